From an optimization exercise on the open Yosys and OpenROAD flow, aimed at small area; shortcuts taken in it are not production practice. In this exercise RTL edits were held to simulation tests only and were not proved equivalent to the original. Runs are listed by start time; runs that overlapped did not see each other's results, and the first one shown may already differ from the original design. Some runs may be left out. An edit can pass the tests and still lose a function that they never use. Power and IR drop assume default switching activity.

==> flow/design.v <==
module owc (
    input  wire       clk,
    input  wire       rst,
    input  wire       host_we,
    input  wire [5:0] host_addr,
    input  wire [7:0] host_wdata,
    output reg  [7:0] host_rdata,
    input  wire       ms_tick,
    output wire       t_req,
    output reg  [2:0] t_op,
    output reg  [7:0] t_arg,
    input  wire       t_done,
    input  wire       t_busy,
    input  wire [7:0] t_rdata
);
    localparam [2:0] TOP_RESET  = 3'd0,
                     TOP_WBYTE  = 3'd1,
                     TOP_RBYTE  = 3'd2,
                     TOP_WBIT   = 3'd3,
                     TOP_RBIT   = 3'd4,
                     TOP_TRIP   = 3'd5,
                     TOP_CONFIG = 3'd6,
                     TOP_SELCH  = 3'd7;
    localparam [7:0] OP_NOP        = 8'h00,
                     OP_CRC_CLEAR  = 8'h01,
                     OP_CRC_UPDATE = 8'h02,
                     OP_OW_RESET   = 8'h10,
                     OP_OW_WBYTE   = 8'h11,
                     OP_OW_RBYTE   = 8'h12,
                     OP_OW_WBIT    = 8'h13,
                     OP_OW_RBIT    = 8'h14,
                     OP_OW_TRIP    = 8'h15,
                     OP_OW_SELCH   = 8'h16,
                     OP_MATCH_ROM  = 8'h20,
                     OP_SKIP_ROM   = 8'h21,
                     OP_SRCH_RESET = 8'h28,
                     OP_SEARCH     = 8'h29,
                     OP_START_CONV = 8'h30,
                     OP_READ_SP    = 8'h31,
                     OP_WRITE_SP   = 8'h32,
                     OP_POWER_MODE = 8'h33;
    localparam [7:0] OW_SEARCH_ROM  = 8'hF0,
                     OW_MATCH_ROM   = 8'h55,
                     OW_SKIP_ROM    = 8'hCC,
                     OW_CONVERT_T   = 8'h44,
                     OW_READ_SP     = 8'hBE,
                     OW_WRITE_SP    = 8'h4E,
                     OW_COPY_SP     = 8'h48,
                     OW_READ_POWER  = 8'hB4;
    localparam [3:0] E_OK = 4'd0, E_TIMEOUT = 4'd1, E_NODEV = 4'd2, E_SHORT = 4'd3,
                     E_CRC = 4'd4, E_SEARCH = 4'd5, E_CONFIG = 4'd7, E_ILLEGAL = 4'd8;
    localparam [4:0] S_IDLE     = 5'd0,
                     S_RAW      = 5'd1,    
                     S_RESET    = 5'd2,    
                     S_MATCH    = 5'd3,    
                     S_ROM      = 5'd4,    
                     S_SKIP     = 5'd5,    
                     S_CFG      = 5'd6,    
                     S_FUNC     = 5'd7,    
                     S_WDATA    = 5'd8,    
                     S_RDATA    = 5'd9,    
                     S_SPCHK    = 5'd10,   
                     S_POLL     = 5'd11,   
                     S_DELAY    = 5'd12,   
                     S_PWRBIT   = 5'd13,   
                     S_SROM     = 5'd14,   
                     S_TRIP     = 5'd15,   
                     S_SRCHK    = 5'd16;   
    function [7:0] crc8_update;
        input [7:0] c;
        input [7:0] b;
        integer i;
        reg [7:0] r;
        reg mix;
        begin
            r = c;
            for (i = 0; i < 8; i = i + 1) begin
                mix = r[0] ^ b[i];
                r = {1'b0, r[7:1]};
                if (mix) r = r ^ 8'h8C;
            end
            crc8_update = r;
        end
    endfunction
    reg  [7:0] cmd;
    reg        st_rvalid, st_sdone, st_spu, st_pwr;
    reg  [3:0] err;
    reg  [5:0] flags;
    reg  [7:0] data;
    reg  [7:0] family;
    reg  [7:0] crc;
    reg  [2:0] channel;
    reg  [7:0] trom [0:7];
    reg  [7:0] srom [0:7];
    reg  [6:0] lastdisc;
    reg  [7:0] alarm_h, alarm_l, config_b;
    reg  [7:0] sp   [0:8];
    reg  [7:0] spbuf[0:8];
    reg [15:0] temp_c;
    reg [31:0] temp_f;
    reg  [1:0] r_res;
    reg  [4:0] state;
    reg  [6:0] cnt;         
    reg  [6:0] last_zero;
    reg        pass2;       
    reg  [9:0] dly;
    wire busy = (state != S_IDLE);
    wire f_all     = flags[0];
    wire f_wait    = flags[1];
    wire f_powered = flags[2];
    wire f_filt    = flags[3];
    wire [1:0] f_res = flags[5:4];
    always @(*) begin
        host_rdata = 8'h00;
        case (host_addr)
            6'h00: host_rdata = cmd;
            6'h01: host_rdata = {2'b00, st_pwr, (crc == 8'h00), st_spu, st_sdone, st_rvalid, busy};
            6'h02: host_rdata = {4'h0, err};
            6'h03: host_rdata = {2'b00, flags};
            6'h04: host_rdata = data;
            6'h05: host_rdata = family;
            6'h06: host_rdata = crc;
            6'h07: host_rdata = {5'b00000, channel};
            6'h08, 6'h09, 6'h0A, 6'h0B, 6'h0C, 6'h0D, 6'h0E, 6'h0F:
                   host_rdata = trom[host_addr[2:0]];
            6'h10, 6'h11, 6'h12, 6'h13, 6'h14, 6'h15, 6'h16, 6'h17:
                   host_rdata = srom[host_addr[2:0]];
            6'h18: host_rdata = {1'b0, lastdisc};
            6'h19: host_rdata = alarm_h;
            6'h1A: host_rdata = alarm_l;
            6'h1B: host_rdata = config_b;
            6'h20, 6'h21, 6'h22, 6'h23, 6'h24, 6'h25, 6'h26, 6'h27, 6'h28:
                   host_rdata = sp[host_addr[3:0]];
            6'h2C: host_rdata = temp_c[7:0];
            6'h2D: host_rdata = temp_c[15:8];
            6'h30: host_rdata = temp_f[7:0];
            6'h31: host_rdata = temp_f[15:8];
            6'h32: host_rdata = temp_f[23:16];
            6'h33: host_rdata = temp_f[31:24];
            6'h34: host_rdata = {6'b000000, r_res};
            default: host_rdata = 8'h00;
        endcase
    end
    wire [5:0] sbit_idx = cnt[5:0] - 6'd1;           
    wire       srom_bit = srom[sbit_idx[5:3]][sbit_idx[2:0]];
    wire       trip_dir = (cnt < lastdisc) ? srom_bit :
                          (cnt == lastdisc) ? 1'b1 : 1'b0;
    reg [7:0] func_byte;
    always @(*) begin
        case (cmd)
            OP_START_CONV: func_byte = OW_CONVERT_T;
            OP_READ_SP:    func_byte = OW_READ_SP;
            OP_WRITE_SP:   func_byte = pass2 ? OW_COPY_SP : OW_WRITE_SP;
            default:       func_byte = OW_READ_POWER;
        endcase
    end
    assign t_req = (state == S_RAW)   || (state == S_RESET) || (state == S_MATCH) ||
                   (state == S_ROM)   || (state == S_SKIP)  || (state == S_CFG)   ||
                   (state == S_FUNC)  || (state == S_WDATA) || (state == S_RDATA) ||
                   (state == S_POLL)  || (state == S_PWRBIT)|| (state == S_SROM)  ||
                   (state == S_TRIP);
    always @(*) begin
        t_op  = TOP_RESET;
        t_arg = 8'h00;
        case (state)
            S_RAW: begin
                case (cmd)
                    OP_OW_RESET: t_op = TOP_RESET;
                    OP_OW_WBYTE: begin t_op = TOP_WBYTE; t_arg = data; end
                    OP_OW_RBYTE: t_op = TOP_RBYTE;
                    OP_OW_WBIT:  begin t_op = TOP_WBIT; t_arg = {7'd0, data[0]}; end
                    OP_OW_RBIT:  t_op = TOP_RBIT;
                    OP_OW_TRIP:  begin t_op = TOP_TRIP; t_arg = {7'd0, data[0]}; end
                    default:     begin t_op = TOP_SELCH; t_arg = {5'd0, channel}; end
                endcase
            end
            S_RESET:  t_op = TOP_RESET;
            S_MATCH:  begin t_op = TOP_WBYTE; t_arg = OW_MATCH_ROM; end
            S_ROM:    begin t_op = TOP_WBYTE; t_arg = trom[cnt[2:0]]; end
            S_SKIP:   begin t_op = TOP_WBYTE; t_arg = OW_SKIP_ROM; end
            S_CFG:    begin t_op = TOP_CONFIG; t_arg = 8'h01; end
            S_FUNC:   begin t_op = TOP_WBYTE; t_arg = func_byte; end
            S_WDATA:  begin
                t_op = TOP_WBYTE;
                t_arg = (cnt == 7'd0) ? alarm_h : (cnt == 7'd1) ? alarm_l : config_b;
            end
            S_RDATA:  t_op = TOP_RBYTE;
            S_POLL:   t_op = TOP_RBIT;
            S_PWRBIT: t_op = TOP_RBIT;
            S_SROM:   begin t_op = TOP_WBYTE; t_arg = OW_SEARCH_ROM; end
            S_TRIP:   begin t_op = TOP_TRIP; t_arg = {7'd0, trip_dir}; end
            default:  ;
        endcase
    end
    reg [7:0] srom_crc;
    reg [7:0] sp_crc;
    integer k;
    always @(*) begin
        srom_crc = 8'h00;
        for (k = 0; k < 8; k = k + 1) srom_crc = crc8_update(srom_crc, srom[k]);
        sp_crc = 8'h00;
        for (k = 0; k < 9; k = k + 1) sp_crc = crc8_update(sp_crc, spbuf[k]);
    end
    wire signed [15:0] tc_new   = {spbuf[1], spbuf[0]};
    wire signed [19:0] tc_x9    = tc_new * 20'sd9;
    wire signed [19:0] tc_div5  = tc_x9 / 20'sd5;
    wire signed [31:0] tf_new   = {{12{tc_div5[19]}}, tc_div5} + 32'sd512;
    wire rst_short    = t_rdata[1];
    wire rst_presence = t_rdata[0];
    wire tr_sbr = t_rdata[0];
    wire tr_tsb = t_rdata[1];
    wire tr_dir = t_rdata[2];
    task automatic finish_cmd;
        begin
            state <= S_IDLE;
        end
    endtask
    task automatic abort_cmd(input [3:0] code);
        begin
            err       <= code;
            st_rvalid <= 1'b0;
            if (cmd == OP_SEARCH) st_sdone <= 1'b1;
            state     <= S_IDLE;
        end
    endtask
    task automatic after_select;
        begin
            if ((cmd == OP_MATCH_ROM) || (cmd == OP_SKIP_ROM))
                finish_cmd;
            else if ((cmd == OP_START_CONV || cmd == OP_WRITE_SP && pass2) && !f_powered)
                state <= S_CFG;
            else
                state <= S_FUNC;
        end
    endtask
    integer i;
    always @(posedge clk) begin
        if (rst) begin
            cmd       <= 8'h00;
            st_rvalid <= 1'b0;
            st_sdone  <= 1'b1;
            st_spu    <= 1'b0;
            st_pwr    <= 1'b0;
            err       <= 4'h0;
            flags     <= 6'h00;
            crc       <= 8'h00;
            channel   <= 3'd0;
            lastdisc  <= 7'd0;
            state     <= S_IDLE;
            cnt       <= 7'd0;
            last_zero <= 7'd0;
            pass2     <= 1'b0;
            dly       <= 10'd0;
        end else if (state == S_IDLE) begin
            if (host_we) begin
                case (host_addr)
                    6'h00: begin
                        cmd       <= host_wdata;
                        err       <= E_OK;
                        st_rvalid <= 1'b0;
                        cnt       <= 7'd0;
                        pass2     <= 1'b0;
                        case (host_wdata)
                            OP_NOP: ;
                            OP_CRC_CLEAR:  crc <= 8'h00;
                            OP_CRC_UPDATE: crc <= crc8_update(crc, data);
                            OP_SRCH_RESET: st_sdone <= 1'b1;
                            OP_OW_RESET, OP_OW_WBYTE, OP_OW_RBYTE, OP_OW_WBIT,
                            OP_OW_RBIT, OP_OW_TRIP, OP_OW_SELCH:
                                state <= S_RAW;
                            OP_MATCH_ROM, OP_SKIP_ROM, OP_START_CONV, OP_READ_SP,
                            OP_WRITE_SP, OP_POWER_MODE:
                                state <= S_RESET;
                            OP_SEARCH: begin
                                if (st_sdone) begin
                                    for (i = 0; i < 8; i = i + 1) srom[i] <= 8'h00;
                                    if (f_filt) begin
                                        srom[0]  <= family;
                                        lastdisc <= 7'd64;
                                    end else begin
                                        lastdisc <= 7'd0;
                                    end
                                    st_sdone <= 1'b0;
                                end
                                state <= S_RESET;
                            end
                            default: err <= E_ILLEGAL;
                        endcase
                    end
                    6'h03: flags    <= host_wdata[5:0];
                    6'h04: data     <= host_wdata;
                    6'h05: family   <= host_wdata;
                    6'h06: crc      <= host_wdata;
                    6'h07: channel  <= host_wdata[2:0];
                    6'h08, 6'h09, 6'h0A, 6'h0B, 6'h0C, 6'h0D, 6'h0E, 6'h0F:
                           trom[host_addr[2:0]] <= host_wdata;
                    6'h19: alarm_h  <= host_wdata;
                    6'h1A: alarm_l  <= host_wdata;
                    6'h1B: config_b <= host_wdata;
                    default: ;
                endcase
            end
        end else begin
            case (state)
                S_RAW: if (t_done) begin
                    if (t_busy) abort_cmd(E_TIMEOUT);
                    else begin
                        case (cmd)
                            OP_OW_RESET: begin
                                if (rst_short) abort_cmd(E_SHORT);
                                else if (!rst_presence) abort_cmd(E_NODEV);
                                else finish_cmd;
                            end
                            OP_OW_RBYTE: begin
                                data <= t_rdata;
                                st_rvalid <= 1'b1;
                                finish_cmd;
                            end
                            OP_OW_RBIT: begin
                                data <= {7'd0, t_rdata[0]};
                                st_rvalid <= 1'b1;
                                finish_cmd;
                            end
                            OP_OW_TRIP: begin
                                data <= {5'd0, t_rdata[2:0]};
                                st_rvalid <= 1'b1;
                                finish_cmd;
                            end
                            OP_OW_SELCH: begin
                                if (!t_rdata[0]) abort_cmd(E_CONFIG);
                                else finish_cmd;
                            end
                            default: finish_cmd;
                        endcase
                    end
                    if (cmd == OP_OW_RESET) st_spu <= 1'b0;
                end
                S_RESET: if (t_done) begin
                    st_spu <= 1'b0;
                    if (t_busy) abort_cmd(E_TIMEOUT);
                    else if (rst_short) abort_cmd(E_SHORT);
                    else if (!rst_presence) abort_cmd(E_NODEV);
                    else if (cmd == OP_SEARCH) state <= S_SROM;
                    else if (cmd == OP_SKIP_ROM ||
                             ((cmd == OP_START_CONV || cmd == OP_POWER_MODE) && f_all))
                        state <= S_SKIP;
                    else state <= S_MATCH;
                end
                S_MATCH: if (t_done) begin
                    if (t_busy) abort_cmd(E_TIMEOUT);
                    else begin
                        cnt   <= 7'd0;
                        state <= S_ROM;
                    end
                end
                S_ROM: if (t_done) begin
                    if (t_busy) abort_cmd(E_TIMEOUT);
                    else if (cnt == 7'd7) after_select;
                    else cnt <= cnt + 7'd1;
                end
                S_SKIP: if (t_done) begin
                    if (t_busy) abort_cmd(E_TIMEOUT);
                    else after_select;
                end
                S_CFG: if (t_done) begin
                    if (t_busy) abort_cmd(E_TIMEOUT);
                    else if (!t_rdata[0]) abort_cmd(E_CONFIG);
                    else state <= S_FUNC;
                end
                S_FUNC: if (t_done) begin
                    if (t_busy) abort_cmd(E_TIMEOUT);
                    else begin
                        cnt <= 7'd0;
                        case (cmd)
                            OP_START_CONV: begin
                                if (!f_powered) st_spu <= 1'b1;
                                if (!f_wait) finish_cmd;
                                else if (f_powered) state <= S_POLL;
                                else begin
                                    dly   <= 10'd94 << f_res;
                                    state <= S_DELAY;
                                end
                            end
                            OP_READ_SP: state <= S_RDATA;
                            OP_WRITE_SP: begin
                                if (!pass2) state <= S_WDATA;
                                else if (f_powered) state <= S_POLL;
                                else begin
                                    st_spu <= 1'b1;
                                    dly    <= 10'd10;
                                    state  <= S_DELAY;
                                end
                            end
                            default: state <= S_PWRBIT;
                        endcase
                    end
                end
                S_WDATA: if (t_done) begin
                    if (t_busy) abort_cmd(E_TIMEOUT);
                    else if (cnt == 7'd2) begin
                        pass2 <= 1'b1;
                        state <= S_RESET;
                    end else cnt <= cnt + 7'd1;
                end
                S_RDATA: if (t_done) begin
                    if (t_busy) abort_cmd(E_TIMEOUT);
                    else begin
                        spbuf[cnt[3:0]] <= t_rdata;
                        if (cnt == 7'd8) state <= S_SPCHK;
                        else cnt <= cnt + 7'd1;
                    end
                end
                S_SPCHK: begin
                    if (sp_crc != 8'h00) abort_cmd(E_CRC);
                    else begin
                        for (i = 0; i < 9; i = i + 1) sp[i] <= spbuf[i];
                        temp_c    <= {spbuf[1], spbuf[0]};
                        temp_f    <= tf_new;
                        r_res     <= spbuf[4][6:5];
                        st_rvalid <= 1'b1;
                        finish_cmd;
                    end
                end
                S_POLL: if (t_done) begin
                    if (t_busy) abort_cmd(E_TIMEOUT);
                    else if (t_rdata[0]) finish_cmd;
                end
                S_DELAY: begin
                    if (ms_tick) begin
                        if (dly == 10'd1) begin
                            st_spu <= 1'b0;
                            finish_cmd;
                        end
                        dly <= dly - 10'd1;
                    end
                end
                S_PWRBIT: if (t_done) begin
                    if (t_busy) abort_cmd(E_TIMEOUT);
                    else begin
                        st_pwr    <= t_rdata[0];
                        st_rvalid <= 1'b1;
                        finish_cmd;
                    end
                end
                S_SROM: if (t_done) begin
                    if (t_busy) abort_cmd(E_TIMEOUT);
                    else begin
                        last_zero <= 7'd0;
                        cnt       <= 7'd1;
                        state     <= S_TRIP;
                    end
                end
                S_TRIP: if (t_done) begin
                    if (t_busy) abort_cmd(E_TIMEOUT);
                    else if (tr_sbr && tr_tsb) abort_cmd(E_SEARCH);
                    else begin
                        if (!tr_sbr && !tr_tsb && !tr_dir) last_zero <= cnt;
                        srom[sbit_idx[5:3]][sbit_idx[2:0]] <= tr_dir;
                        if (cnt == 7'd64) state <= S_SRCHK;
                        else cnt <= cnt + 7'd1;
                    end
                end
                S_SRCHK: begin
                    if (srom_crc != 8'h00) abort_cmd(E_CRC);
                    else if (f_filt && (srom[0] != family)) begin
                        st_sdone <= 1'b1;
                        finish_cmd;
                    end else begin
                        lastdisc <= last_zero;
                        if (last_zero == 7'd0) st_sdone <= 1'b1;
                        st_rvalid <= 1'b1;
                        finish_cmd;
                    end
                end
                default: state <= S_IDLE;
            endcase
        end
    end
endmodule
==> flow/run.sh <==
#!/bin/bash
# synth_recipe.tcl (not shown) runs the flow's synth.tcl, then flattens the netlist and writes it again
# the make line also repeats each setting of config.mk as NAME=value (left out here)
make -C /OpenROAD-flow-scripts/flow DESIGN_CONFIG=/design/flow/config.mk WORK_HOME=/design/flow/orfs CLKGATE_MAP_FILE= SYNTH_SCRIPT=/design/flow/synth_recipe.tcl finish
==> flow/config.mk <==
export PLATFORM = sky130hd
export DESIGN_NAME = owc
export DESIGN_NICKNAME = owc
export VERILOG_FILES = /design/flow/design.v
export SDC_FILE = /design/flow/constraint.sdc
export NUM_CORES = 4
export LEC_CHECK = 0
export CAP_MARGIN = 20
export CORE_MARGIN = 2
export CORE_UTILIZATION = 40
export SLEW_MARGIN = 20
==> flow/constraint.sdc <==
create_clock -name core_clock -period 12.0 [get_ports {clk}]
set_input_delay 2.4000 -clock core_clock [delete_from_list [all_inputs] [get_ports {clk}]]
set_output_delay 2.4000 -clock core_clock [all_outputs]
set_load 0.01 [all_outputs]
==> results of run 1 <==
## cells by family (layout without fill, tap and decap cells)
| logic type | after synthesis | count (layout) | synth area share |
|---|---|---|---|
| buf+inv | 204 | 244 | 0.0337 |
| fa+ha+maj | 55 | 55 | 0.0244 |
| xor+xnor | 377 | 377 | 0.116 |
| simple gates | 955 | 955 | 0.164 |
| compound gates | 808 | 808 | 0.197 |
| other cells | 0 | 1 | 0 |
| mux | 114 | 114 | 0.0620 |
| flops | 406 | 406 | 0.403 |
## final timing paths
path / start / endpoint / slack [ns] / cells after the start
worst min-delay path: spbuf[3][5] / sp[3][5] / 0.47 / 0
worst max register to register: spbuf[0][1] / temp_f[18] / 0.55 / 45
worst min register to register: spbuf[3][5] / sp[3][5] / 0.47 / 0
worst max-delay path: spbuf[0][1] / temp_f[18] / 0.55 / 45
## timing repair
item | in CTS | in global routing
gates resized for setup | 0 | 35
setup endpoints to repair | 0 | 11
setup buffers | 0 | 5
hold buffers | 0 | 0
## per-stage QoR
stage,instance area (um2),hold slack [ns],utilization,total power (W)
finish,31500,0.466,0.449,0.00309
global route,31500,0.472,0.449,0.00316
CTS,31300,0.467,0.445,0.00310
detailed placement,29800,0.454,0.424,0.00168
global placement,29800,0.456,0.424,0.00168
floorplan,28400,0.436,-,0.00161
## synth_stat cells, types with 37 or more instances
library cell and count:
clkbuf_1 112, dfxtp_1 73, nand3_1 83, mux2i_1 61
nand2_1 244, nor3_1 81, edfxtp_1 333, inv_1 45
nor2_1 290, a22oi_1 51, mux4_2 49, xnor2_1 281
a21oi_1 157, o21ai_0 195, o22ai_1 37, xor2_1 96
ha_1 53
## flip-flops by register name (all words and copies together) (netlist names), 3 cells and up, named ones only
| name | flops |
|---|---|
| spbuf | 72 |
| sp | 71 |
| srom | 64 |
| trom | 64 |
| temp_f | 21 |
| dly | 10 |
| alarm_h | 8 |
| alarm_l | 8 |
| cmd | 8 |
| config_b | 8 |
| crc | 8 |
| data | 8 |
| family | 8 |
| cnt | 7 |
| last_zero | 7 |
| lastdisc | 7 |
| flags | 6 |
| state | 5 |
| err | 4 |
| channel | 3 |
## power breakdown
part / internal, W / leakage [nW] / switching [W]
sequential: 0.00151 / 3.52 / 0.00000134
combinational: 0.0000457 / 5.84 / 0.0000970
clock: 0.000829 / 0.717 / 0.000605
## critical path: cells and delay by family (launching register included)
kind,cells,cell delay (ns)
buf+inv,3,0.38
xor+xnor,1,0.22
mux,2,0.68
fa+ha+maj,5,1.43
flops,1,0.49
compound gates,22,4.90
simple gates,12,3.09
## metal layers
metal  GRT usage  routed length [um]
met2       0.422               45800
met5           0                 100
met3      0.0506                8610
met4      0.0913                3750
met1       0.349               40900
## area by class of cell
cell class,instances,area share
antenna,1,0.0000794
clock buffer,59,0.0387
clock inverter,21,0.00881
tap,940,0.0373
sequential,406,0.364
inverter,45,0.00536
multi-input combinational,2309,0.514
timing repair buffer,119,0.0318
==> qor.yml, run 1 <==
dr_total_vias: 24800
core_area_mm2: 0.0703
crit_type: "register to register"
numCtsBuffers: 45
powerDensity_mw_per_mm2: 98.1
postSynthCellCount: 2919
max_clock_freq_mhz: 87.4
slowest_delay_ns: 0.60
clkTransAtPathRegs_ns: 0.06
cp_data_required_time_ns: 12.37
synth-edff-count: 333
antenna_found_initial: 8
cts_root_buf: "clkbuf_16"
ys_ff_latch: 406
cp_max_fo: 13
fin_tns_setup_ns: 0
synth_warnings: 2
period_needed_ns: 11.45
dp_slack_ns: 0.522
yosys.area.top_type_share: 0.352
multi_input_area_mm2: 0.0162
clk_latency_ns: 0.62
layout_commonest_cell: "edfxtp_1"
yosysSeqAreaShare: 0.403
finClkSkew_ns: 0.0346
track_usage: 0.261
h-tree-depth: 2
grt_max_degree: 66
grt-ovfl-total: 0
crit_slowest_cell: "or4_1"
final_cell_mix: "edfxtp_1, nor2_1, xnor2_1"
final-hold-violation-count: 0
synth.distinct_cells: 141
routed_wirelength_mm: 99.2
vias_per_cell: 6.36
firstDrtPassIters: 6
seqCellArea_mm2: 0.0115
grt_first_pass_wirelength_mm: 148
peakVddDrop_mv: 0.0905
drc_errors: 0
dieArea_mm2: 0.0732
synth_top_area_cell: "edfxtp_1"
cp-start-kind: "register"
drtIter0Drc: 3058
grt_pass1_vias: 23400
synth_area_leaders: "edfxtp_1, xnor2_1, dfxtp_1"
async_flop_share: 0
synth.avg_cell_area_um2: 9.74
dieHeight_um: 271
final_cells: 3900
area_growth_pct: 10.8
end_kind: "register"
maxCapViolations: 0
layout-drive-gt1-share: 0.107
setup_viol: 0
place.gp.congestion: 0.979
hold_path_class: "register to register"
tightest_slew_ns: 1.09
fin_nets: 3008
fill_cells: 6568
syn_nets: 3001
drv_slew: 0
wire_per_inst_um: 25.4
initial_core_util: 0.405
ios: 48
slew_headroom: 0.273
crit_top_cell: "a211oi_2"
synth_flop_cell: "edfxtp_1"
leakage_nw: 10.1
cts_sinks: 406
std_cell_rows: 97
dp_hpwl_mm: 73.4
status: "complete, no violations"
die_w_um: 271
cts_tree: "done"
io_buffers: 47
clock_path_buffers: 3
arrival_ns: 11.81
dp_cells: 3814
ant_nets: 0
synthesis.area_mm2: 0.0284
layout_setup_ws_ns: 0.553
final.period_utilization: 0.954
==> run 2, diff against run 1 <==
==> flow/design.v (replaced) <==
module owc (
    input  wire       clk,
    input  wire       rst,
    input  wire       host_we,
    input  wire [5:0] host_addr,
    input  wire [7:0] host_wdata,
    output reg  [7:0] host_rdata,
    input  wire       ms_tick,
    output wire       t_req,
    output reg  [2:0] t_op,
    output reg  [7:0] t_arg,
    input  wire       t_done,
    input  wire       t_busy,
    input  wire [7:0] t_rdata
);
    localparam [2:0] TOP_RESET  = 3'd0,
                     TOP_WBYTE  = 3'd1,
                     TOP_RBYTE  = 3'd2,
                     TOP_RBIT   = 3'd4,
                     TOP_TRIP   = 3'd5,
                     TOP_CONFIG = 3'd6;
    localparam [3:0] E_OK = 4'd0, E_TIMEOUT = 4'd1, E_NODEV = 4'd2, E_SHORT = 4'd3,
                     E_CRC = 4'd4, E_SEARCH = 4'd5, E_CONFIG = 4'd7, E_ILLEGAL = 4'd8;
    localparam [4:0] S_IDLE  = 5'd0,
                     S_RAW   = 5'd1,    
                     S_RST   = 5'd2,    
                     S_M55   = 5'd3,    
                     S_ROM   = 5'd4,    
                     S_SKIP  = 5'd5,    
                     S_CFG   = 5'd6,    
                     S_FUNC  = 5'd7,    
                     S_WDATA = 5'd8,    
                     S_RDATA = 5'd9,    
                     S_POLL  = 5'd10,   
                     S_PWR   = 5'd11,   
                     S_SF0   = 5'd12,   
                     S_TRIP  = 5'd13,   
                     S_RSH   = 5'd16,   
                     S_DELAY = 5'd17,   
                     S_SROT  = 5'd18,   
                     S_SCHK  = 5'd19,   
                     S_TF    = 5'd20;   
    reg  [7:0] cmd;
    reg        st_rvalid, st_sdone, st_spu, st_pwr;
    reg  [3:0] err;
    reg  [5:0] flags;
    reg  [7:0] data;
    reg  [7:0] family;
    reg  [7:0] crc;
    reg  [2:0] channel;
    reg [63:0] trom;
    reg [63:0] srom;        
    reg  [6:0] lastdisc;
    reg  [7:0] alarm_h, alarm_l, config_b;
    reg [63:0] sp;          
    reg  [7:0] sp8;         
    reg [16:0] tf;          
    reg [63:0] spbuf;       
    reg  [7:0] wcrc;        
    reg  [4:0] state;
    reg  [6:0] cnt;
    reg  [6:0] last_zero;
    reg        pass2;
    reg  [9:0] dly;
    reg  [2:0] racc;        
    reg  [1:0] ca;          
    reg        cd;          
    reg  [2:0] dl;          
    wire busy = (state != S_IDLE);
    wire f_all     = flags[0];
    wire f_wait    = flags[1];
    wire f_powered = flags[2];
    wire f_filt    = flags[3];
    wire [1:0] f_res = flags[5:4];
    wire c_search = cmd[3];
    wire c_ds     = cmd[4];                        
    wire c_conv   = c_ds & (cmd[1:0] == 2'd0);
    wire c_rsp    = c_ds & (cmd[1:0] == 2'd1);
    wire c_wsp    = c_ds & (cmd[1:0] == 2'd2);
    wire c_pm     = c_ds & (cmd[1:0] == 2'd3);
    wire c_romcmd = ~c_ds;                         
    wire c_skip   = ~c_ds & cmd[0];                
    always @(*) begin
        host_rdata = 8'h00;
        case (host_addr)
            6'h00: host_rdata = cmd;
            6'h01: host_rdata = {2'b00, st_pwr, (crc == 8'h00), st_spu, st_sdone, st_rvalid, busy};
            6'h02: host_rdata = {4'h0, err};
            6'h03: host_rdata = {2'b00, flags};
            6'h04: host_rdata = data;
            6'h05: host_rdata = family;
            6'h06: host_rdata = crc;
            6'h07: host_rdata = {5'b00000, channel};
            6'h08, 6'h09, 6'h0A, 6'h0B, 6'h0C, 6'h0D, 6'h0E, 6'h0F:
                   host_rdata = trom[{host_addr[2:0], 3'b000} +: 8];
            6'h10, 6'h11, 6'h12, 6'h13, 6'h14, 6'h15, 6'h16, 6'h17:
                   host_rdata = srom[{host_addr[2:0], 3'b000} +: 8];
            6'h18: host_rdata = {1'b0, lastdisc};
            6'h19: host_rdata = alarm_h;
            6'h1A: host_rdata = alarm_l;
            6'h1B: host_rdata = config_b;
            6'h20, 6'h21, 6'h22, 6'h23, 6'h24, 6'h25, 6'h26, 6'h27:
                   host_rdata = sp[{host_addr[2:0], 3'b000} +: 8];
            6'h28: host_rdata = sp8;
            6'h2C: host_rdata = sp[7:0];
            6'h2D: host_rdata = sp[15:8];
            6'h30: host_rdata = tf[7:0];
            6'h31: host_rdata = tf[15:8];
            6'h32: host_rdata = {{7{tf[16]}}, tf[16]};
            6'h33: host_rdata = {8{tf[16]}};
            6'h34: host_rdata = {6'b000000, sp[38:37]};
            default: host_rdata = 8'h00;
        endcase
    end
    wire trip_dir = (cnt < lastdisc) ? srom[0] : (cnt == lastdisc);
    reg [7:0] func_byte;
    always @(*) begin
        case (cmd[1:0])
            2'd0:    func_byte = 8'h44;                       
            2'd1:    func_byte = 8'hBE;                       
            2'd2:    func_byte = pass2 ? 8'h48 : 8'h4E;       
            default: func_byte = 8'hB4;                       
        endcase
    end
    assign t_req = busy && (state[4] == 1'b0);
    always @(*) begin
        t_op  = TOP_RESET;
        t_arg = 8'h00;
        case (state)
            S_RAW: begin
                t_op  = {cmd[2:1], cmd[0] | (cmd[2] & cmd[1])};
                t_arg = (cmd[2:0] == 3'd6) ? {5'd0, channel} : data;
            end
            S_RST:   t_op = TOP_RESET;
            S_M55:   begin t_op = TOP_WBYTE; t_arg = 8'h55; end
            S_ROM:   begin t_op = TOP_WBYTE; t_arg = trom[{cnt[2:0], 3'b000} +: 8]; end
            S_SKIP:  begin t_op = TOP_WBYTE; t_arg = 8'hCC; end
            S_CFG:   begin t_op = TOP_CONFIG; t_arg = 8'h01; end
            S_FUNC:  begin t_op = TOP_WBYTE; t_arg = func_byte; end
            S_WDATA: begin
                t_op  = TOP_WBYTE;
                t_arg = cnt[1] ? config_b : cnt[0] ? alarm_l : alarm_h;
            end
            S_RDATA: t_op = TOP_RBYTE;
            S_POLL:  t_op = TOP_RBIT;
            S_PWR:   t_op = TOP_RBIT;
            S_SF0:   begin t_op = TOP_WBYTE; t_arg = 8'hF0; end
            S_TRIP:  begin t_op = TOP_TRIP; t_arg = {7'd0, trip_dir}; end
            default: ;
        endcase
    end
    function [7:0] crc8_bit;
        input [7:0] c;
        input       b;
        reg m;
        begin
            m = c[0] ^ b;
            crc8_bit = {m, c[7:5], c[4] ^ m, c[3] ^ m, c[2:1]};
        end
    endfunction
    function [7:0] crc8_update;
        input [7:0] c;
        input [7:0] b;
        integer i;
        reg [7:0] r;
        begin
            r = c;
            for (i = 0; i < 8; i = i + 1) r = crc8_bit(r, b[i]);
            crc8_update = r;
        end
    endfunction
    wire       sp_bit  = spbuf[{3'b111, cnt[2:0]}];
    wire [7:0] wcrc_sp = crc8_bit(wcrc, sp_bit);
    wire [7:0] wcrc_tr = crc8_bit(wcrc, t_rdata[2]);
    wire        tc_s   = sp[15];
    wire        tc_j   = cnt[5] ? tc_s : sp[cnt[3:0]];
    reg  [2:0]  w_j;
    always @(*) begin
        case (cnt[1:0])
            2'd0: w_j = 3'd1;
            2'd1: w_j = 3'd2;
            2'd2: w_j = 3'd4;
            default: w_j = 3'd3;
        endcase
    end
    wire [3:0]  racc_s  = racc + (tc_j ? w_j : 3'd0);
    wire [2:0]  racc_n  = (racc_s >= 4'd5) ? racc_s - 4'd5 : racc_s[2:0];
    wire [15:0] kval    = (racc == 3'd0) ? (16'd2560 + {tc_s, 2'b00})
                                         : (16'd2555 + {tc_s, 2'b00} + racc);
    wire        k_j     = ~cnt[5] & kval[cnt[3:0]];
    wire [2:0]  zsum    = tc_j + dl[2] + k_j + ca;
    wire        yd2     = tf[15] & (cnt[5:1] != 5'b01000);
    wire        y_j     = zsum[0] ^ yd2 ^ cd;
    wire rst_short    = t_rdata[1];
    wire rst_presence = t_rdata[0];
    wire tr_sbr = t_rdata[0];
    wire tr_tsb = t_rdata[1];
    wire tr_dir = t_rdata[2];
    task automatic abort_cmd(input [3:0] code);
        begin
            err       <= code;
            st_rvalid <= 1'b0;
            if (c_search) st_sdone <= 1'b1;
            state     <= S_IDLE;
        end
    endtask
    task automatic after_select;
        begin
            if (c_romcmd)
                state <= S_IDLE;
            else if ((c_conv || c_wsp && pass2) && !f_powered)
                state <= S_CFG;
            else
                state <= S_FUNC;
        end
    endtask
    wire hwe = host_we && !busy && !rst;
    always @(posedge clk) begin
        if (hwe) begin
            case (host_addr)
                6'h05: family   <= host_wdata;
                6'h08, 6'h09, 6'h0A, 6'h0B, 6'h0C, 6'h0D, 6'h0E, 6'h0F:
                       trom[{host_addr[2:0], 3'b000} +: 8] <= host_wdata;
                6'h19: alarm_h  <= host_wdata;
                6'h1A: alarm_l  <= host_wdata;
                6'h1B: config_b <= host_wdata;
                default: ;
            endcase
        end
    end
    always @(posedge clk) begin
        if (rst) begin
            cmd       <= 8'h00;
            st_rvalid <= 1'b0;
            st_sdone  <= 1'b1;
            st_spu    <= 1'b0;
            st_pwr    <= 1'b0;
            err       <= 4'h0;
            flags     <= 6'h00;
            crc       <= 8'h00;
            channel   <= 3'd0;
            lastdisc  <= 7'd0;
            state     <= S_IDLE;
        end else if (state == S_IDLE) begin
            if (host_we) begin
                case (host_addr)
                    6'h00: begin
                        cmd       <= host_wdata;
                        err       <= E_OK;
                        st_rvalid <= 1'b0;
                        cnt       <= 7'd0;
                        pass2     <= 1'b0;
                        case (host_wdata)
                            8'h00: ;
                            8'h01: crc <= 8'h00;
                            8'h02: crc <= crc8_update(crc, data);
                            8'h28: st_sdone <= 1'b1;
                            8'h10, 8'h11, 8'h12, 8'h13, 8'h14, 8'h15, 8'h16:
                                state <= S_RAW;
                            8'h20, 8'h21, 8'h30, 8'h31, 8'h32, 8'h33:
                                state <= S_RST;
                            8'h29: begin
                                if (st_sdone) begin
                                    srom <= {56'd0, f_filt ? family : 8'h00};
                                    lastdisc <= f_filt ? 7'd64 : 7'd0;
                                    st_sdone <= 1'b0;
                                end
                                state <= S_RST;
                            end
                            default: err <= E_ILLEGAL;
                        endcase
                    end
                    6'h03: flags   <= host_wdata[5:0];
                    6'h04: data    <= host_wdata;
                    6'h06: crc     <= host_wdata;
                    6'h07: channel <= host_wdata[2:0];
                    default: ;
                endcase
            end
        end else begin
            case (state)
                S_RAW: if (t_done) begin
                    if (t_busy) abort_cmd(E_TIMEOUT);
                    else begin
                        state <= S_IDLE;
                        case (cmd[2:0])
                            3'd0: begin
                                if (rst_short) abort_cmd(E_SHORT);
                                else if (!rst_presence) abort_cmd(E_NODEV);
                            end
                            3'd2: begin data <= t_rdata; st_rvalid <= 1'b1; end
                            3'd4: begin data <= {7'd0, t_rdata[0]}; st_rvalid <= 1'b1; end
                            3'd5: begin data <= {5'd0, t_rdata[2:0]}; st_rvalid <= 1'b1; end
                            3'd6: if (!t_rdata[0]) abort_cmd(E_CONFIG);
                            default: ;
                        endcase
                    end
                    if (cmd[2:0] == 3'd0) st_spu <= 1'b0;
                end
                S_RST: if (t_done) begin
                    st_spu <= 1'b0;
                    if (t_busy) abort_cmd(E_TIMEOUT);
                    else if (rst_short) abort_cmd(E_SHORT);
                    else if (!rst_presence) abort_cmd(E_NODEV);
                    else if (c_search) state <= S_SF0;
                    else if (c_skip || ((c_conv || c_pm) && f_all)) state <= S_SKIP;
                    else state <= S_M55;
                end
                S_M55: if (t_done) begin
                    if (t_busy) abort_cmd(E_TIMEOUT);
                    else begin
                        cnt   <= 7'd0;
                        state <= S_ROM;
                    end
                end
                S_ROM: if (t_done) begin
                    if (t_busy) abort_cmd(E_TIMEOUT);
                    else if (cnt[2:0] == 3'd7) after_select;
                    else cnt <= cnt + 7'd1;
                end
                S_SKIP: if (t_done) begin
                    if (t_busy) abort_cmd(E_TIMEOUT);
                    else after_select;
                end
                S_CFG: if (t_done) begin
                    if (t_busy) abort_cmd(E_TIMEOUT);
                    else if (!t_rdata[0]) abort_cmd(E_CONFIG);
                    else state <= S_FUNC;
                end
                S_FUNC: if (t_done) begin
                    if (t_busy) abort_cmd(E_TIMEOUT);
                    else begin
                        cnt  <= 7'd0;
                        wcrc <= 8'h00;
                        if (c_conv) begin
                            if (!f_powered) st_spu <= 1'b1;
                            if (!f_wait) state <= S_IDLE;
                            else if (f_powered) state <= S_POLL;
                            else begin
                                dly   <= 10'd94 << f_res;
                                state <= S_DELAY;
                            end
                        end else if (c_rsp) state <= S_RDATA;
                        else if (c_wsp) begin
                            if (!pass2) state <= S_WDATA;
                            else if (f_powered) state <= S_POLL;
                            else begin
                                st_spu <= 1'b1;
                                dly    <= 10'd10;
                                state  <= S_DELAY;
                            end
                        end else state <= S_PWR;
                    end
                end
                S_WDATA: if (t_done) begin
                    if (t_busy) abort_cmd(E_TIMEOUT);
                    else if (cnt[1]) begin
                        pass2 <= 1'b1;
                        state <= S_RST;
                    end else cnt <= cnt + 7'd1;
                end
                S_RDATA: if (t_done) begin
                    if (t_busy) abort_cmd(E_TIMEOUT);
                    else if (cnt[6]) begin
                        if (wcrc != t_rdata) abort_cmd(E_CRC);
                        else begin
                            sp        <= spbuf;
                            sp8       <= t_rdata;
                            st_rvalid <= 1'b1;
                            cnt       <= 7'd0;
                            racc      <= 3'd0;
                            state     <= S_TF;
                        end
                    end else begin
                        spbuf <= {t_rdata, spbuf[63:8]};
                        state <= S_RSH;
                    end
                end
                S_RSH: begin
                    wcrc <= wcrc_sp;
                    cnt  <= cnt + 7'd1;
                    if (cnt[2:0] == 3'd7) state <= S_RDATA;
                end
                S_TF: begin
                    cnt <= cnt + 7'd1;
                    if (!cnt[5] && !cnt[4]) begin
                        racc <= racc_n;
                        ca   <= 2'd0;
                        cd   <= 1'b0;
                        dl   <= 3'd0;
                    end else begin
                        ca <= zsum[2:1];
                        cd <= (y_j & yd2) | (y_j & cd) | (yd2 & cd);
                        dl <= {dl[1:0], tc_j};
                        tf <= {y_j, tf[16:1]};
                        if (cnt[5]) state <= S_IDLE;
                    end
                end
                S_POLL: if (t_done) begin
                    if (t_busy) abort_cmd(E_TIMEOUT);
                    else if (t_rdata[0]) state <= S_IDLE;
                end
                S_DELAY: begin
                    if (ms_tick) begin
                        if (dly == 10'd1) begin
                            st_spu <= 1'b0;
                            state  <= S_IDLE;
                        end
                        dly <= dly - 10'd1;
                    end
                end
                S_PWR: if (t_done) begin
                    if (t_busy) abort_cmd(E_TIMEOUT);
                    else begin
                        st_pwr    <= t_rdata[0];
                        st_rvalid <= 1'b1;
                        state     <= S_IDLE;
                    end
                end
                S_SF0: if (t_done) begin
                    if (t_busy) abort_cmd(E_TIMEOUT);
                    else begin
                        last_zero <= 7'd0;
                        cnt       <= 7'd1;
                        wcrc      <= 8'h00;
                        state     <= S_TRIP;
                    end
                end
                S_TRIP: if (t_done) begin
                    if (t_busy || (tr_sbr && tr_tsb)) begin
                        abort_cmd(t_busy ? E_TIMEOUT : E_SEARCH);
                        state <= S_SROT;
                    end else begin
                        if (!tr_sbr && !tr_tsb && !tr_dir) last_zero <= cnt;
                        srom <= {tr_dir, srom[63:1]};
                        wcrc <= wcrc_tr;
                        if (cnt[6]) state <= S_SCHK;
                        else cnt <= cnt + 7'd1;
                    end
                end
                S_SROT: begin
                    srom <= {srom[0], srom[63:1]};
                    cnt  <= cnt + 7'd1;
                    if (cnt[6]) state <= S_IDLE;
                end
                S_SCHK: begin
                    if (wcrc != 8'h00) abort_cmd(E_CRC);
                    else if (f_filt && (srom[7:0] != family)) begin
                        st_sdone <= 1'b1;
                        state    <= S_IDLE;
                    end else begin
                        lastdisc <= last_zero;
                        if (last_zero == 7'd0) st_sdone <= 1'b1;
                        st_rvalid <= 1'b1;
                        state     <= S_IDLE;
                    end
                end
                default: state <= S_IDLE;
            endcase
        end
    end
endmodule
==> run 2 against run 1 <==
Still clean. Flip-flop and latch count grew 2. Power grew 1.3%. Register-to-register slack gained 6.3 ns. Cell area shrank 22%. Via count shrank 29%. Maximum frequency grew 19%. Synthesized area shrank 23%. First-iteration DRC count shrank 11%. Sequential share of layout area grew 12 points. Die area shrank 22%. Critical path type is now input port to output port. Critical endpoint is now host_rdata[0]. Largest power group unchanged. Highest routed layer unchanged.
==> qor.yml, run 2 <==
status: "complete, no violations"
postSynthCellCount: 1939
diodes: 0
crit_slowest_cell: "ha_1"
place.gp.congestion: 0.973
period_needed_ns: 9.66
tightest_slew_ns: 1.14
cts_resized: 0
dieArea_mm2: 0.0570
core_area_mm2: 0.0548
grt_max_degree: 83
synth_flop_cell: "edfxtp_1"
max_clock_freq_mhz: 104
hold_path_class: "register to register"
cp_cell_sequence: "clkdlybuf4s50_1 > buf_4 > inv_1 > ha_1 > nor4_4 > or3_1 > buf_4 > a221oi_1 > or4_1 > nor2_1 > a211o_1 > clkdlybuf4s50_1"
synth-edff-count: 363
final_cell_mix: "edfxtp_1, nand2_1, nor2_1"
yosys.area.top_type_share: 0.495
synth.avg_cell_area_um2: 11.4
drc_errors: 0
cts_root_buf: "clkbuf_16"
ios: 48
io_buffers: 47
powerDensity_mw_per_mm2: 127
vias_per_cell: 6.58
cp-start-kind: "input port"
critPathBufInv: 5
grt_pass1_vias: 16600
dr_total_vias: 17600
antenna_found_initial: 2
cp_data_required_time_ns: 9.60
cts_tree: "done"
fin_tns_setup_ns: 0
synth_top_area_cell: "edfxtp_1"
slew_headroom: 0.235
grt-ovfl-total: 0
leakage_nw: 8.32
crit_type: "input port to output port"
firstDrtPassIters: 6
drv_slew: 0
area_growth_pct: 11.5
ant_nets: 0
arrival_ns: 7.26
fill_cells: 5004
std_cell_rows: 86
syn_nets: 2006
synth_warnings: 1
peakVddDrop_mv: 0.105
cp_max_fo: 46
layout_commonest_cell: "edfxtp_1"
routed_wirelength_mm: 83.2
synth.distinct_cells: 96
cpLargestDelayFamily: "buffers and inverters"
wire_per_inst_um: 31.1
dieHeight_um: 239
synthesis.area_mm2: 0.0220
hold_ws_ns: 0.418
track_usage: 0.289
synth_commonest_cells: "edfxtp_1, nand2_1, nor2_1, a22o_1, a21oi_1"
final-hold-violation-count: 0
slowest_delay_ns: 0.67
maxCapViolations: 0
clkTransAtPathRegs_ns: 0.06
async_flop_share: 0
layout-drive-gt1-share: 0.0914
numCtsBuffers: 46
die_w_um: 239
dp_hpwl_mm: 59.5
drtIter0Drc: 2708
finClkSkew_ns: 0.0281
synth_area_leaders: "edfxtp_1, a22o_1, dfxtp_1"
rsz0062_at_grt: "no"
h-tree-depth: 2
yosysMostFrequentCell: "edfxtp_1"
yosysSeqAreaShare: 0.535
cts_sinks: 408
end_kind: "output port"
postCtsSetupBuffers: 0
clk_latency_ns: 0.61
ys_ff_latch: 408
setup_viol: 0
cts_hold_buf: 0
initial_core_util: 0.402
clock_path_buffers: 3
final.period_utilization: 0.805
grt_first_pass_wirelength_mm: 120
fin_nets: 2002
[run 2: cell count changes after synthesis, sizes merged, moves of 43 or more]
cell / before / now
nand2: 246 / 129
xor2: 96 / 18
clkbuf: 120 / 77
a21oi: 162 / 94
and2: 30 / 86
xnor2: 281 / 38
nor2: 295 / 128
a22o: 22 / 111
o21ai: 210 / 79
[run 2: final cells by class]
type | instances | area (um2) | share of cell area
inverters | 54 | 204 | 0.00830
repair buffers | 90 | 788 | 0.0321
clock buffers | 53 | 1180 | 0.0479
multi-input cells | 1335 | 9430 | 0.384
clock inverters | 30 | 298 | 0.0121
flip-flops and latches | 408 | 11800 | 0.480
well taps | 704 | 881 | 0.0358
[run 2: kinds of logic after synthesis]
logic type	Yosys count	synth area share
compound gates	546	0.182
xor+xnor	57	0.0233
fa+ha+maj	40	0.0240
buf+inv	196	0.0400
flops	408	0.535
mux	78	0.0489
simple gates	614	0.146
[run 2: metal layers]
metal | wire (um) | vias to the layer above | track usage
met5 | 10 | - | 0
met4 | 3330 | 2 | 0.106
met3 | 7710 | 177 | 0.0513
met2 | 37000 | 1071 | 0.443
met1 | 35200 | 8816 | 0.412
li1 | - | 7540 | -
[run 2: path summary, 6_finish.rpt]
check / cells after the start / endpoint / slack (ns) / start
min: 0 / sp[4] / 0.42 / spbuf[4]
min reg2reg: 0 / sp[4] / 0.42 / spbuf[4]
max reg2reg: 14 / racc[2] / 6.86 / cnt[0]
max: 12 / host_rdata[0] / 2.34 / host_addr[0]
[run 2: power breakdown]
group | internal [W] | total (W) | switching [W] | leakage (nW)
Sequential | 0.00153 | 0.00154 | 0.00000397 | 3.64
Clock | 0.000797 | 0.00140 | 0.000599 | 0.723
Combinational | 0.0000645 | 0.000198 | 0.000133 | 3.96
[run 2: stage by stage]
step | util | setup slack (ns) | total power (W) | cell area (um2) | instances
finish | 0.449 | 2.34 | 0.00313 | 24600 | 2674
global route | 0.449 | 2.11 | 0.00321 | 24600 | 2674
CTS | 0.449 | 2.39 | 0.00315 | 24600 | 2674
detailed placement | 0.422 | 2.44 | 0.00176 | 23100 | 2591
global placement | 0.422 | 2.53 | 0.00176 | 23100 | 2591
floorplan | - | 3.37 | 0.00168 | 22000 | 1939
==> run 3, diff against run 2 <==
--- a/flow/design.v
+++ b/flow/design.v
@@ -40,5 +40,6 @@
                      S_SROT  = 5'd18,   
                      S_SCHK  = 5'd19,   
-                     S_TF    = 5'd20;   
+                     S_TF    = 5'd20,   
+                     S_SCLR  = 5'd21;   
     reg  [7:0] cmd;
     reg        st_rvalid, st_sdone, st_spu, st_pwr;
@@ -59,12 +60,10 @@
     reg  [7:0] wcrc;        
     reg  [4:0] state;
-    reg  [6:0] cnt;
-    reg  [6:0] last_zero;
+    reg  [9:0] cnt;         
     reg        pass2;
-    reg  [9:0] dly;
     reg  [2:0] racc;        
     reg  [1:0] ca;          
     reg        cd;          
-    reg  [2:0] dl;          
+    wire [6:0] last_zero = {pass2, cd, ca, racc};
     wire busy = (state != S_IDLE);
     wire f_all     = flags[0];
@@ -113,5 +112,5 @@
         endcase
     end
-    wire trip_dir = (cnt < lastdisc) ? srom[0] : (cnt == lastdisc);
+    wire trip_dir = (cnt[6:0] < lastdisc) ? srom[0] : (cnt[6:0] == lastdisc);
     reg [7:0] func_byte;
     always @(*) begin
@@ -171,25 +170,43 @@
     endfunction
     wire       sp_bit  = spbuf[{3'b111, cnt[2:0]}];
-    wire [7:0] wcrc_sp = crc8_bit(wcrc, sp_bit);
-    wire [7:0] wcrc_tr = crc8_bit(wcrc, t_rdata[2]);
+    reg  [2:0]  racc_n;
+    always @(*) begin
+        racc_n = racc;
+        if (sp_bit) begin
+            case ({cnt[1:0], racc})
+                5'b00_000: racc_n = 3'd1;  5'b00_001: racc_n = 3'd2;  5'b00_010: racc_n = 3'd3;
+                5'b00_011: racc_n = 3'd4;  5'b00_100: racc_n = 3'd0;
+                5'b01_000: racc_n = 3'd2;  5'b01_001: racc_n = 3'd3;  5'b01_010: racc_n = 3'd4;
+                5'b01_011: racc_n = 3'd0;  5'b01_100: racc_n = 3'd1;
+                5'b10_000: racc_n = 3'd4;  5'b10_001: racc_n = 3'd0;  5'b10_010: racc_n = 3'd1;
+                5'b10_011: racc_n = 3'd2;  5'b10_100: racc_n = 3'd3;
+                5'b11_000: racc_n = 3'd3;  5'b11_001: racc_n = 3'd4;  5'b11_010: racc_n = 3'd0;
+                5'b11_011: racc_n = 3'd1;  5'b11_100: racc_n = 3'd2;
+                default:   racc_n = racc;
+            endcase
+        end
+    end
     wire        tc_s   = sp[15];
-    wire        tc_j   = cnt[5] ? tc_s : sp[cnt[3:0]];
-    reg  [2:0]  w_j;
+    wire        tc_j   = cnt[4] ? tc_s : spbuf[cnt[2:0]];
+    reg         k_j;
     always @(*) begin
-        case (cnt[1:0])
-            2'd0: w_j = 3'd1;
-            2'd1: w_j = 3'd2;
-            2'd2: w_j = 3'd4;
-            default: w_j = 3'd3;
+        case (cnt[4:0])
+            5'd0:  k_j = racc[0];
+            5'd1:  k_j = racc[1];
+            5'd2:  k_j = ~(tc_s ^ racc[2]);
+            5'd3, 5'd4, 5'd5, 5'd6, 5'd7, 5'd8:
+                   k_j = ~tc_s & ~racc[2];
+            5'd9:  k_j = tc_s | racc[2];
+            5'd11: k_j = 1'b1;
+            default: k_j = 1'b0;
         endcase
     end
-    wire [3:0]  racc_s  = racc + (tc_j ? w_j : 3'd0);
-    wire [2:0]  racc_n  = (racc_s >= 4'd5) ? racc_s - 4'd5 : racc_s[2:0];
-    wire [15:0] kval    = (racc == 3'd0) ? (16'd2560 + {tc_s, 2'b00})
-                                         : (16'd2555 + {tc_s, 2'b00} + racc);
-    wire        k_j     = ~cnt[5] & kval[cnt[3:0]];
-    wire [2:0]  zsum    = tc_j + dl[2] + k_j + ca;
-    wire        yd2     = tf[15] & (cnt[5:1] != 5'b01000);
+    wire        tc_j3   = wcrc[5] & (cnt[4:2] != 3'd0 || cnt[1:0] == 2'd3);
+    wire [2:0]  zsum    = tc_j + tc_j3 + k_j + ca;
+    wire        yd2     = tf[15] & (cnt[4:1] != 4'd0);
     wire        y_j     = zsum[0] ^ yd2 ^ cd;
+    wire       crc_in  = (state == S_TF)   ? (tc_j ^ wcrc[0]) :
+                         (state == S_TRIP) ? t_rdata[2] : sp_bit;
+    wire [7:0] wcrc_n  = crc8_bit(wcrc, crc_in);
     wire rst_short    = t_rdata[1];
     wire rst_presence = t_rdata[0];
@@ -249,5 +266,5 @@
                         err       <= E_OK;
                         st_rvalid <= 1'b0;
-                        cnt       <= 7'd0;
+                        cnt       <= 10'd0;
                         pass2     <= 1'b0;
                         case (host_wdata)
@@ -262,9 +279,9 @@
                             8'h29: begin
                                 if (st_sdone) begin
-                                    srom <= {56'd0, f_filt ? family : 8'h00};
                                     lastdisc <= f_filt ? 7'd64 : 7'd0;
                                     st_sdone <= 1'b0;
-                                end
-                                state <= S_RST;
+                                    state    <= S_SCLR;
+                                end else
+                                    state    <= S_RST;
                             end
                             default: err <= E_ILLEGAL;
@@ -310,5 +327,5 @@
                     if (t_busy) abort_cmd(E_TIMEOUT);
                     else begin
-                        cnt   <= 7'd0;
+                        cnt   <= 10'd0;
                         state <= S_ROM;
                     end
@@ -317,5 +334,5 @@
                     if (t_busy) abort_cmd(E_TIMEOUT);
                     else if (cnt[2:0] == 3'd7) after_select;
-                    else cnt <= cnt + 7'd1;
+                    else cnt <= cnt + 10'd1;
                 end
                 S_SKIP: if (t_done) begin
@@ -331,6 +348,7 @@
                     if (t_busy) abort_cmd(E_TIMEOUT);
                     else begin
-                        cnt  <= 7'd0;
+                        cnt  <= 10'd0;
                         wcrc <= 8'h00;
+                        racc <= 3'd4;
                         if (c_conv) begin
                             if (!f_powered) st_spu <= 1'b1;
@@ -338,5 +356,10 @@
                             else if (f_powered) state <= S_POLL;
                             else begin
-                                dly   <= 10'd94 << f_res;
+                                case (f_res)
+                                    2'd0: cnt <= 10'd930;
+                                    2'd1: cnt <= 10'd836;
+                                    2'd2: cnt <= 10'd648;
+                                    default: cnt <= 10'd272;
+                                endcase
                                 state <= S_DELAY;
                             end
@@ -347,5 +370,5 @@
                             else begin
                                 st_spu <= 1'b1;
-                                dly    <= 10'd10;
+                                cnt    <= 10'd1014;    
                                 state  <= S_DELAY;
                             end
@@ -358,5 +381,5 @@
                         pass2 <= 1'b1;
                         state <= S_RST;
-                    end else cnt <= cnt + 7'd1;
+                    end else cnt <= cnt + 10'd1;
                 end
                 S_RDATA: if (t_done) begin
@@ -368,6 +391,7 @@
                             sp8       <= t_rdata;
                             st_rvalid <= 1'b1;
-                            cnt       <= 7'd0;
-                            racc      <= 3'd0;
+                            cnt       <= 10'd0;
+                            ca        <= 2'd0;
+                            cd        <= 1'b0;
                             state     <= S_TF;
                         end
@@ -378,22 +402,17 @@
                 end
                 S_RSH: begin
-                    wcrc <= wcrc_sp;
-                    cnt  <= cnt + 7'd1;
+                    wcrc <= wcrc_n;
+                    if (cnt[6:4] == 3'd0) racc <= racc_n;
+                    cnt  <= cnt + 10'd1;
                     if (cnt[2:0] == 3'd7) state <= S_RDATA;
                 end
                 S_TF: begin
-                    cnt <= cnt + 7'd1;
-                    if (!cnt[5] && !cnt[4]) begin
-                        racc <= racc_n;
-                        ca   <= 2'd0;
-                        cd   <= 1'b0;
-                        dl   <= 3'd0;
-                    end else begin
-                        ca <= zsum[2:1];
-                        cd <= (y_j & yd2) | (y_j & cd) | (yd2 & cd);
-                        dl <= {dl[1:0], tc_j};
-                        tf <= {y_j, tf[16:1]};
-                        if (cnt[5]) state <= S_IDLE;
-                    end
+                    cnt <= cnt + 10'd1;
+                    ca  <= zsum[2:1];
+                    cd  <= (y_j & yd2) | (y_j & cd) | (yd2 & cd);
+                    wcrc <= wcrc_n;
+                    tf  <= {y_j, tf[16:1]};
+                    if (cnt[2:0] == 3'd7) spbuf <= {t_rdata, spbuf[63:8]};
+                    if (cnt[4]) state <= S_IDLE;
                 end
                 S_POLL: if (t_done) begin
@@ -403,9 +422,9 @@
                 S_DELAY: begin
                     if (ms_tick) begin
-                        if (dly == 10'd1) begin
+                        if (&cnt) begin
                             st_spu <= 1'b0;
                             state  <= S_IDLE;
                         end
-                        dly <= dly - 10'd1;
+                        cnt <= cnt + 10'd1;
                     end
                 end
@@ -421,6 +440,6 @@
                     if (t_busy) abort_cmd(E_TIMEOUT);
                     else begin
-                        last_zero <= 7'd0;
-                        cnt       <= 7'd1;
+                        {pass2, cd, ca, racc} <= 7'd0;
+                        cnt       <= 10'd1;
                         wcrc      <= 8'h00;
                         state     <= S_TRIP;
@@ -432,14 +451,19 @@
                         state <= S_SROT;
                     end else begin
-                        if (!tr_sbr && !tr_tsb && !tr_dir) last_zero <= cnt;
+                        if (!tr_sbr && !tr_tsb && !tr_dir) {pass2, cd, ca, racc} <= cnt[6:0];
                         srom <= {tr_dir, srom[63:1]};
-                        wcrc <= wcrc_tr;
+                        wcrc <= wcrc_n;
                         if (cnt[6]) state <= S_SCHK;
-                        else cnt <= cnt + 7'd1;
+                        else cnt <= cnt + 10'd1;
                     end
                 end
+                S_SCLR: begin
+                    srom <= {f_filt & (cnt[5:3] == 3'd0) & family[cnt[2:0]], srom[63:1]};
+                    cnt  <= cnt + 10'd1;
+                    if (cnt[5:0] == 6'd63) state <= S_RST;
+                end
                 S_SROT: begin
                     srom <= {srom[0], srom[63:1]};
-                    cnt  <= cnt + 7'd1;
+                    cnt  <= cnt + 10'd1;
                     if (cnt[6]) state <= S_IDLE;
                 end
==> flow/flow/run.sh (new file) <==
#!/bin/bash
# Layout flow: the standard flow (standard.sh), with two changes:
#  - the combinational logic is mapped by ABC with an area-oriented script
#    (flow/area.abc). The synthesis is otherwise ORFS's own with the standard flow's
#    settings (flow/alt_synth.tcl = synth_recipe.tcl plus the abc script swap),
#    so the registers are the standard synthesis's; if their names or cell
#    types differ in any way, the standard netlist is used instead;
#  - clock tree synthesis uses smaller clock buffers and no dummy loads.
# Each tool's output goes to a log file of its own in this folder.
set -uo pipefail
HERE=$PWD
R=$HERE/orfs/results/$FLOW_PLATFORM/owc/base
A=$HERE/orfs_alt/results/$FLOW_PLATFORM/owc/base

export CTS_ARGS="-sink_clustering_enable -repair_clock_nets -dont_use_dummy_load -buf_list {sky130_fd_sc_hd__clkbuf_4 sky130_fd_sc_hd__clkbuf_8}"

# 1. standard synthesis
bash standard.sh synth > $HERE/1_std_synth.log 2>&1 || exit 1

# 2. the same synthesis with the area-oriented ABC script, in its own work folder
MK=$(grep '^make ' standard.sh | sed -e 's/ "\${@:-finish}"$//' \
     -e "s#WORK_HOME=[^ ]*#WORK_HOME=$HERE/orfs_alt#" \
     -e "s#SYNTH_SCRIPT=[^ ]*#SYNTH_SCRIPT=$HERE/flow/alt_synth.tcl#")
export MY_ABC_SCRIPT=$HERE/flow/area.abc
if eval "$MK $A/1_2_yosys.v" > $HERE/2_alt_synth.log 2>&1 && \
   python3 $HERE/flow/cmp_ff.py $R/1_2_yosys.v $A/1_2_yosys.v > $HERE/3_cmp_ff.log 2>&1; then
    cp $A/1_2_yosys.v $R/1_2_yosys.v
    rm -f $R/1_synth.odb $R/1_synth.sdc
    echo "using the area-mapped netlist" >> $HERE/3_cmp_ff.log
else
    echo "using the standard netlist" >> $HERE/3_cmp_ff.log
fi

# 3. the rest of the standard flow
bash standard.sh > $HERE/4_std_finish.log 2>&1
==> flow/flow/alt_synth.tcl (new file) <==
proc synth {args} { yosys synth -nofsm -noshare {*}$args }
proc abc {args} {
  set i [lsearch -exact $args -script]
  if {$i >= 0} { set args [lreplace $args [expr {$i+1}] [expr {$i+1}] $::env(MY_ABC_SCRIPT)] }
  yosys abc {*}$args
}
source $::env(SCRIPTS_DIR)/synth.tcl
# left out here: clear keep_hierarchy, flatten, clean up, hide names made inside functions, write 1_2_yosys.v
==> flow/flow/area.abc (new file) <==
strash
dc2
&get -n
&st
&syn2
&dch -f
&nf -p -a -F 8 -A 4 -R 1000
&st
&syn3
&dch -f
&nf -p -a -F 8 -A 4 -R 1000
&st
&syn4
&dch -f
&nf -p -a -F 8 -A 4 -R 1000
&st
&dc2
&dch -f
&nf -p -a -F 8 -A 4 -R 1000
&put
==> flow/flow/cmp_ff.py (new file) <==
# Compare the flip-flops (instance name -> cell type) of two ORFS synthesis netlists.
import re, sys
def ffs(path):
    d = {}
    for m in re.finditer(r'^\s*(sky130_fd_sc_hd__\S+)\s+(\S+)\s*\(', open(path).read(), re.M):
        cell, inst = m.group(1), m.group(2)
        if re.search(r'__(dfxtp|edfxtp|dfrtp|dfstp|dfbbp|dfrbp|dfsbp|dfxbp|edfxbp|sdf|dlx|dlr|dfrtn|sedf|dlclkp|sdlclkp)', cell):
            d[inst] = cell
    return d
a, b = ffs(sys.argv[1]), ffs(sys.argv[2])
if a == b and len(a) > 0:
    print("flops match: %d" % len(a)); sys.exit(0)
print("flops differ: %d vs %d" % (len(a), len(b)))
for k in sorted(set(a) ^ set(b))[:20]: print("  only in one:", k)
for k in sorted(set(a) & set(b)):
    if a[k] != b[k]: print("  type:", k, a[k], b[k])
sys.exit(1)
==> flow/standard.sh (new file) <==
#!/bin/bash
# synth_recipe.tcl (not shown) runs the flow's synth.tcl, then flattens the netlist and writes it again
# the make line also repeats each setting of config.mk as NAME=value (left out here)
make -C /OpenROAD-flow-scripts/flow DESIGN_CONFIG=/design/flow/config.mk WORK_HOME=/design/flow/orfs CLKGATE_MAP_FILE= SYNTH_SCRIPT=/design/flow/synth_recipe.tcl "${@:-finish}"
--- a/flow/config.mk
+++ b/flow/config.mk
@@ -8,4 +8,4 @@
 export CAP_MARGIN = 20
 export CORE_MARGIN = 2
-export CORE_UTILIZATION = 40
+export CORE_UTILIZATION = 60
 export SLEW_MARGIN = 20
removed: flow/run.sh
==> run 3 against run 2 <==
Non-clock buffer count grew 6. Critical path depth is the same. Global-route usage grew 13 points. Routed wire length shrank 17%. Clock skew grew 0.031 ns. Clock power shrank 31%. Register-to-register slack gained 0.81 ns. Flip-flop and latch count shrank 17. Critical path type unchanged. Critical endpoint is now host_rdata[4].
==> qor.yml, run 3 <==
grt-ovfl-total: 0
synthesis.area_mm2: 0.0186
dp_hpwl_mm: 49.0
crit_top_cell: "clkdlybuf4s50_1"
maxCapViolations: 0
tightest_slew_ns: 1.22
postCtsSetupBuffers: 0
syn_nets: 1587
area_growth_pct: 12.4
initial_core_util: 0.608
cpLargestDelayFamily: "buffers and inverters"
hold_start: "spbuf[44]"
routed_wirelength_mm: 68.7
critPathBufInv: 4
met2_usage: 0.577
period_needed_ns: 10.27
status: "complete, no violations"
final_cells: 2088
firstDrtPassIters: 13
fin_area_mm2: 0.0209
ios: 48
setup_viol: 0
antenna_found_initial: 1
rsz0062_at_grt: "no"
place.gp.congestion: 1.03
max_clock_freq_mhz: 97.3
leakage_nw: 6.87
detailed_place.area_mm2: 0.0199
layout-drive-gt1-share: 0.0733
grt_max_degree: 73
die_w_um: 180
slew_headroom: 0.182
rrSetupSlack_ns: 7.67
slowest_delay_ns: 1.01
ant_nets: 0
drc_errors: 0
cts_root_buf: "clkbuf_8"
hold_path_class: "register to register"
reg2reg_depth: 9
grtUsageMet1: 0.596
dieArea_mm2: 0.0324
cp-start-kind: "input port"
grt_first_pass_wirelength_mm: 101
r2r_start: "cnt[2]"
layout_setup_ws_ns: 1.73
fill_cells: 2241
final_cell_mix: "edfxtp_1, nand2_1, nor2_1, a22o_1, a21oi_1"
io_buffers: 47
finClkSkew_ns: 0.0594
cts_sinks: 391
final-hold-violation-count: 0
drv_slew: 0
seqCellArea_mm2: 0.0113
postSynthCellCount: 1529
synth.avg_cell_area_um2: 12.1
fin_tns_setup_ns: 0
arrival_ns: 7.87
fin_nets: 1751
crit_slowest_cell: "clkdlybuf4s50_1"
grt-busiest-layer: "met1"
clock_path_buffers: 3
cp_max_fo: 37
min_to: "sp[44]"
crit_type: "input port to output port"
dp_cells: 2021
dp_slack_ns: 1.89
core_area_mm2: 0.0305
clkTransAtPathRegs_ns: 0.05
numCtsBuffers: 66
cts_hold_buf: 0
track_usage: 0.419
h-tree-depth: 3
clk_latency_ns: 0.62
cts_tree: "done"
wire_per_inst_um: 32.9
layout_commonest_cell: "edfxtp_1"
dr_total_vias: 16300
timing.rr.end: "ca[0]"
powerDensity_mw_per_mm2: 124
drtIter0Drc: 3690
cp_cell_sequence: "clkdlybuf4s50_1 > clkinv_1 > ha_1 > nor4_1 > nor4b_2 > buf_4 > a221o_1 > a21oi_1 > a211oi_1 > o41ai_1 > nand4_1 > clkdlybuf4s50_1"
vias_per_cell: 7.80
grt_pass1_vias: 15100
end_kind: "output port"
final.period_utilization: 0.856
power.total_w: 0.00259
cp_data_required_time_ns: 9.60
synth_warnings: 1
dieHeight_um: 180
use_met3: 0.160
multi_input_area_mm2: 0.00719
whs_path_depth: 0
std_cell_rows: 64
peakVddDrop_mv: 0.121
cts_resized: 0
[run 3: worst max path at each step]
stage,start,end,slack (ns),cells past startpoint
floorplan,host_addr[0],host_rdata[0],1.11,8
global placement,host_addr[0],host_rdata[2],2.01,12
detailed placement,host_addr[0],host_rdata[2],1.89,12
CTS,host_addr[0],host_rdata[2],1.86,12
global route,host_addr[0],host_rdata[2],1.50,12
finish,host_addr[0],host_rdata[4],1.73,12
[run 3: layer usage]
metal / routed length, um / share of wire
met1: 25000 / 0.36
met5: 0 / 0
met3: 12200 / 0.18
met2: 28000 / 0.41
met4: 3510 / 0.051
[run 3: report_power, final]
group,internal [W],switching [W]
Clock,0.000485,0.000484
Sequential,0.00147,0.00000347
Combinational,0.0000499,0.000100
[run 3: cell type report]
class                      instances  area share
clock buffer                      66      0.0435
antenna                            1    0.000120
sequential                       391       0.541
inverter                          37     0.00666
tap                              396      0.0237
multi-input combinational       1101       0.345
timing repair buffer              96      0.0402
[run 3: per-stage QoR]
stage,utilization,hold slack (ns)
after floorplan,-,0.420
after global placement,0.654,0.425
after detailed placement,0.654,0.434
after CTS,0.684,0.420
after global routing,0.684,0.422
final,0.684,0.424
==> run 4, diff against run 3 <==
--- a/flow/design.v
+++ b/flow/design.v
@@ -80,34 +80,47 @@
     wire c_romcmd = ~c_ds;                         
     wire c_skip   = ~c_ds & cmd[0];                
+    reg  [5:0] rd_addr;
+    reg  [7:0] rd_data;
     always @(*) begin
-        host_rdata = 8'h00;
-        case (host_addr)
-            6'h00: host_rdata = cmd;
-            6'h01: host_rdata = {2'b00, st_pwr, (crc == 8'h00), st_spu, st_sdone, st_rvalid, busy};
-            6'h02: host_rdata = {4'h0, err};
-            6'h03: host_rdata = {2'b00, flags};
-            6'h04: host_rdata = data;
-            6'h05: host_rdata = family;
-            6'h06: host_rdata = crc;
-            6'h07: host_rdata = {5'b00000, channel};
+        if (!busy) rd_addr = host_addr;
+        else case (state)
+            S_ROM:   rd_addr = {3'b001, cnt[2:0]};                   
+            S_WDATA: rd_addr = {4'b0110, cnt[1:0]};                  
+            default: rd_addr = {4'b0001, {2{cmd[2] & cmd[1]}}};      
+        endcase
+    end
+    always @(*) begin
+        host_rdata = {rd_data[7:1], rd_data[0] | (busy && host_addr == 6'h01)};
+    end
+    always @(*) begin
+        rd_data = 8'h00;
+        case (rd_addr)
+            6'h00: rd_data = cmd;
+            6'h01: rd_data = {2'b00, st_pwr, (crc == 8'h00), st_spu, st_sdone, st_rvalid, busy};
+            6'h02: rd_data = {4'h0, err};
+            6'h03: rd_data = {2'b00, flags};
+            6'h04: rd_data = data;
+            6'h05: rd_data = family;
+            6'h06: rd_data = crc;
+            6'h07: rd_data = {5'b00000, channel};
             6'h08, 6'h09, 6'h0A, 6'h0B, 6'h0C, 6'h0D, 6'h0E, 6'h0F:
-                   host_rdata = trom[{host_addr[2:0], 3'b000} +: 8];
+                   rd_data = trom[{rd_addr[2:0], 3'b000} +: 8];
             6'h10, 6'h11, 6'h12, 6'h13, 6'h14, 6'h15, 6'h16, 6'h17:
-                   host_rdata = srom[{host_addr[2:0], 3'b000} +: 8];
-            6'h18: host_rdata = {1'b0, lastdisc};
-            6'h19: host_rdata = alarm_h;
-            6'h1A: host_rdata = alarm_l;
-            6'h1B: host_rdata = config_b;
+                   rd_data = srom[{rd_addr[2:0], 3'b000} +: 8];
+            6'h18: rd_data = {1'b0, lastdisc};
+            6'h19: rd_data = alarm_h;
+            6'h1A: rd_data = alarm_l;
+            6'h1B: rd_data = config_b;
             6'h20, 6'h21, 6'h22, 6'h23, 6'h24, 6'h25, 6'h26, 6'h27:
-                   host_rdata = sp[{host_addr[2:0], 3'b000} +: 8];
-            6'h28: host_rdata = sp8;
-            6'h2C: host_rdata = sp[7:0];
-            6'h2D: host_rdata = sp[15:8];
-            6'h30: host_rdata = tf[7:0];
-            6'h31: host_rdata = tf[15:8];
-            6'h32: host_rdata = {{7{tf[16]}}, tf[16]};
-            6'h33: host_rdata = {8{tf[16]}};
-            6'h34: host_rdata = {6'b000000, sp[38:37]};
-            default: host_rdata = 8'h00;
+                   rd_data = sp[{rd_addr[2:0], 3'b000} +: 8];
+            6'h28: rd_data = sp8;
+            6'h2C: rd_data = sp[7:0];
+            6'h2D: rd_data = sp[15:8];
+            6'h30: rd_data = tf[7:0];
+            6'h31: rd_data = tf[15:8];
+            6'h32: rd_data = {{7{tf[16]}}, tf[16]};
+            6'h33: rd_data = {8{tf[16]}};
+            6'h34: rd_data = {6'b000000, sp[38:37]};
+            default: rd_data = 8'h00;
         endcase
     end
@@ -129,9 +142,9 @@
             S_RAW: begin
                 t_op  = {cmd[2:1], cmd[0] | (cmd[2] & cmd[1])};
-                t_arg = (cmd[2:0] == 3'd6) ? {5'd0, channel} : data;
+                t_arg = rd_data;
             end
             S_RST:   t_op = TOP_RESET;
             S_M55:   begin t_op = TOP_WBYTE; t_arg = 8'h55; end
-            S_ROM:   begin t_op = TOP_WBYTE; t_arg = trom[{cnt[2:0], 3'b000} +: 8]; end
+            S_ROM:   begin t_op = TOP_WBYTE; t_arg = rd_data; end
             S_SKIP:  begin t_op = TOP_WBYTE; t_arg = 8'hCC; end
             S_CFG:   begin t_op = TOP_CONFIG; t_arg = 8'h01; end
@@ -139,5 +152,5 @@
             S_WDATA: begin
                 t_op  = TOP_WBYTE;
-                t_arg = cnt[1] ? config_b : cnt[0] ? alarm_l : alarm_h;
+                t_arg = rd_data;
             end
             S_RDATA: t_op = TOP_RBYTE;
@@ -366,5 +379,8 @@
                         end else if (c_rsp) state <= S_RDATA;
                         else if (c_wsp) begin
-                            if (!pass2) state <= S_WDATA;
+                            if (!pass2) begin
+                                cnt   <= 10'd1;
+                                state <= S_WDATA;
+                            end
                             else if (f_powered) state <= S_POLL;
                             else begin
@@ -378,5 +394,5 @@
                 S_WDATA: if (t_done) begin
                     if (t_busy) abort_cmd(E_TIMEOUT);
-                    else if (cnt[1]) begin
+                    else if (cnt[1] && cnt[0]) begin
                         pass2 <= 1'b1;
                         state <= S_RST;
--- a/flow/flow/run.sh
+++ b/flow/flow/run.sh
@@ -6,5 +6,6 @@
 #    so the registers are the standard synthesis's; if their names or cell
 #    types differ in any way, the standard netlist is used instead;
-#  - clock tree synthesis uses smaller clock buffers and no dummy loads.
+#  - clock tree synthesis uses clkbuf_8 buffers in small clusters and no
+#    dummy loads; the port buffers are buf_1.
 # Each tool's output goes to a log file of its own in this folder.
 set -uo pipefail
@@ -13,5 +14,6 @@
 A=$HERE/orfs_alt/results/$FLOW_PLATFORM/owc/base
 
-export CTS_ARGS="-sink_clustering_enable -repair_clock_nets -dont_use_dummy_load -buf_list {sky130_fd_sc_hd__clkbuf_4 sky130_fd_sc_hd__clkbuf_8}"
+export CTS_ARGS="-sink_clustering_enable -repair_clock_nets -dont_use_dummy_load -buf_list sky130_fd_sc_hd__clkbuf_8 -sink_clustering_size 12 -sink_clustering_max_diameter 80"
+export BUFFER_PORTS_ARGS="-buffer_cell sky130_fd_sc_hd__buf_1"
 
 # 1. standard synthesis
==> run 4 against run 3 <==
Critical endpoint is now t_arg[7]. Clock power fell by 26%. Via count fell by 6.3%. Sequential power about the same. First-iteration DRC count shrank 18%. Routed wire length is 4.9% lower. Die area shrank 2.3%. Largest power group unchanged. Highest routed layer unchanged. Clock skew grew 0.0035 ns. Cell count is 4.8% lower. Flip-flop and latch count unchanged. Critical path depth shrank 1.
==> qor.yml, run 4 <==
slowest_delay_ns: 0.85
maxCapViolations: 0
dp_cells: 1948
clk_latency_ns: 0.58
initial_core_util: 0.610
die_w_um: 178
final.period_utilization: 0.749
layout_commonest_cell: "edfxtp_1"
end_kind: "output port"
power_frac_seq: 0.628
track_usage: 0.416
rsz0062_at_grt: "no"
clock_path_buffers: 3
synth_warnings: 1
final-hold-violation-count: 0
layout-drive-gt1-share: 0.0539
postCtsSetupBuffers: 0
met2_usage: 0.643
setup_viol: 0
area_growth_pct: 8.46
synthesis.area_mm2: 0.0181
drtIter0Drc: 3019
switching_share: 0.234
clkTransAtPathRegs_ns: 0.08
power_switching_w: 0.000548
grt-ovfl-total: 0
grtUsageMet1: 0.556
slew_headroom: 0.237
powerDensity_mw_per_mm2: 119
grt_pass1_vias: 14400
crit_slowest_cell: "nand2_1"
clock_power_share: 0.308
final_cell_mix: "edfxtp_1, nor2_1, nand2_1"
antenna_found_initial: 1
dieHeight_um: 178
synth.avg_cell_area_um2: 12.3
dp_hpwl_mm: 45.8
ant_nets: 0
dieArea_mm2: 0.0316
finClkSkew_ns: 0.0629
cp_data_required_time_ns: 9.60
fin_tns_setup_ns: 0
io_buffers: 47
arrival_ns: 6.59
grt_max_degree: 73
use_met3: 0.0782
grt_first_pass_wirelength_mm: 94.9
max_clock_freq_mhz: 111
p_int_w: 0.00179
final_cells: 1988
firstDrtPassIters: 9
wire_per_inst_um: 32.9
grt-busiest-layer: "met2"
syn_nets: 1533
routed_wirelength_mm: 65.4
leakage_nw: 6.46
dr_total_vias: 15300
numCtsBuffers: 38
vias_per_cell: 7.68
place.gp.congestion: 1.05
cp_max_fo: 22
ios: 48
tightest_slew_ns: 1.13
dp_slack_ns: 3.47
cts_resized: 0
drc_errors: 0
cp-start-kind: "input port"
drv_slew: 0
core_area_mm2: 0.0297
hold_path_class: "register to register"
status: "complete, no violations"
cts_sinks: 391
combPwrFrac: 0.064
cts_root_buf: "clkbuf_8"
rrSetupSlack_ns: 7.77
cts_tree: "done"
postSynthCellCount: 1476
hold_ws_ns: 0.436
period_needed_ns: 8.99
cp_cell_sequence: "buf_1 > o22ai_1 > nor2_1 > nand2_1 > nor2_1 > a222oi_1 > nand4_1 > a221oi_1 > o21ai_0 > a221o_1 > buf_1"
peakVddDrop_mv: 0.0731
h-tree-depth: 2
cts_hold_buf: 0
fin_nets: 1655
power.total_w: 0.00234
std_cell_rows: 63
crit_type: "input port to output port"
layout_setup_ws_ns: 3.01
run 4: power groups by stage:
stage	clock network, W	registers [W]	logic [W]
global route	0.000757	0.00147	0.000156
CTS	0.000713	0.00147	0.000143
floorplan	0	0.00150	0.0000706
global placement	0	0.00150	0.000139
finish	0.000721	0.00147	0.000150
detailed placement	0	0.00150	0.000142
run 4: path summary, 6_finish.rpt:
check	start	endpoint	depth (start not counted)
worst max-delay path	host_addr[0]	t_arg[7]	11
worst min-delay path	srom[45]	srom[44]	0
worst max register to register	state[2]	cnt[3]	8
worst min register to register	srom[45]	srom[44]	0
run 4: final cells by class:
class | count | area [um2]
Inverter | 39 | 146
Timing Repair Buffer | 82 | 439
Clock buffer | 38 | 523
Sequential cell | 391 | 11300
Fill cell | 2166 | 10100
Tap cell | 390 | 488
Multi-Input combinational cell | 1046 | 6770
Antenna cell | 2 | 5.00
run 4: metrics by stage:
stage                      util  area [um2]
after floorplan               -       18100
after global placement    0.643       19100
after detailed placement  0.643       19100
after CTS                 0.661       19600
after global routing      0.661       19700
final                     0.661       19700
run 4: worst max-delay path, delay by kind of cell:
kind                   cells  cell delay, ns
AO/OA/AOI/OAI              5            2.22
buffers and inverters      2            0.37
AND/OR/NAND/NOR            4            1.59
run 4: layer usage:
layer  share of wire  wire length [um]
met5               0                 0
met4           0.071              4630
met3            0.14              8910
met2            0.45             29200
met1            0.35             22700
==> run 5, diff against run 4 <==
--- a/flow/design.v
+++ b/flow/design.v
@@ -50,5 +50,6 @@
     reg  [7:0] crc;
     reg  [2:0] channel;
-    reg [63:0] trom;
+    reg  [7:0] trom0, trom1, trom2, trom3, trom4, trom5, trom6, trom7;
+    wire [63:0] trom = {trom7, trom6, trom5, trom4, trom3, trom2, trom1, trom0};
     reg [63:0] srom;        
     reg  [6:0] lastdisc;
@@ -250,6 +251,12 @@
             case (host_addr)
                 6'h05: family   <= host_wdata;
-                6'h08, 6'h09, 6'h0A, 6'h0B, 6'h0C, 6'h0D, 6'h0E, 6'h0F:
-                       trom[{host_addr[2:0], 3'b000} +: 8] <= host_wdata;
+                6'h08: trom0 <= host_wdata;
+                6'h09: trom1 <= host_wdata;
+                6'h0A: trom2 <= host_wdata;
+                6'h0B: trom3 <= host_wdata;
+                6'h0C: trom4 <= host_wdata;
+                6'h0D: trom5 <= host_wdata;
+                6'h0E: trom6 <= host_wdata;
+                6'h0F: trom7 <= host_wdata;
                 6'h19: alarm_h  <= host_wdata;
                 6'h1A: alarm_l  <= host_wdata;
--- a/flow/flow/run.sh
+++ b/flow/flow/run.sh
@@ -6,5 +6,5 @@
 #    so the registers are the standard synthesis's; if their names or cell
 #    types differ in any way, the standard netlist is used instead;
-#  - clock tree synthesis uses clkbuf_8 buffers in small clusters and no
+#  - clock tree synthesis uses clkbuf_4 buffers in small clusters and no
 #    dummy loads; the port buffers are buf_1.
 # Each tool's output goes to a log file of its own in this folder.
@@ -14,5 +14,5 @@
 A=$HERE/orfs_alt/results/$FLOW_PLATFORM/owc/base
 
-export CTS_ARGS="-sink_clustering_enable -repair_clock_nets -dont_use_dummy_load -buf_list sky130_fd_sc_hd__clkbuf_8 -sink_clustering_size 12 -sink_clustering_max_diameter 80"
+export CTS_ARGS="-sink_clustering_enable -repair_clock_nets -dont_use_dummy_load -buf_list sky130_fd_sc_hd__clkbuf_4 -sink_clustering_size 8 -sink_clustering_max_diameter 50"
 export BUFFER_PORTS_ARGS="-buffer_cell sky130_fd_sc_hd__buf_1"
 
==> run 5 against run 4 <==
Clock power fell by 12%. Core utilization fell by 0.43 points. Clock skew increased by 0.059 ns. Count of clock-buffer cells in the layout up 18. Cell count decreased by 5.1%. Die area decreased by 4.0%. Routed wire length is 8.3% lower. Highest routed layer unchanged.
==> qor.yml, run 5 <==
antenna_found_initial: 1
vias_per_cell: 7.50
peakVddDrop_mv: 0.0713
clkTransAtPathRegs_ns: 0.09
rsz0062_at_grt: "no"
hold_path_class: "register to register"
routed_wirelength_mm: 60.0
arrival_ns: 5.84
cts_tree: "done"
area_growth_pct: 8.26
std_cell_rows: 62
synth_warnings: 1
clk_latency_ns: 0.75
dr_total_vias: 14100
place.gp.congestion: 1.04
cts_resized: 0
io_buffers: 47
firstDrtPassIters: 6
syn_nets: 1408
grt_pass1_vias: 13200
initial_core_util: 0.607
numCtsBuffers: 56
dp_slack_ns: 3.90
h-tree-depth: 2
detailed_place.area_mm2: 0.0184
core_area_mm2: 0.0286
grt-ovfl-total: 0
status: "complete, no violations"
fin_area_mm2: 0.0188
cts_root_buf: "clkbuf_4"
max_clock_freq_mhz: 121
power.total_w: 0.00223
drv_slew: 0
powerDensity_mw_per_mm2: 119
wire_per_inst_um: 31.8
final_cell_mix: "edfxtp_1, nor2_1, nand2_1"
cp-start-kind: "input port"
dp_hpwl_mm: 42.3
slew_headroom: 0.323
synth.avg_cell_area_um2: 12.8
cts_sinks: 391
track_usage: 0.393
final-hold-violation-count: 0
crit_type: "input port to output port"
layout_setup_ws_ns: 3.76
leakage_nw: 6.07
maxCapViolations: 0
fin_tns_setup_ns: 0
dieHeight_um: 174
layout-drive-gt1-share: 0.0686
cp_max_fo: 21
synthesis.area_mm2: 0.0174
period_needed_ns: 8.24
fin_nets: 1553
layout_commonest_cell: "edfxtp_1"
die_w_um: 174
finClkSkew_ns: 0.122
drtIter0Drc: 2363
fin_util: 0.657
setup_viol: 0
ant_nets: 0
dieArea_mm2: 0.0303
drc_errors: 0
cp_data_required_time_ns: 9.60
final.period_utilization: 0.687
grt_max_degree: 73
cts_hold_buf: 0
postSynthCellCount: 1358
tightest_slew_ns: 1.01
fill_cells: 2158
clock_path_buffers: 3
ios: 48
end_kind: "output port"
grt_first_pass_wirelength_mm: 87.1
postCtsSetupBuffers: 0
==> run 5: power by group <==
part           internal, W  switching [W]  total (W)
clock network     0.000213       0.000418   0.000631
logic            0.0000368      0.0000973   0.000134
registers          0.00146     0.00000155    0.00147
total              0.00171       0.000517    0.00223
==> run 5: worst paths after layout <==
| kind | from | to | slack (ns) | depth (start not counted) |
|---|---|---|---|---|
| hold reg to reg | spbuf[2] | sp[2] | 0.40 | 0 |
| setup / recovery | host_addr[0] | t_arg[6] | 3.76 | 12 |
| hold / removal | spbuf[2] | sp[2] | 0.40 | 0 |
| setup reg to reg | cnt[0] | state[2] | 7.81 | 10 |
==> run 5: layout make-up <==
class / instances / area [um2] / area share
Sequential cell: 391 / 11300 / 0.600
Multi-Input combinational cell: 934 / 6020 / 0.320
Antenna cell: 1 / 2.50 / 0.000133
Inverter: 33 / 124 / 0.00658
Clock buffer: 56 / 420 / 0.0223
Tap cell: 384 / 480 / 0.0255
Timing Repair Buffer: 87 / 477 / 0.0253
==> run 5: per-stage QoR <==
stage | hold WS (ns) | std cells
floorplan | 0.417 | 1358
global placement | 0.424 | 1829
detailed placement | 0.432 | 1829
CTS | 0.387 | 1885
global route | 0.386 | 1886
finish | 0.395 | 1886
==> run 5: per-layer routing <==
metal  share of wire  global-route usage
met5               0                   0
met4           0.056               0.190
met3            0.12              0.0717
met2            0.45               0.602
met1            0.37               0.548
==> run 5: critical path, stage by stage <==
cell      delay (ns)
buf_1           0.16
nor2_1          0.14
a21oi_1         0.13
nand2_1         0.75
nor2_1          0.39
a22oi_1         0.33
nand4_1         0.19
a221oi_1        0.44
nand4_1         0.44
nor2_1          0.25
nor2_1          0.07
buf_1           0.13
==> run 6, diff against run 5 <==
--- a/flow/config.mk
+++ b/flow/config.mk
@@ -8,4 +8,5 @@
 export CAP_MARGIN = 20
 export CORE_MARGIN = 2
-export CORE_UTILIZATION = 60
+export CORE_UTILIZATION = 70
+export GPL_TIMING_DRIVEN = 0
 export SLEW_MARGIN = 20
==> run 6 against run 5 <==
Maximum frequency is 19% lower. First-iteration DRC count is 31% higher. Flip-flop and latch count stayed put. Routed wire length is 0.95% higher. Largest cell class unchanged. Largest power group unchanged. Highest routed layer unchanged.
==> qor.yml, run 6 <==
cts_sinks: 391
fill_cells: 1457
final_cell_mix: "edfxtp_1, nor2_1, nand2_1"
ios: 48
cts_hold_buf: 0
grt-ovfl-total: 0
crit_type: "register to output port"
max_clock_freq_mhz: 98.7
core_area_mm2: 0.0243
hold_start: "spbuf[20]"
ant_nets: 0
finClkSkew_ns: 0.0262
area_growth_pct: 8.19
track_usage: 0.461
fin_tns_setup_ns: 0
critPathBufInv: 2
rsz0062_at_grt: "no"
power.total_w: 0.00224
final-hold-violation-count: 0
crit_slowest_cell: "a222oi_1"
drtIter0Drc: 3099
postCtsSetupBuffers: 0
numCtsBuffers: 55
synth_warnings: 1
cp-start-kind: "register"
cts_tree: "done"
grt_max_degree: 55
grt_first_pass_wirelength_mm: 87.7
tightest_slew_ns: 1.18
cts_resized: 0
drc_errors: 0
powerDensity_mw_per_mm2: 119
clk_latency_ns: 0.71
slew_headroom: 0.216
postSynthCellCount: 1358
end_kind: "output port"
initial_core_util: 0.715
die_w_um: 162
maxCapViolations: 0
io_buffers: 47
r2r_start: "state[4]"
grt_pass1_vias: 13800
cpLargestDelayFamily: "simple AND/OR/NAND/NOR gates"
peakVddDrop_mv: 0.0871
drv_slew: 0
setup_viol: 0
place.gp.congestion: 1.04
h-tree-depth: 2
std_cell_rows: 57
synthesis.area_mm2: 0.0174
layout_commonest_cell: "edfxtp_1"
status: "complete, no violations"
leakage_nw: 6.06
dieHeight_um: 162
cp_max_fo: 20
dp_hpwl_mm: 42.0
clock_path_buffers: 3
antenna_found_initial: 3
hold_path_class: "register to register"
synth.avg_cell_area_um2: 12.8
cts_root_buf: "clkbuf_4"
arrival_ns: 7.73
routed_wirelength_mm: 60.5
firstDrtPassIters: 10
dr_total_vias: 14700
period_needed_ns: 10.13
startpoint: "state[4]"
fin_nets: 1537
syn_nets: 1408
cp_cell_sequence: "nor2_1 > nand2_1 > nor3_2 > buf_6 > a31oi_1 > a21oi_1 > nand2b_1 > nor2_1 > a222oi_1 > o311ai_0 > a211o_1 > nand2_1 > o2111ai_1 > buf_1"
vias_per_cell: 8.09
cp_data_required_time_ns: 9.60
layout-drive-gt1-share: 0.0667
wire_per_inst_um: 33.4
slowest_delay_ns: 0.96
final.period_utilization: 0.844
clkTransAtPathRegs_ns: 0.08
dieArea_mm2: 0.0261
[run 6: cell count changes in the layout (fill, tap and decap cells not counted), moves of 3 or more]
cell,delta
nor3_1,-3
diode_2,+3
buf_16,+5
buf_4,-28
buf_6,+6
buf_2,+3
buf_1,-4
nor3_2,+3
[run 6: path summary, 6_finish.rpt]
path | to | slack (ns) | cells after the start
max reg2reg | trom1[6] | 7.29 | 9
max | t_arg[0] | 1.87 | 14
min reg2reg | sp[20] | 0.45 | 0
min | sp[20] | 0.45 | 0
[run 6: worst reg2reg max path, cell delays in order, from the launching register on]
cell and delay, ns:
dfxtp_1 0.56, nor2_1 0.87, nand2_1 0.34, nor3_2 0.53
buf_6 0.24, buf_4 0.21, nand2_1 0.14, nor2_1 0.24
nand4b_1 0.35, nor2_1 0.84
[run 6: per-layer routing]
| layer | track usage | share of wire | vias to the layer above |
|---|---|---|---|
| met5 | 0 | 0 | - |
| met4 | 0.255 | 0.078 | 0 |
| met3 | 0.140 | 0.15 | 385 |
| met2 | 0.708 | 0.44 | 1566 |
| met1 | 0.593 | 0.33 | 6861 |
| li1 | - | - | 5851 |
[run 6: area by class of cell]
cell class / count / area [um2] / share of cell area
tap: 324 / 405 / 0.0216
antenna: 4 / 10.0 / 0.000532
clock buffer: 55 / 413 / 0.0220
sequential: 391 / 11300 / 0.601
timing repair buffer: 72 / 497 / 0.0264
inverter: 33 / 124 / 0.00659
multi-input combinational: 934 / 6060 / 0.322
[run 6: through the flow]
step	util	setup WS [ns]	instance area [um2]	hold slack [ns]	cells
after floorplan	-	1.94	17400	0.417	1358
after global routing	0.773	2.13	18800	0.449	1810
after global placement	0.738	-1.30	18000	0.425	1729
after CTS	0.773	2.42	18800	0.440	1809
after detailed placement	0.756	2.76	18400	0.431	1754
final	0.773	1.87	18800	0.446	1813
[run 6: power by group]
part | internal [W] | leakage, nW | total [W] | switching, W
Sequential | 0.00146 | 3.48 | 0.00147 | 0.00000170
Combinational | 0.0000356 | 2.32 | 0.000138 | 0.000102
Clock | 0.000210 | 0.253 | 0.000639 | 0.000430
==> run 7, diff against run 6 <==
--- a/flow/design.v
+++ b/flow/design.v
@@ -21,5 +21,5 @@
                      TOP_CONFIG = 3'd6;
     localparam [3:0] E_OK = 4'd0, E_TIMEOUT = 4'd1, E_NODEV = 4'd2, E_SHORT = 4'd3,
-                     E_CRC = 4'd4, E_SEARCH = 4'd5, E_CONFIG = 4'd7, E_ILLEGAL = 4'd8;
+                     E_CRC = 4'd4, E_SEARCH = 4'd5, E_CONFIG = 4'd7, E_ILLEGAL = 4'd6;   
     localparam [4:0] S_IDLE  = 5'd0,
                      S_RAW   = 5'd1,    
@@ -44,5 +44,5 @@
     reg  [7:0] cmd;
     reg        st_rvalid, st_sdone, st_spu, st_pwr;
-    reg  [3:0] err;
+    reg  [2:0] err;         
     reg  [5:0] flags;
     reg  [7:0] data;
@@ -94,35 +94,51 @@
         host_rdata = {rd_data[7:1], rd_data[0] | (busy && host_addr == 6'h01)};
     end
+    wire [63:0] rsel = 64'd1 << rd_addr;
     always @(*) begin
-        rd_data = 8'h00;
-        case (rd_addr)
-            6'h00: rd_data = cmd;
-            6'h01: rd_data = {2'b00, st_pwr, (crc == 8'h00), st_spu, st_sdone, st_rvalid, busy};
-            6'h02: rd_data = {4'h0, err};
-            6'h03: rd_data = {2'b00, flags};
-            6'h04: rd_data = data;
-            6'h05: rd_data = family;
-            6'h06: rd_data = crc;
-            6'h07: rd_data = {5'b00000, channel};
-            6'h08, 6'h09, 6'h0A, 6'h0B, 6'h0C, 6'h0D, 6'h0E, 6'h0F:
-                   rd_data = trom[{rd_addr[2:0], 3'b000} +: 8];
-            6'h10, 6'h11, 6'h12, 6'h13, 6'h14, 6'h15, 6'h16, 6'h17:
-                   rd_data = srom[{rd_addr[2:0], 3'b000} +: 8];
-            6'h18: rd_data = {1'b0, lastdisc};
-            6'h19: rd_data = alarm_h;
-            6'h1A: rd_data = alarm_l;
-            6'h1B: rd_data = config_b;
-            6'h20, 6'h21, 6'h22, 6'h23, 6'h24, 6'h25, 6'h26, 6'h27:
-                   rd_data = sp[{rd_addr[2:0], 3'b000} +: 8];
-            6'h28: rd_data = sp8;
-            6'h2C: rd_data = sp[7:0];
-            6'h2D: rd_data = sp[15:8];
-            6'h30: rd_data = tf[7:0];
-            6'h31: rd_data = tf[15:8];
-            6'h32: rd_data = {{7{tf[16]}}, tf[16]};
-            6'h33: rd_data = {8{tf[16]}};
-            6'h34: rd_data = {6'b000000, sp[38:37]};
-            default: rd_data = 8'h00;
-        endcase
+        rd_data =
+            ({8{rsel[6'h00]}} & cmd) |
+            ({8{rsel[6'h01]}} & {2'b00, st_pwr, (crc == 8'h00), st_spu, st_sdone, st_rvalid, busy}) |
+            ({8{rsel[6'h02]}} & {4'h0, err == 3'd6, err == 3'd6 ? 3'd0 : err}) |
+            ({8{rsel[6'h03]}} & {2'b00, flags}) |
+            ({8{rsel[6'h04]}} & data) |
+            ({8{rsel[6'h05]}} & family) |
+            ({8{rsel[6'h06]}} & crc) |
+            ({8{rsel[6'h07]}} & {5'b00000, channel}) |
+            ({8{rsel[6'h08]}} & trom0) |
+            ({8{rsel[6'h09]}} & trom1) |
+            ({8{rsel[6'h0A]}} & trom2) |
+            ({8{rsel[6'h0B]}} & trom3) |
+            ({8{rsel[6'h0C]}} & trom4) |
+            ({8{rsel[6'h0D]}} & trom5) |
+            ({8{rsel[6'h0E]}} & trom6) |
+            ({8{rsel[6'h0F]}} & trom7) |
+            ({8{rsel[6'h10]}} & srom[7:0]) |
+            ({8{rsel[6'h11]}} & srom[15:8]) |
+            ({8{rsel[6'h12]}} & srom[23:16]) |
+            ({8{rsel[6'h13]}} & srom[31:24]) |
+            ({8{rsel[6'h14]}} & srom[39:32]) |
+            ({8{rsel[6'h15]}} & srom[47:40]) |
+            ({8{rsel[6'h16]}} & srom[55:48]) |
+            ({8{rsel[6'h17]}} & srom[63:56]) |
+            ({8{rsel[6'h18]}} & {1'b0, lastdisc}) |
+            ({8{rsel[6'h19]}} & alarm_h) |
+            ({8{rsel[6'h1A]}} & alarm_l) |
+            ({8{rsel[6'h1B]}} & config_b) |
+            ({8{rsel[6'h20]}} & sp[7:0]) |
+            ({8{rsel[6'h21]}} & sp[15:8]) |
+            ({8{rsel[6'h22]}} & sp[23:16]) |
+            ({8{rsel[6'h23]}} & sp[31:24]) |
+            ({8{rsel[6'h24]}} & sp[39:32]) |
+            ({8{rsel[6'h25]}} & sp[47:40]) |
+            ({8{rsel[6'h26]}} & sp[55:48]) |
+            ({8{rsel[6'h27]}} & sp[63:56]) |
+            ({8{rsel[6'h28]}} & sp8) |
+            ({8{rsel[6'h2C]}} & sp[7:0]) |
+            ({8{rsel[6'h2D]}} & sp[15:8]) |
+            ({8{rsel[6'h30]}} & tf[7:0]) |
+            ({8{rsel[6'h31]}} & tf[15:8]) |
+            ({8{rsel[6'h32]}} & {{7{tf[16]}}, tf[16]}) |
+            ({8{rsel[6'h33]}} & {8{tf[16]}}) |
+            ({8{rsel[6'h34]}} & {6'b000000, sp[38:37]});
     end
     wire trip_dir = (cnt[6:0] < lastdisc) ? srom[0] : (cnt[6:0] == lastdisc);
@@ -230,5 +246,5 @@
     task automatic abort_cmd(input [3:0] code);
         begin
-            err       <= code;
+            err       <= code[2:0];
             st_rvalid <= 1'b0;
             if (c_search) st_sdone <= 1'b1;
@@ -273,5 +289,5 @@
             st_spu    <= 1'b0;
             st_pwr    <= 1'b0;
-            err       <= 4'h0;
+            err       <= 3'd0;
             flags     <= 6'h00;
             crc       <= 8'h00;
@@ -284,5 +300,5 @@
                     6'h00: begin
                         cmd       <= host_wdata;
-                        err       <= E_OK;
+                        err       <= 3'd0;
                         st_rvalid <= 1'b0;
                         cnt       <= 10'd0;
@@ -305,5 +321,5 @@
                                     state    <= S_RST;
                             end
-                            default: err <= E_ILLEGAL;
+                            default: err <= 3'd6;
                         endcase
                     end
--- a/flow/config.mk
+++ b/flow/config.mk
@@ -8,5 +8,4 @@
 export CAP_MARGIN = 20
 export CORE_MARGIN = 2
-export CORE_UTILIZATION = 70
-export GPL_TIMING_DRIVEN = 0
+export CORE_UTILIZATION = 60
 export SLEW_MARGIN = 20
==> run 7 against run 6 <==
Still clean on timing, DRC and antenna. Largest power group unchanged. Global-route usage decreased by 3.2 points. Largest cell class unchanged. Cell count increased by 4.0%. Via count decreased by 2.2%. Register-to-register slack improved by 0.70 ns. Critical path depth decreased by 4. Highest routed layer is now met5. Clock skew increased by 0.087 ns.
==> qor.yml, run 7 <==
place.gp.congestion: 1.05
dr_total_vias: 14300
grt_max_degree: 73
cts_resized: 0
fin_nets: 1552
syn_nets: 1401
drtIter0Drc: 3001
dp_slack_ns: 3.74
layout_commonest_cell: "edfxtp_1"
hold_path_class: "register to register"
cp-start-kind: "input port"
cts_root_buf: "clkbuf_4"
fin_area_mm2: 0.0187
h-tree-depth: 2
status: "complete, no violations"
dieArea_mm2: 0.0300
vias_per_cell: 7.61
rrSetupSlack_ns: 7.99
fill_cells: 2043
cts_sinks: 390
grt_pass1_vias: 13400
clock_path_buffers: 3
synth_warnings: 1
io_buffers: 47
arrival_ns: 6.05
cp_data_required_time_ns: 9.60
layout-drive-gt1-share: 0.0727
die_w_um: 173
wire_per_inst_um: 34.5
crit_type: "input port to output port"
postSynthCellCount: 1351
numCtsBuffers: 57
clkTransAtPathRegs_ns: 0.08
cts_hold_buf: 0
fin_util: 0.666
end_kind: "output port"
layout_setup_ws_ns: 3.55
grt-ovfl-total: 0
initial_core_util: 0.614
setup_viol: 0
firstDrtPassIters: 9
max_clock_freq_mhz: 118
ant_nets: 0
dp_hpwl_mm: 48.8
maxCapViolations: 0
track_usage: 0.429
tightest_slew_ns: 1.14
routed_wirelength_mm: 65.0
rsz0062_at_grt: "no"
core_area_mm2: 0.0280
antenna_found_initial: 4
period_needed_ns: 8.45
std_cell_rows: 61
fin_tns_setup_ns: 0
dp_cells: 1820
synthesis.area_mm2: 0.0172
leakage_nw: 5.94
drv_slew: 0
detailed_place.area_mm2: 0.0182
final_cell_mix: "edfxtp_1, nor2_1, nand2_1"
slew_headroom: 0.235
dieHeight_um: 173
final_cells: 1885
peakVddDrop_mv: 0.111
finClkSkew_ns: 0.113
grt_first_pass_wirelength_mm: 92.8
area_growth_pct: 8.57
powerDensity_mw_per_mm2: 117
drc_errors: 0
clk_latency_ns: 0.76
cts_tree: "done"
final.period_utilization: 0.704
final-hold-violation-count: 0
cp_max_fo: 11
postCtsSetupBuffers: 0
ios: 48
synth.avg_cell_area_um2: 12.7
## run 7: path summary, 6_finish.rpt
| kind | start | endpoint | depth (start not counted) |
|---|---|---|---|
| setup / recovery | host_addr[1] | t_arg[1] | 10 |
| hold / removal | spbuf[25] | spbuf[17] | 0 |
| hold reg to reg | spbuf[25] | spbuf[17] | 0 |
| setup reg to reg | cnt[1] | ca[0] | 12 |
## run 7: worst max-delay path, stage by stage
cell and delay, ns:
buf_1 0.22, a221oi_1 0.50, or2_0 0.60, nor2_1 0.38
a221oi_1 0.57, nand4_1 0.35, nand4b_1 0.27, or3_1 0.45
o2bb2ai_1 0.15, buf_1 0.15
## run 7: area by class of cell
type	count	area, um2	share of cell area
inverters	39	146	0.00784
diodes	7	17.5	0.000939
flip-flops and latches	390	11300	0.604
clock buffers	57	428	0.0229
repair buffers	92	514	0.0276
multi-input cells	922	5810	0.312
well taps	378	473	0.0253
## run 7: per-layer routing
layer	wire length (um)	track usage	vias to the layer above
li1	-	-	5769
met1	23800	0.607	6840
met2	27100	0.620	1457
met3	10300	0.132	270
met4	3670	0.183	4
met5	35	0	-
## run 7: power breakdown
| group | leakage (nW) | switching (W) | internal [W] | total, W |
|---|---|---|---|---|
| Sequential | 3.49 | 0.00000134 | 0.00146 | 0.00146 |
| Combinational | 2.18 | 0.0000660 | 0.0000214 | 0.0000874 |
| Clock | 0.262 | 0.000413 | 0.000216 | 0.000630 |
| Total | 5.94 | 0.000481 | 0.00170 | 0.00218 |
## run 7: stage by stage
step,power (W),hold slack (ns)
finish,0.00218,0.437
global route,0.00223,0.418
CTS,0.00218,0.423
detailed placement,0.00158,0.430
global placement,0.00158,0.425
floorplan,0.00153,0.418
==> run 8, diff against run 7 <==
--- a/flow/design.v
+++ b/flow/design.v
@@ -36,9 +36,11 @@
                      S_SF0   = 5'd12,   
                      S_TRIP  = 5'd13,   
-                     S_RSH   = 5'd16,   
+                     S_INS   = 5'd16,   
                      S_DELAY = 5'd17,   
                      S_SROT  = 5'd18,   
                      S_SCHK  = 5'd19,   
                      S_TF    = 5'd20,   
+                     S_INSB  = 5'd22,   
+                     S_WAITC = 5'd23,   
                      S_SCLR  = 5'd21;   
     reg  [7:0] cmd;
@@ -58,5 +60,6 @@
     reg  [7:0] sp8;         
     reg [16:0] tf;          
-    reg [63:0] spbuf;       
+    reg [63:0] spbuf;
+    reg  [7:0] hbuf;        
     reg  [7:0] wcrc;        
     reg  [4:0] state;
@@ -88,4 +91,5 @@
             S_ROM:   rd_addr = {3'b001, cnt[2:0]};                   
             S_WDATA: rd_addr = {4'b0110, cnt[1:0]};                  
+            S_TF:    rd_addr = {5'b10000, cnt[3]};                   
             default: rd_addr = {4'b0001, {2{cmd[2] & cmd[1]}}};      
         endcase
@@ -199,5 +203,9 @@
         end
     endfunction
-    wire       sp_bit  = spbuf[{3'b111, cnt[2:0]}];
+    wire       sp_bit  = hbuf[cnt[2:0]];
+    wire [3:0] sp_byte = {pass2, cd, ca};    
+    wire       ring_in = (state == S_INS && cnt[5:0] == {sp_byte[2:0], 3'b000}) ||
+                         state == S_INSB;
+    always @(posedge clk) spbuf <= {ring_in ? sp_bit : spbuf[0], spbuf[63:1]};
     reg  [2:0]  racc_n;
     always @(*) begin
@@ -218,5 +226,5 @@
     end
     wire        tc_s   = sp[15];
-    wire        tc_j   = cnt[4] ? tc_s : spbuf[cnt[2:0]];
+    wire        tc_j   = cnt[4] ? tc_s : rd_data[cnt[2:0]];
     reg         k_j;
     always @(*) begin
@@ -400,5 +408,8 @@
                                 state <= S_DELAY;
                             end
-                        end else if (c_rsp) state <= S_RDATA;
+                        end else if (c_rsp) begin
+                            {pass2, cd, ca} <= 4'd0;
+                            state <= S_RDATA;
+                        end
                         else if (c_wsp) begin
                             if (!pass2) begin
@@ -422,11 +433,32 @@
                     end else cnt <= cnt + 10'd1;
                 end
-                S_RDATA: if (t_done) begin
-                    if (t_busy) abort_cmd(E_TIMEOUT);
-                    else if (cnt[6]) begin
-                        if (wcrc != t_rdata) abort_cmd(E_CRC);
+                S_RDATA: begin
+                    cnt <= cnt + 10'd1;
+                    if (t_done) begin
+                        hbuf <= t_rdata;
+                        if (t_busy) abort_cmd(E_TIMEOUT);
+                        else if (sp_byte[3]) state <= S_WAITC;
+                        else state <= S_INS;
+                    end
+                end
+                S_INS, S_INSB: begin
+                    cnt <= cnt + 10'd1;
+                    if (ring_in) begin
+                        wcrc <= wcrc_n;
+                        if (sp_byte[3:1] == 3'd0) racc <= racc_n;
+                        state <= S_INSB;
+                        if (cnt[2:0] == 3'd7) begin
+                            {pass2, cd, ca} <= sp_byte + 4'd1;
+                            state <= S_RDATA;
+                        end
+                    end
+                end
+                S_WAITC: begin
+                    cnt <= cnt + 10'd1;
+                    if (cnt[5:0] == 6'd0) begin
+                        if (wcrc != hbuf) abort_cmd(E_CRC);
                         else begin
                             sp        <= spbuf;
-                            sp8       <= t_rdata;
+                            sp8       <= hbuf;
                             st_rvalid <= 1'b1;
                             cnt       <= 10'd0;
@@ -435,15 +467,6 @@
                             state     <= S_TF;
                         end
-                    end else begin
-                        spbuf <= {t_rdata, spbuf[63:8]};
-                        state <= S_RSH;
                     end
                 end
-                S_RSH: begin
-                    wcrc <= wcrc_n;
-                    if (cnt[6:4] == 3'd0) racc <= racc_n;
-                    cnt  <= cnt + 10'd1;
-                    if (cnt[2:0] == 3'd7) state <= S_RDATA;
-                end
                 S_TF: begin
                     cnt <= cnt + 10'd1;
@@ -452,5 +475,4 @@
                     wcrc <= wcrc_n;
                     tf  <= {y_j, tf[16:1]};
-                    if (cnt[2:0] == 3'd7) spbuf <= {t_rdata, spbuf[63:8]};
                     if (cnt[4]) state <= S_IDLE;
                 end
==> run 8 against run 7 <==
Critical path depth increased by 6. Count of clock-buffer cells in the layout rose by 1. Sequential share of layout area shrank 1.4 points. Global-route usage up 5.2 points. First-iteration DRC count rose by 25%. Cell area is 1.3% lower. Critical endpoint is now t_arg[0]. Largest cell class unchanged.
==> qor.yml, run 8 <==
status: "complete, no violations"
cts_root_buf: "clkbuf_4"
antenna_found_initial: 6
final_cell_mix: "edfxtp_1, nand2_1, nor2_1"
track_usage: 0.481
setup_viol: 0
wire_per_inst_um: 36.7
core_area_mm2: 0.0279
hold_start: "spbuf[20]"
ant_nets: 0
drc_errors: 0
numCtsBuffers: 58
clock_path_buffers: 3
slowest_delay_ns: 0.77
synth.avg_cell_area_um2: 12.0
layout_commonest_cell: "edfxtp_1"
period_needed_ns: 8.86
firstDrtPassIters: 11
crit_type: "register to output port"
min_to: "spbuf[19]"
grt_max_degree: 73
final-hold-violation-count: 0
peakVddDrop_mv: 0.129
cp_max_fo: 22
critPathBufInv: 3
crit_slowest_cell: "a2111oi_0"
power.total_w: 0.00222
grt_pass1_vias: 13700
detailed_place.area_mm2: 0.0180
place.gp.congestion: 1.10
syn_nets: 1462
hold_path_class: "register to register"
initial_core_util: 0.610
powerDensity_mw_per_mm2: 121
cpLargestDelayFamily: "compound AO/OA/AOI/OAI gates"
end_kind: "output port"
dr_total_vias: 15000
drtIter0Drc: 3737
std_cell_rows: 61
fin_nets: 1607
final.period_utilization: 0.739
arrival_ns: 6.46
synthesis.area_mm2: 0.0170
dieHeight_um: 172
vias_per_cell: 7.74
area_growth_pct: 8.46
timing.rr.end: "ca[0]"
dp_hpwl_mm: 52.1
cp-start-kind: "register"
clkTransAtPathRegs_ns: 0.08
io_buffers: 47
h-tree-depth: 2
cts_hold_buf: 0
cts_tree: "done"
postSynthCellCount: 1411
synth_warnings: 1
fin_area_mm2: 0.0184
rsz0062_at_grt: "no"
fin_tns_setup_ns: 0
whs_path_depth: 0
clk_latency_ns: 0.74
max_clock_freq_mhz: 113
tightest_slew_ns: 1.28
slew_headroom: 0.146
cts_sinks: 398
layout-drive-gt1-share: 0.0695
rrSetupSlack_ns: 4.17
routed_wirelength_mm: 71.0
postCtsSetupBuffers: 0
die_w_um: 172
fill_cells: 2109
dieArea_mm2: 0.0297
leakage_nw: 5.97
grt-ovfl-total: 0
ios: 48
cp_data_required_time_ns: 9.60
cts_resized: 0
maxCapViolations: 0
cp_cell_sequence: "buf_4 > clkinv_1 > nor2_1 > o21ai_0 > a31oi_1 > o211ai_1 > o21ai_0 > or2_0 > nor2_1 > a222oi_1 > nand4_1 > a2111oi_0 > nand2_1 > a21oi_1 > nand2_1 > buf_1"
grt_first_pass_wirelength_mm: 98.6
finClkSkew_ns: 0.0840
drv_slew: 0
r2r_start: "state[2]"
reg2reg_depth: 22
-- run 8: where the power goes --
part	total [W]	internal, W	switching, W
registers	0.00146	0.00146	0.00000200
logic	0.000102	0.0000248	0.0000770
clock network	0.000655	0.000220	0.000435
-- run 8: how the worst max path moves through the flow --
stage | startpoint | to | slack [ns] | depth (start not counted)
finish | state[2] | t_arg[0] | 3.14 | 16
global route | state[2] | t_arg[0] | 2.98 | 16
CTS | host_addr[1] | t_arg[0] | 3.47 | 12
detailed placement | host_addr[1] | t_arg[0] | 3.52 | 12
global placement | host_addr[1] | t_arg[0] | 3.58 | 12
floorplan | rst | sp8[0] | 3.72 | 1
-- run 8: through the flow --
step                utilization  setup WS [ns]  hold WS [ns]  instances
global placement          0.645           3.58         0.327       1874
finish                    0.661           3.14         0.300       1936
global route              0.661           2.98         0.304       1933
floorplan                     -           3.72         0.327       1411
detailed placement        0.645           3.52         0.335       1874
CTS                       0.661           3.47         0.304       1932
-- run 8: cell type report --
class | instances | area [um2] | share of cell area
Antenna cell | 4 | 10.0 | 0.000543
Timing Repair Buffer | 85 | 462 | 0.0251
Sequential cell | 398 | 10900 | 0.590
Inverter | 39 | 146 | 0.00795
Multi-Input combinational cell | 974 | 6030 | 0.327
Tap cell | 378 | 473 | 0.0257
Clock buffer | 58 | 435 | 0.0236
-- run 8: layer usage --
layer  up-vias  global-route usage  routed length, um
li1       5863                   -                  -
met4         6               0.191               3790
met1      7031               0.666              25000
met2      1755               0.657              28200
met5         -                   0                 33
met3       338               0.223              13900

==> re-timing with driven ports <==
The flow's constraints put no driver on any port. The routed layouts listed below were extracted and timed again, unchanged, in two steps. Step 1: set_driving_cell puts a clkbuf_16 on clk and a buf_2 on each other input, an assumption about the parent block. Step 2 moves the port delays by t, midway between the first and last clock arrival at a register: inputs arrive t later, outputs are due t later. That takes back most of the time a late clock gives input paths. Three values: no drivers, after step 1, after step 2; two values: the first two.
run	t (ns)	setup WS [ns]	hold WS [ns]	worst slew at a driven data input, ns
run 1	0.657	0.553 / 0.553 / 0.553	0.466 / 0.466 / 0.466	0.12
run 2	0.655	2.344 / 2.321 / 2.321	0.418 / 0.418 / 0.418	0.12
run 3	0.644	1.726 / 1.705 / 1.705	0.424 / 0.424 / 0.424	0.04
run 4	0.599	3.012 / 2.980 / 2.980	0.436 / 0.436 / 0.436	0.04
run 5	0.730	3.757 / 3.723 / 3.723	0.395 / 0.395 / 0.395	0.04
run 6	0.746	1.867 / 1.822 / 2.240	0.446 / 0.446 / 0.446	0.04
run 7	0.736	3.547 / 3.524 / 3.524	0.437 / 0.437 / 0.437	0.04
run 8	0.751	3.136 / 3.088 / 3.210	0.300 / 0.300 / 0.300	0.07
After both steps every run listed still meets setup and hold. For run 5, which loses most, drivers alone change the setup slack by -0.034 ns; drivers and shift together by -0.034 ns.
